This design comes from an exercise in tuning for small area on the open sky130 flow, not from production work.
RTL that was checked went through simulation tests only; none was proved equivalent to the original.
Order is by start time. A run may have started before the one above it ended, and the first run may already hold edits.
Not every run is shown, and edits may drop behaviour that the tests do not exercise.
No functional check of the RTL was part of runs 2, 3 and 5.
Power and IR drop assume default switching activity.

File: design/flow/config.mk
export PLATFORM = sky130hd
export DESIGN_NAME = apex_core
export DESIGN_NICKNAME = apex_core
export VERILOG_FILES = /design/flow/design.v
export SDC_FILE = /design/flow/constraint.sdc
export NUM_CORES = 4
export LEC_CHECK = 0
export ABC_AREA = 0
export CAP_MARGIN = 20
export CORE_MARGIN = 2
export CORE_UTILIZATION = 40
export PLACE_DENSITY = 0.6
export SLEW_MARGIN = 20
File: design/flow/constraint.sdc
create_clock -name core_clock -period 10.0 [get_ports {clk}]
set_input_delay 2.0000 -clock core_clock [delete_from_list [all_inputs] [get_ports {clk}]]
set_output_delay 2.0000 -clock core_clock [all_outputs]
set_load 0.01 [all_outputs]
File: design/flow/design.v
`timescale 1ns/1ps
`default_nettype none
module apex_core (
    input  wire        clk,
    input  wire        rst,           
    output wire [31:0] imem_addr,     
    input  wire [63:0] imem_rdata,    
    output wire        dmem_re,       
    output wire        dmem_we,       
    output wire [31:0] dmem_addr,     
    output wire [31:0] dmem_wdata,
    input  wire [31:0] dmem_rdata,    
    output wire        halted
);
    localparam [3:0] OP_STORE = 4'd0,  OP_LOAD = 4'd1,  OP_MOVC = 4'd2,
                     OP_ADD   = 4'd3,  OP_SUB  = 4'd4,  OP_AND  = 4'd5,
                     OP_OR    = 4'd6,  OP_XOR  = 4'd7,  OP_MUL  = 4'd8,
                     OP_BZ    = 4'd9,  OP_BNZ  = 4'd10, OP_JUMP = 4'd11,
                     OP_HALT  = 4'd12, OP_NOP  = 4'd13;
    localparam [31:0] CODE_BASE = 32'd4000;
    reg  [31:0] pc;
    reg  [3:0]  d_op;
    reg  [4:0]  d_rd, d_rs1, d_rs2;
    reg  [31:0] d_imm, d_pc;
    reg  [3:0]  e_op;
    reg  [4:0]  e_rd;
    reg  [31:0] e_a, e_b, e_imm, e_pc;
    reg  [3:0]  m_op;
    reg  [4:0]  m_rd;
    reg  [31:0] m_res, m_sv;
    reg  [3:0]  w_op;
    reg  [4:0]  w_rd;
    reg  [31:0] w_res;
    reg         z;           
    reg         mul_busy;    
    reg         halted_r;
    reg  [31:0] rf [0:31];
    wire run = !halted_r;
    assign halted = halted_r;
    wire w_has_dest = (w_op >= OP_LOAD) && (w_op <= OP_MUL);
    wire m_taken = ((m_op == OP_BZ)  &&  z) ||
                   ((m_op == OP_BNZ) && !z) ||
                    (m_op == OP_JUMP);
    wire m_halt  = (m_op == OP_HALT);
    wire m_has_dest = (m_op >= OP_LOAD) && (m_op <= OP_MUL);
    assign dmem_re    = run && (m_op == OP_LOAD);
    assign dmem_we    = run && (m_op == OP_STORE);
    assign dmem_addr  = m_res;
    assign dmem_wdata = m_sv;
    wire [31:0] m_out = (m_op == OP_LOAD) ? dmem_rdata : m_res;
    wire        e_kill = m_taken || m_halt;
    wire [3:0]  e_opk  = e_kill ? OP_NOP : e_op;
    wire        e_mul_first  = (e_opk == OP_MUL) && !mul_busy;
    wire        e_mul_second = (e_opk == OP_MUL) &&  mul_busy;
    wire [31:0] product = e_a * e_b;
    reg  [31:0] ex_res;
    always @(*) begin
        case (e_opk)
            OP_STORE: ex_res = e_b + e_imm;       
            OP_LOAD:  ex_res = e_a + e_imm;       
            OP_MOVC:  ex_res = e_imm;
            OP_ADD:   ex_res = e_a + e_b;
            OP_SUB:   ex_res = e_a - e_b;
            OP_AND:   ex_res = e_a & e_b;
            OP_OR:    ex_res = e_a | e_b;
            OP_XOR:   ex_res = e_a ^ e_b;
            OP_MUL:   ex_res = product;
            OP_BZ,
            OP_BNZ:   ex_res = e_pc + e_imm;      
            OP_JUMP:  ex_res = e_a + e_imm;       
            default:  ex_res = 32'd0;
        endcase
    end
    wire ex_sets_z = (e_opk == OP_ADD) || (e_opk == OP_SUB) || e_mul_second;
    wire [3:0]  ex_out_op = e_mul_first ? OP_NOP : e_opk;
    wire        ex_has_dest = (ex_out_op >= OP_LOAD) && (ex_out_op <= OP_MUL);
    wire        mul_busy_next = e_mul_first;
    wire        d_kill = e_kill || (ex_out_op == OP_HALT);
    wire [3:0]  d_opk  = d_kill ? OP_NOP : d_op;
    wire d_use_rs1 = (d_opk == OP_STORE) || (d_opk == OP_LOAD) ||
                     ((d_opk >= OP_ADD) && (d_opk <= OP_MUL)) ||
                     (d_opk == OP_JUMP);
    wire d_use_rs2 = (d_opk == OP_STORE) ||
                     ((d_opk >= OP_ADD) && (d_opk <= OP_MUL));
    reg  [31:0] opa, opb;
    reg         pend_a, pend_b;
    always @(*) begin
        pend_a = 1'b0;
        if (ex_has_dest && e_rd == d_rs1) begin
            opa    = ex_res;
            pend_a = (ex_out_op == OP_LOAD);
        end else if (m_has_dest && m_rd == d_rs1)
            opa = m_out;
        else if (w_has_dest && w_rd == d_rs1)
            opa = w_res;
        else
            opa = rf[d_rs1];
        pend_b = 1'b0;
        if (ex_has_dest && e_rd == d_rs2) begin
            opb    = ex_res;
            pend_b = (ex_out_op == OP_LOAD);
        end else if (m_has_dest && m_rd == d_rs2)
            opb = m_out;
        else if (w_has_dest && w_rd == d_rs2)
            opb = w_res;
        else
            opb = rf[d_rs2];
    end
    wire d_pending = (d_use_rs1 && pend_a) || (d_use_rs2 && pend_b);
    wire freeze    = mul_busy_next;             
    wire stall     = !freeze && d_pending;      
    wire hold      = freeze || d_pending;       
    wire [31:0] fetch_pc = m_taken ? m_res : pc;
    assign imem_addr = fetch_pc;
    wire [3:0]  f_code = imem_rdata[63:60];
    wire        f_nop  = (f_code > OP_NOP) || (ex_out_op == OP_HALT);
    wire [3:0]  f_op   = f_nop ? OP_NOP : f_code;
    integer i;
    always @(posedge clk) begin
        if (rst) begin
            pc       <= CODE_BASE;
            d_op     <= OP_NOP;
            e_op     <= OP_NOP;
            m_op     <= OP_NOP;
            w_op     <= OP_NOP;
            z        <= 1'b0;
            mul_busy <= 1'b0;
            halted_r <= 1'b0;
            for (i = 0; i < 32; i = i + 1)
                rf[i] <= 32'd0;
        end else if (run) begin
            if (w_has_dest)
                rf[w_rd] <= w_res;
            if (w_op == OP_HALT)
                halted_r <= 1'b1;
            w_op  <= m_op;
            w_rd  <= m_rd;
            w_res <= m_out;
            m_op  <= ex_out_op;
            m_rd  <= e_rd;
            m_res <= ex_res;
            m_sv  <= e_a;
            if (ex_sets_z)
                z <= (ex_res == 32'd0);
            mul_busy <= mul_busy_next;
            if (!freeze) begin
                if (stall) begin
                    e_op <= OP_NOP;
                end else begin
                    e_op  <= d_opk;
                    e_rd  <= d_rd;
                    e_a   <= opa;
                    e_b   <= opb;
                    e_imm <= d_imm;
                    e_pc  <= d_pc;
                end
            end
            if (hold) begin
                d_op <= d_opk;
            end else begin
                d_op  <= f_op;
                d_rd  <= imem_rdata[59:55];
                d_rs1 <= imem_rdata[54:50];
                d_rs2 <= imem_rdata[49:45];
                d_imm <= imem_rdata[31:0];
                d_pc  <= fetch_pc;
                pc    <= fetch_pc + 32'd4;
            end
        end
    end
endmodule
`default_nettype wire
File: design/flow/run.sh
#!/bin/bash
# synth_recipe.tcl (not shown) runs the flow's synth.tcl, then flattens the netlist and writes it again
# the make line also repeats each setting of config.mk as NAME=value (left out here)
make -C /OpenROAD-flow-scripts/flow DESIGN_CONFIG=/design/flow/config.mk WORK_HOME=/design/flow/orfs CLKGATE_MAP_FILE= SYNTH_SCRIPT=/design/flow/synth_recipe.tcl finish
==> results of run 1 <==
through the flow:
| step | setup WS (ps) | cells | util |
|---|---|---|---|
| floorplan | 1330 | 7401 | - |
| global placement | 1040 | 10300 | 0.427 |
| detailed placement | 947 | 10300 | 0.428 |
| CTS | 836 | 10500 | 0.449 |
| global route | 346 | 10600 | 0.451 |
| finish | 721 | 10600 | 0.451 |
layer usage:
metal | part of all wire | up-vias
li1 | - | 26500
met1 | 0.36 | 33300
met2 | 0.46 | 3709
met3 | 0.099 | 1026
met4 | 0.075 | 10
met5 | 0.00019 | -
area by class of cell:
class	count	area, um^2
Inverter	542	2040
Timing Repair Buffer	446	4240
Multi-Input combinational cell	4868	47200
Clock inverter	72	777
Fill cell	20700	126000
Antenna cell	5	12.5
Clock buffer	194	3990
Sequential cell	1403	41600
Tap cell	3026	3790
sequential cells by signal (all words and copies together) (netlist names), 32 cells and up, named ones only:
name	flops
d_imm	32
d_pc	32
e_a	32
e_b	32
e_imm	32
e_pc	32
m_res	32
m_sv	32
pc	32
rf	1024
w_res	32
worst max-delay path, stage by stage, from the launching register on:
cell	delay, ps
edfxtp_1	430
inv_1	540
buf_4	410
nor2_1	100
fa_1	540
fa_1	450
fa_1	520
inv_1	50
fa_1	470
inv_1	50
fa_1	480
fa_1	590
fa_1	450
fa_1	510
ha_1	440
nand4_1	230
o41ai_2	1130
xnor2_1	210
o21ai_0	130
a211oi_1	340
buf_4	220
nand4_1	90
nor4_1	280
buf_4	210
nand3_1	100
o41ai_2	230
kinds of logic (layout without fill, tap and decap cells):
logic type                 count (synthesis)  after routing  share of synthesized area
AOI/OAI and AO/OA                        822            822                     0.0576
xor gates and xnor gates                 176            176                     0.0167
adders and majority gates                661            661                      0.123
buffers and inverters                   1130           1254                     0.0470
DFF                                     1403           1403                      0.449
muxes                                    778            778                      0.171
other                                      0              5                          0
and+or+nand+nor                         2431           2431                      0.135
placed cells by master (no fill, tap or decap), drive strengths merged, types with 69 or more instances in the layout:
cell           instances
a21oi                168
and2                1038
buf                  264
clkbuf               194
clkdlybuf4s50        182
clkinv                74
edfxtp              1342
fa                   410
ha                   251
inv                  531
mux2i                118
mux4                 640
nand2                567
nor2                 524
nor3                  69
o211ai                70
o21ai                294
xnor2                121
final timing paths:
kind | start | endpoint | slack (ps)
hold / removal | d_pc[25]$_DFFE_PP_ | e_pc[25]$_DFFE_PP_ | 400
setup / recovery | e_b[7]$_DFFE_PP_ | z$_SDFFE_PP0P_ | 720
setup reg to reg | e_b[7]$_DFFE_PP_ | z$_SDFFE_PP0P_ | 720
hold reg to reg | d_pc[25]$_DFFE_PP_ | e_pc[25]$_DFFE_PP_ | 400
==> flow_metrics.tcl, run 1 <==
set metrics [dict create \
    holdPathStages 0 \
    clockBufferDepth 3 \
    synth-edff-count 1342 \
    portBuffers 183 \
    synth_area_per_cell_um2 12.5 \
    antenna_left 0 \
    hold_buffers 0 \
    grt_setup_unrepaired "false" \
    grt_pass1_wl_mm 479 \
    yosysMostFrequentCell "edfxtp_1" \
    synth_common_cells "edfxtp_1, and2_1, mux4_2" \
    use_met2 0.454 \
    synthTopCellsByArea "edfxtp_1, mux4_2, fa_1" \
    synthToLayoutAreaGrowth_pct 12.1 \
    fin_crit_ps 9280 \
    routed_wl_mm 339 \
    drtPass1Iterations 8 \
    drtIter0Drc 8000 \
    cts_sinks 1403 \
    clockRootBuffer "clkbuf_16" \
    grt-ovfl-total 0 \
    coreArea_um2 230000 \
    synth_ff_type "edfxtp_1" \
    grt_util_met3 0.0615 \
    gr-max-usage-layer "met2" \
    die_h_um 485 \
    grt_pass1_vias 65800 \
    finalWeightedCongestion 1.01 \
    cp-start-kind "flop" \
    post_cts_buffers 0 \
    slew_headroom 0.184 \
    cp.arrival_ps 10000 \
    die-area_um2 235000 \
    hold_viol_final 0 \
    max-cap-violations 0 \
    finalNetCount 8171 \
    outcome "timing/DRC/antenna clean" \
    slew_viol_final 0 \
    cts_tree "built" \
    synth.cell_area_um2 92400 \
    fin_hold_ws_ps 404 \
    grt_start_max_net_pins 129 \
    required_ps 10720 \
    period_share 0.928 \
    dp_hpwl_mm 229 \
    yosysWarningCount 1 \
    clk_pin_slew_worst_paths_ps 60 \
    tns_ps 0 \
    io_pins 197 \
    drive_gt1_frac 0.169 \
    die_w_um 485 \
    path_class "reg -> reg" \
    start_util 0.402 \
    grt_usage 0.285 \
    use_met1 0.355 \
    worstMarginPinSlew_ps 1210 \
    synth_top_cell_by_area "edfxtp_1" \
    grt_antenna_before_repair 12 \
    routed-via-count 64500 \
    clock_skew_ps 42.6 \
    cts_resized 0 \
    ys_ff_latch 1403 \
    yosysUniqueCellTypes 111 \
    vias_per_cell 6.11 \
    syn_nets 8160 \
    ys_seq_area_frac 0.449 \
    setup_violations 0 \
    path_max_fanout 16 \
    async_flop_share 0 \
    clkLatencyLatePin_ps 830 \
    dpl_cell_area_um2 98500 \
    htree_levels 4 \
    cts_made_buffers 151 \
    num_rows 176 \
    wl_per_cell_um 32.1 \
    min_path_type "reg -> reg" \
    crit_path_end_kind "flop" \
    fmax_mhz 108 \
    fin_area_um2 104000 \
    drc_errors 0 \
    syn_inst 7401 \
    synth_top_cell_area_share 0.436 \
    reg2reg_depth 25 \
]
Power of run 1 is not shown: the default activity estimate is doubtful for this run.
==> run 2: changes to the inputs <==
==> design/flow/design.v (replaced) <==
`timescale 1ns/1ps
`default_nettype none
module apex_core (
    input  wire        clk,
    input  wire        rst,           
    output wire [31:0] imem_addr,     
    input  wire [63:0] imem_rdata,    
    output wire        dmem_re,       
    output wire        dmem_we,       
    output wire [31:0] dmem_addr,     
    output wire [31:0] dmem_wdata,
    input  wire [31:0] dmem_rdata,    
    output wire        halted
);
    localparam [3:0] OP_STORE = 4'd0,  OP_LOAD = 4'd1,  OP_MOVC = 4'd2,
                     OP_ADD   = 4'd3,  OP_SUB  = 4'd4,  OP_AND  = 4'd5,
                     OP_OR    = 4'd6,  OP_XOR  = 4'd7,  OP_MUL  = 4'd8,
                     OP_BZ    = 4'd9,  OP_BNZ  = 4'd10, OP_JUMP = 4'd11,
                     OP_HALT  = 4'd12;
    localparam [31:0] CODE_BASE = 32'd4000;
    reg  [4:0]    phase;
    reg           clr;           
    reg           halted_r;
    reg           p2_ld, p2_st, p2_mul;    
    reg           z;
    reg  [31:0]   pc;
    reg  [31:0]   sr;
    reg  [31:0]   w;
    reg           c1, c2;        
    reg  [31:1]   ms;            
    reg  [30:0]   mc;            
    reg  [1023:0] rf;            
    wire p2  = p2_ld | p2_st | p2_mul;
    wire p1  = !clr && !p2 && !halted_r;
    wire ph0  = (phase == 5'd0);
    wire ph31 = (phase == 5'd31);
    assign imem_addr  = pc;
    assign dmem_addr  = sr;
    assign dmem_wdata = w;
    assign dmem_re    = p2_ld && ph0;
    assign dmem_we    = p2_st && ph0;
    assign halted     = halted_r;
    wire [3:0] op  = imem_rdata[63:60];
    wire [4:0] rd  = imem_rdata[59:55];
    wire [4:0] rs1 = imem_rdata[54:50];
    wire [4:0] rs2 = imem_rdata[49:45];
    wire is_store = (op == OP_STORE);
    wire is_load  = (op == OP_LOAD);
    wire is_movc  = (op == OP_MOVC);
    wire is_add   = (op == OP_ADD);
    wire is_sub   = (op == OP_SUB);
    wire is_and   = (op == OP_AND);
    wire is_or    = (op == OP_OR);
    wire is_xor   = (op == OP_XOR);
    wire is_mul   = (op == OP_MUL);
    wire is_bz    = (op == OP_BZ);
    wire is_bnz   = (op == OP_BNZ);
    wire is_jump  = (op == OP_JUMP);
    wire is_halt  = (op == OP_HALT);
    wire [31:0] rout;
    genvar g;
    generate
        for (g = 0; g < 32; g = g + 1) begin : g_out
            assign rout[g] = rf[32*g];
        end
    endgenerate
    wire rs1b = rout[rs1];
    wire rs2b = rout[rs2];
    wire immb = imem_rdata[phase];
    wire pcb  = pc[phase];
    wire addsub = is_add || is_sub;
    wire a1  = is_store ? rs2b : rs1b;
    wire b1  = addsub ? (rs2b ^ is_sub) : immb;
    wire ci1 = ph0 ? is_sub : c1;
    wire sum1 = a1 ^ b1 ^ ci1;
    wire co1  = (a1 & b1) | (a1 & ci1) | (b1 & ci1);
    wire taken = (is_bz && z) || (is_bnz && !z);
    wire a2  = pcb;
    wire b2  = taken ? immb : (phase == 5'd2);
    wire ci2 = ph0 ? 1'b0 : c2;
    wire sum2 = a2 ^ b2 ^ ci2;
    wire co2  = (a2 & b2) | (a2 & ci2) | (b2 & ci2);
    wire sr_in = clr ? CODE_BASE[phase]
               : (p1 && (is_load || is_store || is_jump)) ? sum1 : sum2;
    wire        bm = p2_mul && rs2b;
    wire [31:0] pp = w & {32{bm}};
    wire [31:0] msum;
    wire [31:0] mcar;
    generate
        for (g = 0; g < 32; g = g + 1) begin : g_mul
            wire si = (g < 31) ? ms[(g < 31) ? g + 1 : 31] : 1'b0;
            wire ci = (g < 31) ? mc[(g < 31) ? g : 0] : 1'b0;
            assign msum[g] = si ^ ci ^ pp[g];
            assign mcar[g] = (si & ci) | (si & pp[g]) | (ci & pp[g]);
        end
    endgenerate
    wire prod = msum[0];
    reg p1_wbit;
    always @(*) begin
        case (op)
            OP_MOVC: p1_wbit = immb;
            OP_AND:  p1_wbit = rs1b & rs2b;
            OP_OR:   p1_wbit = rs1b | rs2b;
            OP_XOR:  p1_wbit = rs1b ^ rs2b;
            default: p1_wbit = sum1;
        endcase
    end
    wire ld_bit = ph0 ? dmem_rdata[0] : sr[0];
    wire wbit   = p2 ? (p2_ld ? ld_bit : prod) : p1_wbit;
    wire p1_wen = is_movc || addsub || is_and || is_or || is_xor;
    wire wen    = (p1 && p1_wen) || p2_ld || p2_mul;
    wire sets_z = (p1 && addsub) || p2_mul;
    wire        wd   = wbit && !clr;
    wire [31:0] wsel = {32{clr}} | ({31'd0, wen} << rd);
    integer r, k;
    always @(posedge clk) begin
        for (r = 0; r < 32; r = r + 1) begin
            for (k = 0; k < 31; k = k + 1)
                rf[32*r + k] <= rf[32*r + k + 1];
            rf[32*r + 31] <= wsel[r] ? wd : rout[r];
        end
        sr[31] <= sr_in;
        if (dmem_re)
            sr[30:0] <= dmem_rdata[31:1];
        else
            sr[30:0] <= sr[31:1];
        if (!p2)
            w <= {rs1b, w[31:1]};
        c1 <= co1;
        c2 <= co2;
        ms <= msum[31:1];
        mc <= mcar[30:0];
        if (clr || (p1 && !is_load && !is_store && !is_mul) || p2)
            if (ph31)
                pc <= {sr_in, sr[31:1]};
        if (rst) begin
            phase    <= 5'd0;
            clr      <= 1'b1;
            halted_r <= 1'b0;
            p2_ld    <= 1'b0;
            p2_st    <= 1'b0;
            p2_mul   <= 1'b0;
            z        <= 1'b0;
        end else begin
            phase <= phase + 5'd1;
            if (ph31) begin
                clr    <= 1'b0;
                p2_ld  <= p1 && is_load;
                p2_st  <= p1 && is_store;
                p2_mul <= p1 && is_mul;
            end
            if (p1 && ph0 && is_halt)
                halted_r <= 1'b1;
            if (sets_z)
                z <= (ph0 ? 1'b1 : z) && !wbit;
        end
    end
endmodule
`default_nettype wire
==> design/flow/config.mk (replaced) <==
export PLATFORM = sky130hd
export DESIGN_NAME = apex_core
export DESIGN_NICKNAME = apex_core
export VERILOG_FILES = /design/flow/design.v
export SDC_FILE = /design/flow/constraint.sdc
export NUM_CORES = 4
export LEC_CHECK = 0
export ABC_AREA = 1
export CAP_MARGIN = 20
export CORE_MARGIN = 2
export CORE_UTILIZATION = 65
export PLACE_DENSITY = 0.75
export SLEW_MARGIN = 20
==> flow_metrics.tcl, run 2 <==
set metrics [dict create \
    crit_family "simple AND/OR/NAND/NOR gates" \
    synth_ff_type "dfxtp_1" \
    clockBufferDepth 3 \
    grt_setup_unrepaired "false" \
    drtIter0Drc 865 \
    coreArea_um2 44500 \
    largest_reg_flops 1024 \
    crit_path_end_kind "flop" \
    top_register "rf" \
    min_path_type "reg -> reg" \
    routed_wl_mm 53.2 \
    start_util 0.661 \
    path_max_fanout 32 \
    slew_headroom 0.309 \
    cellPowerDensity_nw_per_um2 260 \
    finalNetCount 2429 \
    reg2reg_from "phase[1]$_SDFF_PP0_" \
    setup_violations 0 \
    grt_pass1_vias 15300 \
    slew_viol_final 0 \
    async_flop_share 0 \
    final_common_cell "dfxtp_1" \
    yosysMostFrequentCell "dfxtp_1" \
    fill_cells 2361 \
    power.total_mw 9.19 \
    grt_antenna_before_repair 5 \
    cts_resized 0 \
    antenna_left 0 \
    worstMarginPinSlew_ps 1030 \
    cp.arrival_ps 6310 \
    drtPass1Iterations 5 \
    power_leakage_nw 14.8 \
    synth_top_cell_area_share 0.769 \
    synth_area_per_cell_um2 14.4 \
    yosysWarningCount 1 \
    grt_pass1_wl_mm 83.4 \
    crit_chain "clkdlybuf4s50_1 > inv_1 > nand2_1 > nand3_1 > nand3_1 > nand2_1 > nand2_1 > nand3b_1 > nand2_2 > nor2_4 > inv_1 > nor2_1 > fa_1 > nand2_1 > o211ai_2 > nand2_4 > a21oi_1" \
    drc_errors 0 \
    hold_buffers 0 \
    crit_slowest_cell "clkdlybuf4s50_1" \
    synthToLayoutAreaGrowth_pct 20.2 \
    die_w_um 217 \
    drive_gt1_frac 0.109 \
    wl_per_cell_um 17.9 \
    ys_seq_area_frac 0.834 \
    synthTopCellsByArea "dfxtp_1, edfxtp_1, inv_1" \
    dpl_cell_area_um2 31800 \
    vias_per_cell 4.72 \
    crit_top_cell "nand2_1" \
    clkLatencyLatePin_ps 650 \
    tns_ps 0 \
    critPathMaxStageDelay_ps 830 \
    cts_made_buffers 101 \
    fin_crit_ps 5820 \
    portBuffers 183 \
    die_h_um 217 \
    dp_hpwl_mm 28.7 \
    synth.cell_area_um2 29400 \
    synth_common_cells "dfxtp_1, inv_1, nand2_1" \
    period_share 0.582 \
    max-cap-violations 0 \
    min_from "rf[286]$_DFF_P_" \
    cp-start-kind "primary input" \
    num_rows 77 \
    layout_common_cells "dfxtp_1, inv_1, clkdlybuf4s50_1" \
    io_pins 197 \
    ys_ff_latch 1195 \
    yosysUniqueCellTypes 43 \
    startpoint "imem_rdata[45]" \
    routed-via-count 14000 \
    final_util 0.795 \
    cts_sinks 1195 \
    path_class "in -> reg" \
    clock_skew_ps 24.7 \
    grt_usage 0.232 \
    grt-ovfl-total 0 \
    cts_tree "built" \
    finalWeightedCongestion 0.855 \
    clk_pin_slew_worst_paths_ps 70 \
    syn_nets 2176 \
    peakVddDrop_mv 0.202 \
    die-area_um2 47000 \
    hold_viol_final 0 \
    crit_buf_inv 3 \
    clockRootBuffer "clkbuf_16" \
    required_ps 10490 \
    fin_area_um2 35400 \
    synth-edff-count 64 \
    syn_inst 2039 \
    grt_start_max_net_pins 41 \
    fin_hold_ws_ps 305 \
    post_cts_buffers 0 \
    synth_top_cell_by_area "dfxtp_1" \
    htree_levels 3 \
    fmax_mhz 172 \
    outcome "timing/DRC/antenna clean" \
]
-- run 2: changes by cell type in the layout (fill, tap and decap cells not counted), moves of 386 or more --
cell	previous run	this run
edfxtp_1	1342	64
dfxtp_1	51	1131
and2_1	1036	1
mux4_2	640	0
nor2_1	483	68
nand2_1	565	179
-- run 2: final cells by class --
class	count	area, um^2	share of cell area
well taps	592	741	0.0209
flip-flops and latches	1195	24600	0.694
diodes	3	7.51	0.000212
clock buffers	149	3150	0.0889
clock inverters	37	439	0.0124
repair buffers	186	1850	0.0524
multi-input cells	563	3710	0.105
inverters	245	925	0.0261
-- run 2: where the power goes --
part,switching (mW),internal [mW]
clock,1.72,2.40
combinational,0.132,0.0954
sequential,0.0226,4.82
-- run 2: worst paths after layout --
| check | to | cells after the start | slack, ps |
|---|---|---|---|
| max reg2reg | rf[991]$_DFF_P_ | 16 | 6080 |
| min | rf[285]$_DFF_P_ | 0 | 310 |
| max | rf[991]$_DFF_P_ | 17 | 4180 |
| min reg2reg | rf[285]$_DFF_P_ | 0 | 310 |
-- run 2: worst register-to-register path: cells and delay by family, from the launching register on --
family	cells	cell delay (ps)
buffers and inverters	1	190
flip-flops	1	890
AO/OA/AOI/OAI	1	180
AND/OR/NAND/NOR	13	1990
adder cells (fa/ha/maj)	1	520
-- run 2: logic make-up after synthesis --
logic type / synth area share
muxes: 0.0119
and+or+nand+nor: 0.0496
buffers and inverters: 0.0402
adders and majority gates: 0.0250
AOI/OAI and AO/OA: 0.0390
DFF: 0.834
-- run 2: metal layers --
metal | GRT usage | part of all wire | wire, um | up-vias
li1 | - | - | - | 6837
met1 | 0.278 | 0.41 | 21900 | 6752
met2 | 0.410 | 0.51 | 27400 | 321
met3 | 0.0548 | 0.046 | 2470 | 100
met4 | 0.0852 | 0.026 | 1400 | 2
met5 | 0 | 0.00021 | 11 | -
-- run 2: stage by stage --
step / std cells / worst slack, ps
after floorplan: 2039 / 4800
after global placement: 2781 / 3600
after detailed placement: 2781 / 3580
after CTS: 2967 / 4180
after global routing: 2970 / 3780
final: 2970 / 4180
==> run 3: changes to the inputs <==
--- a/design/flow/config.mk
+++ b/design/flow/config.mk
@@ -9,5 +9,6 @@
 export CAP_MARGIN = 20
 export CORE_MARGIN = 2
 export CORE_UTILIZATION = 65
+export CTS_BUF_LIST = sky130_fd_sc_hd__clkbuf_4
 export PLACE_DENSITY = 0.75
 export SLEW_MARGIN = 20
==> flow_metrics.tcl, run 3 <==
set metrics [dict create \
    outcome "timing/DRC/antenna clean" \
    grt_usage 0.210 \
    required_ps 8000 \
    power_leakage_nw 15.0 \
    yosysWarningCount 1 \
    hold_buffers 0 \
    ys_ff_latch 1195 \
    syn_nets 2176 \
    final_common_cell "dfxtp_1" \
    syn_inst 2039 \
    synth_ff_type "dfxtp_1" \
    crit_family "buffers and inverters" \
    routed_wl_mm 46.9 \
    num_rows 77 \
    start_util 0.661 \
    grt_start_max_net_pins 41 \
    synthTopCellsByArea "dfxtp_1, edfxtp_1, inv_1" \
    yosysUniqueCellTypes 43 \
    yosysMostFrequentCell "dfxtp_1" \
    synth_common_cells "dfxtp_1, inv_1, nand2_1" \
    final_util 0.790 \
    cellPowerDensity_nw_per_um2 248 \
    highest_layer "met5" \
    finalWeightedCongestion 0.855 \
    largest_reg_flops 1024 \
    synth_top_cell_area_share 0.769 \
    cp-start-kind "flop" \
    drive_gt1_frac 0.196 \
    slew_headroom 0.303 \
    coreArea_um2 44500 \
    wl_met3_mm 2.52 \
    setup_violations 0 \
    io_pins 197 \
    synth_area_per_cell_um2 14.4 \
    hold_viol_final 0 \
    die_w_um 217 \
    antenna_left 0 \
    fin_crit_ps 5560 \
    period_share 0.556 \
    portBuffers 183 \
    async_flop_share 0 \
    crit_chain "buf_4 > inv_2 > ha_1 > nand3_4 > nor2_2 > buf_4 > clkdlybuf4s50_1" \
    cts_sinks 1195 \
    path_max_fanout 40 \
    dp_hpwl_mm 28.7 \
    crit_path_end_kind "primary output" \
    cts_resized 0 \
    min_path_type "reg -> reg" \
    worstMarginPinSlew_ps 1040 \
    vias_per_cell 4.55 \
    crit_buf_inv 4 \
    wl_per_cell_um 14.5 \
    met2_wirelength_mm 22.7 \
    finalNetCount 2614 \
    synthToLayoutAreaGrowth_pct 19.5 \
    clkLatencyLatePin_ps 1070 \
    grt-ovfl-total 0 \
    ys_seq_area_frac 0.834 \
    layout_common_cells "dfxtp_1, clkbuf_4, inv_1" \
    grt_antenna_before_repair 3 \
    slew_viol_final 0 \
    synth_top_cell_by_area "dfxtp_1" \
    grt_pass1_wl_mm 76.5 \
    top_register "rf" \
    crit_top_cell "buf_4" \
    grt_pass1_vias 16000 \
    synth-edff-count 64 \
    tns_ps 0 \
    die_h_um 217 \
    synth.cell_area_um2 29400 \
    fmax_mhz 180 \
    crit_slowest_cell "clkdlybuf4s50_1" \
    routed-via-count 14800 \
    clock_skew_ps 91.9 \
    path_class "reg -> out" \
    drc_errors 0 \
    cts_tree "built" \
    clockRootBuffer "clkbuf_4" \
    met1Wirelength_mm 20.4 \
    post_cts_buffers 0 \
    max-cap-violations 0 \
    drtIter0Drc 679 \
    cp.arrival_ps 3560 \
    critPathMaxStageDelay_ps 630 \
    clk_pin_slew_worst_paths_ps 60 \
    die-area_um2 47000 \
    grt_setup_unrepaired "false" \
    cts_made_buffers 286 \
    htree_levels 5 \
    peakVddDrop_mv 0.181 \
    clockBufferDepth 4 \
    drtPass1Iterations 7 \
]
## run 3: final cells by class
| cell class | instances | area [um^2] |
|---|---|---|
| Sequential cell | 1195 | 24600 |
| Fill cell | 2599 | 9330 |
| Multi-Input combinational cell | 563 | 3710 |
| Clock buffer | 424 | 3180 |
| Timing Repair Buffer | 186 | 1850 |
| Inverter | 245 | 925 |
| Tap cell | 592 | 741 |
| Clock inverter | 37 | 198 |
| Antenna cell | 3 | 7.51 |
## run 3: per-layer routing
| layer | vias to the layer above | GRT usage |
|---|---|---|
| met3 | 101 | 0.0721 |
| met4 | 2 | 0.119 |
| met5 | - | 0 |
| met2 | 339 | 0.336 |
| li1 | 7361 | - |
| met1 | 6977 | 0.250 |
## run 3: worst reg2reg max path, cell delays in order, from the launching register on
cell	delay [ps]
dfxtp_1	900
inv_6	200
nand3_1	160
nand2_1	80
nand2_1	60
nand2_1	50
nor2_1	90
nand2_1	90
and2_1	190
nor3_1	150
nor2_1	90
fa_1	530
nand2_1	90
and3_1	180
nand2_2	90
nand2_4	640
a21oi_1	200
## run 3: through the flow
stage | cells | setup slack [ps] | hold slack (ps) | total power, mW | instance area (um^2)
after global placement | 2781 | 3600 | 309 | 5.17 | 31800
after CTS | 3242 | 4270 | 272 | 8.85 | 35200
after global routing | 3244 | 4180 | 267 | 9.11 | 35200
after floorplan | 2039 | 4800 | 310 | 5.09 | 29400
final | 3245 | 4440 | 278 | 8.71 | 35200
after detailed placement | 2781 | 3580 | 312 | 5.18 | 31800
## run 3: path summary, 6_finish.rpt
kind	start	end	slack [ps]	depth (start not counted)
max reg2reg	phase[1]$_SDFF_PP0_	rf[991]$_DFF_P_	6080	16
min reg2reg	rf[26]$_DFF_P_	rf[25]$_DFF_P_	280	0
max	phase[0]$_SDFF_PP0_	dmem_re	4440	7
min	rf[26]$_DFF_P_	rf[25]$_DFF_P_	280	0
## run 3: report_power, final
group          internal [mW]  switching [mW]  total [mW]
Combinational         0.0954           0.129       0.225
Clock                   1.97            1.67        3.64
Sequential              4.82          0.0213        4.84
Total                   6.89            1.82        8.71
## run 3: cells by family (layout without fill, tap and decap cells)
logic type,after synthesis,count (layout),share of synthesized area
flip-flops,1195,1195,0.834
adder cells (fa/ha/maj),39,39,0.0250
multiplexers,31,31,0.0119
buffers and inverters,281,892,0.0402
AND/OR/NAND/NOR,341,341,0.0496
other,0,3,0
AO/OA/AOI/OAI,152,152,0.0390
==> run 4: changes to the inputs <==
--- a/design/flow/design.v
+++ b/design/flow/design.v
@@ -83,15 +83,14 @@
     wire sr_in = clr ? CODE_BASE[phase]
                : (p1 && (is_load || is_store || is_jump)) ? sum1 : sum2;
     wire        bm = p2_mul && rs2b;
-    wire [31:0] pp = w & {32{bm}};
+    wire [31:0] pp = (w & {32{bm}}) | (dmem_rdata & {32{dmem_re}});
     wire [31:0] msum;
     wire [31:0] mcar;
     generate
         for (g = 0; g < 32; g = g + 1) begin : g_mul
             wire si = (g < 31) ? ms[(g < 31) ? g + 1 : 31] : 1'b0;
             wire ci = (g < 31) ? mc[(g < 31) ? g : 0] : 1'b0;
-            assign msum[g] = si ^ ci ^ pp[g];
-            assign mcar[g] = (si & ci) | (si & pp[g]) | (ci & pp[g]);
+            assign {mcar[g], msum[g]} = {1'b0, si} + {1'b0, ci} + {1'b0, pp[g]};
         end
     endgenerate
     wire prod = msum[0];
@@ -105,8 +104,7 @@
             default: p1_wbit = sum1;
         endcase
     end
-    wire ld_bit = ph0 ? dmem_rdata[0] : sr[0];
-    wire wbit   = p2 ? (p2_ld ? ld_bit : prod) : p1_wbit;
+    wire wbit   = p2 ? prod : p1_wbit;
     wire p1_wen = is_movc || addsub || is_and || is_or || is_xor;
     wire wen    = (p1 && p1_wen) || p2_ld || p2_mul;
     wire sets_z = (p1 && addsub) || p2_mul;
@@ -119,11 +117,7 @@
                 rf[32*r + k] <= rf[32*r + k + 1];
             rf[32*r + 31] <= wsel[r] ? wd : rout[r];
         end
-        sr[31] <= sr_in;
-        if (dmem_re)
-            sr[30:0] <= dmem_rdata[31:1];
-        else
-            sr[30:0] <= sr[31:1];
+        sr <= {sr_in, sr[31:1]};
         if (!p2)
             w <= {rs1b, w[31:1]};
         c1 <= co1;
==> design/flow/flow/run.sh (new file) <==
#!/bin/bash
# Own layout flow: the standard ORFS flow (standard.sh) with
#  - an area-only ABC mapping script (no delay-driven buffering/upsizing),
#    and plain gates instead of the full-adder cell map,
#  - port buffers of the smallest buffer cell,
#  - a clock tree of small clock buffers without dummy loads.
# Registers, power grid, taps and every other step are the standard flow's.
set -euo pipefail
W=$PWD
rm -rf "$W/scripts_mod"
cp -r "$FLOW_HOME/scripts" "$W/scripts_mod"
cp "$W/flow/abc_area.script" "$W/scripts_mod/abc_area.script"
export SCRIPTS_DIR="$W/scripts_mod"
export ADDER_MAP_FILE=
export BUFFER_PORTS_ARGS="-buffer_cell sky130_fd_sc_hd__buf_1"
export CTS_ARGS="-sink_clustering_enable -repair_clock_nets -dont_use_dummy_load -buf_list sky130_fd_sc_hd__clkbuf_4 -sink_clustering_size 12 -sink_clustering_max_diameter 40"
bash standard.sh > "$W/standard.log" 2>&1
==> design/flow/flow/abc_area.script (new file) <==
strash
&get -n
&st
&dch
&nf -a
&put
topo
==> design/flow/standard.sh (new file) <==
#!/bin/bash
# synth_recipe.tcl (not shown) runs the flow's synth.tcl, then flattens the netlist and writes it again
# the make line also repeats each setting of config.mk as NAME=value (left out here)
make -C /OpenROAD-flow-scripts/flow DESIGN_CONFIG=/design/flow/config.mk WORK_HOME=/design/flow/orfs CLKGATE_MAP_FILE= SYNTH_SCRIPT=/design/flow/synth_recipe.tcl "${@:-finish}"
--- a/design/flow/config.mk
+++ b/design/flow/config.mk
@@ -9,6 +9,5 @@
 export CAP_MARGIN = 20
 export CORE_MARGIN = 2
 export CORE_UTILIZATION = 65
-export CTS_BUF_LIST = sky130_fd_sc_hd__clkbuf_4
 export PLACE_DENSITY = 0.75
 export SLEW_MARGIN = 20
removed: design/flow/run.sh
==> flow_metrics.tcl, run 4 <==
set metrics [dict create \
    cellPowerDensity_nw_per_um2 222 \
    max-cap-violations 0 \
    cp-start-kind "primary input" \
    finalWeightedCongestion 0.825 \
    synth-edff-count 64 \
    syn_inst 1602 \
    coreArea_um2 42100 \
    cts_tree "built" \
    synthMuxAreaShare 0.0345 \
    switching_share 0.198 \
    routed-via-count 12200 \
    vias_per_cell 4.95 \
    peakVddDrop_mv 0.133 \
    synth_area_per_cell_um2 17.4 \
    outcome "timing/DRC/antenna clean" \
    post-place-ws_ps 3350 \
    die-area_um2 44600 \
    synthTopCellsByArea "dfxtp_1, edfxtp_1, mux4_2" \
    pwr-share-seq 0.720 \
    grt_start_max_net_pins 40 \
    setup_violations 0 \
    portBuffers 183 \
    tns_ps 0 \
    yosysMostFrequentCell "dfxtp_1" \
    hold_viol_final 0 \
    drtIter0Drc 670 \
    grt_pass1_vias 12200 \
    synth_compound_gate_area_share 0.0343 \
    hold_buffers 0 \
    cts_made_buffers 116 \
    dp_hpwl_mm 25.1 \
    fin_hold_ws_ps 272 \
    period_share 0.552 \
    clkLatencyLatePin_ps 890 \
    synthXorXnorAreaFrac 0.0244 \
    grt_setup_unrepaired "false" \
    clockPowerShare 0.267 \
    syn_nets 1700 \
    clockBufferDepth 3 \
    cts_sinks 1195 \
    min_path_type "reg -> reg" \
    synth_top_cell_by_area "dfxtp_1" \
    worstMarginPinSlew_ps 997 \
    cts_resized 0 \
    crit_path_end_kind "flop" \
    antenna_left 0 \
    grt_antenna_before_repair 4 \
    post_cts_buffers 0 \
    layout_common_cells "dfxtp_1, buf_1, clkbuf_4" \
    path_max_fanout 32 \
    top_register "rf" \
    cp.arrival_ps 6280 \
    grt-ovfl-total 0 \
    die_h_um 211 \
    power_leakage_nw 11.8 \
    io_pins 197 \
    yosys.area_share.adder 0.00538 \
    slew_headroom 0.334 \
    ys_ff_latch 1195 \
    async_flop_share 0 \
    fill_cells 2670 \
    path_class "in -> reg" \
    htree_levels 3 \
    fin_crit_ps 5520 \
    num_rows 75 \
    synth.cell_area_um2 27900 \
    wl_per_cell_um 15.9 \
    grt_usage 0.177 \
    routed_wl_mm 39.0 \
    yosys.area_share.simple 0.0181 \
    slew_viol_final 0 \
    drtPass1Iterations 5 \
    largest_reg_flops 1024 \
    fmax_mhz 181 \
    synth_comb_area_leader "multiplexers" \
    clockRootBuffer "clkbuf_4" \
    final_util 0.717 \
    internal-power_mw 5.39 \
    drc_errors 0 \
    drive_gt1_frac 0.0781 \
    finalNetCount 2008 \
    grt_pass1_wl_mm 61.5 \
    start_util 0.662 \
    die_w_um 211 \
    power_switching_mw 1.33 \
    clk_pin_slew_worst_paths_ps 110 \
    worst_slack_ps 4480 \
    ys_seq_area_frac 0.880 \
    synth_ff_type "dfxtp_1" \
    synth_top_cell_area_share 0.811 \
    power.total_mw 6.71 \
    combPwrFrac 0.013 \
    yosysWarningCount 1 \
    yosysUniqueCellTypes 40 \
    clock_skew_ps 99.1 \
    final_common_cell "dfxtp_1" \
    synth_common_cells "dfxtp_1, edfxtp_1, nand2_1" \
    synthToLayoutAreaGrowth_pct 8.32 \
    required_ps 10760 \
]
[run 4: cell types whose count changed in the layout (fill, tap and decap cells not counted), sizes merged, moves of 22 or more]
| cell | before | now |
|---|---|---|
| a31oi | 0 | 28 |
| a21oi | 66 | 23 |
| nand2 | 182 | 42 |
| inv | 250 | 0 |
| clkdlybuf4s50 | 183 | 0 |
| nand3 | 70 | 5 |
| clkbuf | 424 | 116 |
| mux4 | 0 | 24 |
| nor2 | 78 | 23 |
| buf | 3 | 190 |
| o21ai | 68 | 27 |
| xnor2 | 0 | 22 |
| a22oi | 0 | 26 |
| fa | 33 | 0 |
[run 4: layout make-up]
cell class | instances | area (um^2) | area share
sequential | 1195 | 24600 | 0.813
multi-input combinational | 384 | 3270 | 0.108
antenna | 9 | 22.5 | 0.000745
tap | 539 | 674 | 0.0223
timing repair buffer | 190 | 739 | 0.0245
clock buffer | 116 | 871 | 0.0288
inverter | 23 | 86.3 | 0.00286
[run 4: worst max-delay path: stages]
cell and delay [ps]:
buf_1 510, mux4_2 610, mux4_2 490, mux2_1 420, and2_0 190, buf_4 220
a22oi_1 310, xnor2_1 150, a21oi_1 150, o21ai_0 260, a21oi_4 680, mux2_1 230
[run 4: routing by layer]
layer / global-route usage / part of all wire / wire length (um)
met1: 0.244 / 0.46 / 18100
met2: 0.270 / 0.46 / 17800
met3: 0.0446 / 0.052 / 2010
met4: 0.0787 / 0.027 / 1040
met5: 0 / 0 / 0
[run 4: power by group through the flow]
| stage | sequential, mW | clock (mW) | combinational (mW) |
|---|---|---|---|
| 2_1_floorplan | 4.94 | 0 | 0.0387 |
| 3_3_place_gp | 4.94 | 0 | 0.0879 |
| 3_5_place_dp | 4.94 | 0 | 0.0889 |
| 4_1_cts | 4.83 | 1.87 | 0.0892 |
| 5_1_grt | 4.84 | 2.05 | 0.0978 |
| 6_report | 4.83 | 1.79 | 0.0899 |
[run 4: cells by family (layout without fill, tap and decap cells)]
group / Yosys count / count (layout)
XOR/XNOR: 54 / 54
adder cells (fa/ha/maj): 15 / 15
AND/OR/NAND/NOR: 110 / 110
flip-flops: 1195 / 1195
multiplexers: 62 / 62
other: 0 / 9
AO/OA/AOI/OAI: 143 / 143
buffers and inverters: 23 / 329
[run 4: final timing paths]
kind                            cells after the start             from              end  slack, ps
worst max-delay path                               12   imem_rdata[45]  rf[607]$_DFF_P_       4480
worst min-delay path                                0  rf[177]$_DFF_P_  rf[176]$_DFF_P_        270
worst max register to register                     11  rf[896]$_DFF_P_  rf[607]$_DFF_P_       5840
worst min register to register                      0  rf[177]$_DFF_P_  rf[176]$_DFF_P_        270
[run 4: stage by stage]
step | cell area, um^2 | std cells
global placement | 29300 | 2331
detailed placement | 29300 | 2331
floorplan | 27900 | 1602
global route | 30200 | 2454
finish | 30200 | 2456
CTS | 30200 | 2447
==> run 5: changes to the inputs <==
--- a/design/flow/design.v
+++ b/design/flow/design.v
@@ -27,8 +27,8 @@
     reg  [31:0]   sr;
     reg  [31:0]   w;
     reg           c1, c2;        
-    reg  [31:1]   ms;            
-    reg  [30:0]   mc;            
+    reg  [31:1]   bh;            
+    reg  [5:0]    cacc_q;        
     reg  [1023:0] rf;            
     wire p2  = p2_ld | p2_st | p2_mul;
     wire p1  = !clr && !p2 && !halted_r;
@@ -82,18 +82,83 @@
     wire co2  = (a2 & b2) | (a2 & ci2) | (b2 & ci2);
     wire sr_in = clr ? CODE_BASE[phase]
                : (p1 && (is_load || is_store || is_jump)) ? sum1 : sum2;
-    wire        bm = p2_mul && rs2b;
-    wire [31:0] pp = (w & {32{bm}}) | (dmem_rdata & {32{dmem_re}});
-    wire [31:0] msum;
-    wire [31:0] mcar;
-    generate
-        for (g = 0; g < 32; g = g + 1) begin : g_mul
-            wire si = (g < 31) ? ms[(g < 31) ? g + 1 : 31] : 1'b0;
-            wire ci = (g < 31) ? mc[(g < 31) ? g : 0] : 1'b0;
-            assign {mcar[g], msum[g]} = {1'b0, si} + {1'b0, ci} + {1'b0, pp[g]};
-        end
-    endgenerate
-    wire prod = msum[0];
+    wire        bin = p2_mul && rs2b;
+    wire [31:0] bhv = {bh, bin};
+    wire [31:0] pp  = w & bhv;
+    wire [5:0]  cacc = ph0 ? 6'd0 : cacc_q;
+    wire [6:0]  col;
+    wire cs_s0, cs_c0;
+    assign {cs_c0, cs_s0} = {1'b0, pp[0]} + {1'b0, pp[1]} + {1'b0, pp[2]};
+    wire cs_s1, cs_c1;
+    assign {cs_c1, cs_s1} = {1'b0, pp[3]} + {1'b0, pp[4]} + {1'b0, pp[5]};
+    wire cs_s2, cs_c2;
+    assign {cs_c2, cs_s2} = {1'b0, pp[6]} + {1'b0, pp[7]} + {1'b0, pp[8]};
+    wire cs_s3, cs_c3;
+    assign {cs_c3, cs_s3} = {1'b0, pp[9]} + {1'b0, pp[10]} + {1'b0, pp[11]};
+    wire cs_s4, cs_c4;
+    assign {cs_c4, cs_s4} = {1'b0, pp[12]} + {1'b0, pp[13]} + {1'b0, pp[14]};
+    wire cs_s5, cs_c5;
+    assign {cs_c5, cs_s5} = {1'b0, pp[15]} + {1'b0, pp[16]} + {1'b0, pp[17]};
+    wire cs_s6, cs_c6;
+    assign {cs_c6, cs_s6} = {1'b0, pp[18]} + {1'b0, pp[19]} + {1'b0, pp[20]};
+    wire cs_s7, cs_c7;
+    assign {cs_c7, cs_s7} = {1'b0, pp[21]} + {1'b0, pp[22]} + {1'b0, pp[23]};
+    wire cs_s8, cs_c8;
+    assign {cs_c8, cs_s8} = {1'b0, pp[24]} + {1'b0, pp[25]} + {1'b0, pp[26]};
+    wire cs_s9, cs_c9;
+    assign {cs_c9, cs_s9} = {1'b0, pp[27]} + {1'b0, pp[28]} + {1'b0, pp[29]};
+    wire cs_s10, cs_c10;
+    assign {cs_c10, cs_s10} = {1'b0, pp[30]} + {1'b0, pp[31]} + {1'b0, cacc[0]};
+    wire cs_s11, cs_c11;
+    assign {cs_c11, cs_s11} = {1'b0, cs_s0} + {1'b0, cs_s1} + {1'b0, cs_s2};
+    wire cs_s12, cs_c12;
+    assign {cs_c12, cs_s12} = {1'b0, cs_s3} + {1'b0, cs_s4} + {1'b0, cs_s5};
+    wire cs_s13, cs_c13;
+    assign {cs_c13, cs_s13} = {1'b0, cs_s6} + {1'b0, cs_s7} + {1'b0, cs_s8};
+    wire cs_s14, cs_c14;
+    assign {cs_c14, cs_s14} = {1'b0, cs_c0} + {1'b0, cs_c1} + {1'b0, cs_c2};
+    wire cs_s15, cs_c15;
+    assign {cs_c15, cs_s15} = {1'b0, cs_c3} + {1'b0, cs_c4} + {1'b0, cs_c5};
+    wire cs_s16, cs_c16;
+    assign {cs_c16, cs_s16} = {1'b0, cs_c6} + {1'b0, cs_c7} + {1'b0, cs_c8};
+    wire cs_s17, cs_c17;
+    assign {cs_c17, cs_s17} = {1'b0, cs_c9} + {1'b0, cs_c10} + {1'b0, cacc[1]};
+    wire cs_s18, cs_c18;
+    assign {cs_c18, cs_s18} = {1'b0, cs_s11} + {1'b0, cs_s12} + {1'b0, cs_s13};
+    wire cs_s19, cs_c19;
+    assign {cs_c19, cs_s19} = {1'b0, cs_c11} + {1'b0, cs_c12} + {1'b0, cs_c13};
+    wire cs_s20, cs_c20;
+    assign {cs_c20, cs_s20} = {1'b0, cs_s14} + {1'b0, cs_s15} + {1'b0, cs_s16};
+    wire cs_s21, cs_c21;
+    assign {cs_c21, cs_s21} = {1'b0, cs_c14} + {1'b0, cs_c15} + {1'b0, cs_c16};
+    wire cs_s22, cs_c22;
+    assign {cs_c22, cs_s22} = {1'b0, cs_s18} + {1'b0, cs_s9} + {1'b0, cs_s10};
+    wire cs_s23, cs_c23;
+    assign {cs_c23, cs_s23} = {1'b0, cs_c18} + {1'b0, cs_s19} + {1'b0, cs_s20};
+    wire cs_s24, cs_c24;
+    assign {cs_c24, cs_s24} = {1'b0, cs_c19} + {1'b0, cs_c20} + {1'b0, cs_s21};
+    wire cs_s25, cs_c25;
+    assign {cs_c25, cs_s25} = {1'b0, cs_c22} + {1'b0, cs_s23} + {1'b0, cs_s17};
+    wire cs_s26, cs_c26;
+    assign {cs_c26, cs_s26} = {1'b0, cs_c23} + {1'b0, cs_s24} + {1'b0, cs_c17};
+    wire cs_s27, cs_c27;
+    assign {cs_c27, cs_s27} = {1'b0, cs_c24} + {1'b0, cs_c21} + {1'b0, cacc[3]};
+    wire cs_s28, cs_c28;
+    assign {cs_c28, cs_s28} = {1'b0, cs_c25} + {1'b0, cs_s26} + {1'b0, cacc[2]};
+    wire cs_s29, cs_c29;
+    assign {cs_c29, cs_s29} = {1'b0, cs_c28} + {1'b0, cs_c26} + {1'b0, cs_s27};
+    wire cs_s30, cs_c30;
+    assign {cs_c30, cs_s30} = {1'b0, cs_c29} + {1'b0, cs_c27} + {1'b0, cacc[4]};
+    wire cs_s31, cs_c31;
+    assign {cs_c31, cs_s31} = {1'b0, cs_c30} + {1'b0, cacc[5]};
+    assign col[0] = cs_s22;
+    assign col[1] = cs_s25;
+    assign col[2] = cs_s28;
+    assign col[3] = cs_s29;
+    assign col[4] = cs_s30;
+    assign col[5] = cs_s31;
+    assign col[6] = cs_c31;
+    wire prod = col[0];
     reg p1_wbit;
     always @(*) begin
         case (op)
@@ -104,7 +169,8 @@
             default: p1_wbit = sum1;
         endcase
     end
-    wire wbit   = p2 ? prod : p1_wbit;
+    wire ld_bit = ph0 ? dmem_rdata[0] : sr[0];
+    wire wbit   = p2 ? (p2_ld ? ld_bit : prod) : p1_wbit;
     wire p1_wen = is_movc || addsub || is_and || is_or || is_xor;
     wire wen    = (p1 && p1_wen) || p2_ld || p2_mul;
     wire sets_z = (p1 && addsub) || p2_mul;
@@ -117,13 +183,17 @@
                 rf[32*r + k] <= rf[32*r + k + 1];
             rf[32*r + 31] <= wsel[r] ? wd : rout[r];
         end
-        sr <= {sr_in, sr[31:1]};
+        sr[31] <= sr_in;
+        if (dmem_re)
+            sr[30:0] <= dmem_rdata[31:1];
+        else
+            sr[30:0] <= sr[31:1];
         if (!p2)
             w <= {rs1b, w[31:1]};
         c1 <= co1;
         c2 <= co2;
-        ms <= msum[31:1];
-        mc <= mcar[30:0];
+        bh   <= {bh[30:1], bin};
+        cacc_q <= col[6:1];
         if (clr || (p1 && !is_load && !is_store && !is_mul) || p2)
             if (ph31)
                 pc <= {sr_in, sr[31:1]};
==> flow_metrics.tcl, run 5 <==
set metrics [dict create \
    outcome "timing/DRC/antenna clean" \
    routed_wl_mm 41.2 \
    clockRootBuffer "clkbuf_4" \
    antenna_left 0 \
    reg2reg_from "rf[352]$_DFF_P_" \
    switching_share 0.202 \
    async_flop_share 0 \
    power_switching_mw 1.33 \
    ys_seq_area_frac 0.873 \
    post_cts_buffers 0 \
    peakVddDrop_mv 0.147 \
    synth_area_per_cell_um2 16.7 \
    highest_layer "met5" \
    wl_per_cell_um 16.5 \
    vias_per_cell 5.03 \
    cellPowerDensity_nw_per_um2 222 \
    syn_inst 1647 \
    min_from "rf[265]$_DFF_P_" \
    grt_pass1_wl_mm 64.7 \
    fill_cells 2641 \
    grt_usage 0.190 \
    synthTopCellsByArea "dfxtp_1, edfxtp_1, mux2_1" \
    finalNetCount 2051 \
    clkLatencyLatePin_ps 850 \
    num_rows 75 \
    htree_levels 3 \
    critPathMaxStageDelay_ps 570 \
    hold_viol_final 0 \
    min_path_type "reg -> reg" \
    drtPass1Iterations 6 \
    syn_nets 1745 \
    start_util 0.658 \
    path_max_fanout 8 \
    grt-ovfl-total 0 \
    holdPathStages 0 \
    internal-power_mw 5.28 \
    period_share 0.645 \
    worstMarginPinSlew_ps 1020 \
    met2_wirelength_mm 18.9 \
    crit_path_end_kind "flop" \
    routed-via-count 12500 \
    clockPowerShare 0.266 \
    tns_ps 0 \
    synth_top_cell_by_area "dfxtp_1" \
    wl_met3_mm 2.55 \
    die-area_um2 44100 \
    crit_slowest_cell "mux4_2" \
    required_ps 10690 \
    layout_common_cells "dfxtp_1, buf_1, clkbuf_4" \
    crit_chain "buf_1 > mux4_2 > o21ai_0 > o22ai_1 > o2111ai_1 > xnor3_1 > maj3_1 > xor2_1 > xnor2_1 > maj3_1 > xor3_1 > maj3_1 > maj3_1 > maj3_1 > xor2_1" \
    power_leakage_nw 11.6 \
    instances_no_fill 2492 \
    r2r_end "cacc_q[4]$_DFF_P_" \
    clk_pin_slew_worst_paths_ps 110 \
    synth.cell_area_um2 27600 \
    cp-start-kind "primary input" \
    grt_start_max_net_pins 52 \
    met1Wirelength_mm 18.6 \
    fin_crit_ps 6450 \
    cts_resized 0 \
    combPwrFrac 0.018 \
    yosysUniqueCellTypes 46 \
    synth-edff-count 64 \
    hold_buffers 0 \
    drtIter0Drc 796 \
    coreArea_um2 41900 \
    largest_reg_flops 1024 \
    die_h_um 210 \
    yosysWarningCount 1 \
    synth_ff_type "dfxtp_1" \
    slew_viol_final 0 \
    ys_ff_latch 1170 \
    reg2reg_slack_ps 4880 \
    drc_errors 0 \
    finalWeightedCongestion 0.830 \
    setup_violations 0 \
    max-cap-violations 0 \
    dp_hpwl_mm 27.0 \
    io_pins 197 \
    dp.cells 2376 \
    clock_skew_ps 107 \
    cp.arrival_ps 7140 \
    grt_antenna_before_repair 7 \
    pwr-share-seq 0.716 \
    min_to "rf[264]$_DFF_P_" \
    final_common_cell "dfxtp_1" \
    synth_top_cell_area_share 0.803 \
    reg2reg_depth 14 \
    portBuffers 183 \
    drive_gt1_frac 0.0712 \
    cts_sinks 1170 \
    path_class "in -> reg" \
    synth_common_cells "dfxtp_1, edfxtp_1, nand2_1" \
    grt_pass1_vias 12600 \
    die_w_um 210 \
    top_register "rf" \
    synthToLayoutAreaGrowth_pct 8.31 \
    clockBufferDepth 3 \
    cts_tree "built" \
    slew_headroom 0.319 \
    crit_top_cell "maj3_1" \
    yosysMostFrequentCell "dfxtp_1" \
    cts_made_buffers 114 \
    fmax_mhz 155 \
    grt_setup_unrepaired "false" \
]
-- run 5: cell count changes after synthesis, moves of 6 or more --
| cell | change |
|---|---|
| nor2_1 | +31 |
| dfxtp_1 | -25 |
| nand2_1 | +20 |
| clkinv_1 | -13 |
| o21ai_0 | -13 |
| o31ai_1 | +13 |
| a21oi_1 | +12 |
| a22o_1 | -12 |
| xor3_1 | -11 |
| a211oi_1 | +9 |
| mux4_2 | -8 |
| and4_1 | +7 |
| nand2b_1 | +6 |
-- run 5: layout make-up --
cell class	instances	area, um^2	share of cell area
Timing Repair Buffer	190	739	0.0248
Tap cell	539	674	0.0226
Sequential cell	1170	24100	0.806
Clock buffer	114	856	0.0287
Inverter	10	37.5	0.00126
Multi-Input combinational cell	467	3470	0.116
Antenna cell	2	5.00	0.000168
-- run 5: worst max-delay path by stage --
stage | end | slack [ps] | startpoint | cells after the start
2_1_floorplan | cacc_q[4]$_DFF_P_ | 3740 | imem_rdata[45] | 14
3_3_place_gp | cacc_q[4]$_DFF_P_ | 2810 | imem_rdata[45] | 15
3_5_place_dp | cacc_q[4]$_DFF_P_ | 2710 | imem_rdata[45] | 15
4_1_cts | cacc_q[4]$_DFF_P_ | 3620 | imem_rdata[45] | 15
5_1_grt | cacc_q[4]$_DFF_P_ | 3230 | imem_rdata[45] | 15
6_report | cacc_q[4]$_DFF_P_ | 3550 | imem_rdata[45] | 15
-- run 5: kinds of logic (layout without fill, tap and decap cells) --
| group | after synthesis | count (layout) | share of synthesized area |
|---|---|---|---|
| AOI/OAI and AO/OA | 159 | 159 | 0.0393 |
| xor gates and xnor gates | 52 | 52 | 0.0206 |
| adders and majority gates | 16 | 16 | 0.00581 |
| buffers and inverters | 10 | 314 | 0.00136 |
| DFF | 1170 | 1170 | 0.873 |
| muxes | 54 | 54 | 0.0284 |
| other | 0 | 2 | 0 |
| and+or+nand+nor | 186 | 186 | 0.0314 |
-- run 5: through the flow --
stage          setup WS, ps  hold WS [ps]  power [mW]  area (um^2)  utilization
2_1_floorplan          3740           310        4.90        27600            -
3_3_place_gp           2810           310        4.96        29000        0.693
3_5_place_dp           2710           312        4.96        29000        0.693
4_1_cts                3620           258        6.69        29800        0.713
5_1_grt                3230           257        6.88        29800        0.713
6_report               3550           269        6.62        29800        0.713
-- run 5: power groups by stage --
stage	Clock [mW]	Sequential [mW]	Combinational (mW)
finish	1.76	4.73	0.121
global route	2.01	4.74	0.131
CTS	1.83	4.74	0.120
detailed placement	0	4.84	0.120
global placement	0	4.84	0.117
floorplan	0	4.84	0.0537
-- run 5: per-layer routing --
metal,vias to the layer above,global-route usage
met2,349,0.303
met1,5937,0.248
met5,-,0
met3,90,0.0555
met4,10,0.0741
li1,6160,-
-- run 5: worst max-delay path: cells and delay by family --
family          cells  cell delay [ps]
buf+inv             1              460
mux                 1              570
fa+ha+maj           5             2050
compound gates      3              620
xor+xnor            5             1420
==> run 6: changes to the inputs <==
--- a/design/flow/design.v
+++ b/design/flow/design.v
@@ -27,7 +27,7 @@
     reg  [31:0]   sr;
     reg  [31:0]   w;
     reg           c1, c2;        
-    reg  [31:1]   bh;            
+    reg  [32:1]   bh;            
     reg  [5:0]    cacc_q;        
     reg  [1023:0] rf;            
     wire p2  = p2_ld | p2_st | p2_mul;
@@ -67,7 +67,6 @@
     wire rs1b = rout[rs1];
     wire rs2b = rout[rs2];
     wire immb = imem_rdata[phase];
-    wire pcb  = pc[phase];
     wire addsub = is_add || is_sub;
     wire a1  = is_store ? rs2b : rs1b;
     wire b1  = addsub ? (rs2b ^ is_sub) : immb;
@@ -75,15 +74,18 @@
     wire sum1 = a1 ^ b1 ^ ci1;
     wire co1  = (a1 & b1) | (a1 & ci1) | (b1 & ci1);
     wire taken = (is_bz && z) || (is_bnz && !z);
-    wire a2  = pcb;
+    wire a2  = sr[0];                
     wire b2  = taken ? immb : (phase == 5'd2);
     wire ci2 = ph0 ? 1'b0 : c2;
     wire sum2 = a2 ^ b2 ^ ci2;
     wire co2  = (a2 & b2) | (a2 & ci2) | (b2 & ci2);
-    wire sr_in = clr ? CODE_BASE[phase]
-               : (p1 && (is_load || is_store || is_jump)) ? sum1 : sum2;
-    wire        bin = p2_mul && rs2b;
-    wire [31:0] bhv = {bh, bin};
+    wire sr_in = clr    ? CODE_BASE[phase]
+               : p2_mul ? sr[0]
+               : p2_ld  ? w[0]
+               : p2_st  ? bh[32]
+               : (is_load || is_store || is_jump) ? sum1 : sum2;
+    wire        bin = p2_mul ? rs2b : (p1 && is_store && sum2);
+    wire [31:0] bhv = {bh[31:1], bin};
     wire [31:0] pp  = w & bhv;
     wire [5:0]  cacc = ph0 ? 6'd0 : cacc_q;
     wire [6:0]  col;
@@ -188,11 +190,11 @@
             sr[30:0] <= dmem_rdata[31:1];
         else
             sr[30:0] <= sr[31:1];
-        if (!p2)
-            w <= {rs1b, w[31:1]};
+        if (!p2_mul)
+            w <= {(is_load ? sum2 : rs1b), w[31:1]};
         c1 <= co1;
         c2 <= co2;
-        bh   <= {bh[30:1], bin};
+        bh   <= {bh[31:1], bin};
         cacc_q <= col[6:1];
         if (clr || (p1 && !is_load && !is_store && !is_mul) || p2)
             if (ph31)
--- a/design/flow/flow/run.sh
+++ b/design/flow/flow/run.sh
@@ -13,5 +13,5 @@
 export SCRIPTS_DIR="$W/scripts_mod"
 export ADDER_MAP_FILE=
 export BUFFER_PORTS_ARGS="-buffer_cell sky130_fd_sc_hd__buf_1"
-export CTS_ARGS="-sink_clustering_enable -repair_clock_nets -dont_use_dummy_load -buf_list sky130_fd_sc_hd__clkbuf_4 -sink_clustering_size 12 -sink_clustering_max_diameter 40"
+export CTS_ARGS="-sink_clustering_enable -repair_clock_nets -dont_use_dummy_load -buf_list sky130_fd_sc_hd__clkbuf_4 -sink_clustering_size 11 -sink_clustering_max_diameter 40"
 bash standard.sh > "$W/standard.log" 2>&1
==> flow_metrics.tcl, run 6 <==
set metrics [dict create \
    crit_top_cell "maj3_1" \
    ys_seq_area_frac 0.876 \
    fin_crit_ps 7240 \
    fill_cells 2669 \
    finalWeightedCongestion 0.819 \
    clockBufferDepth 3 \
    path_max_fanout 8 \
    layout.area.seq_um2 24100 \
    hold_viol_final 0 \
    grt_setup_unrepaired "false" \
    slew_viol_final 0 \
    cts_sinks 1171 \
    grt_pass1_wl_mm 62.1 \
    multi_input_area_um2 3380 \
    setup_violations 0 \
    clockRootBuffer "clkbuf_4" \
    critPathMaxStageDelay_ps 580 \
    min_path_type "reg -> reg" \
    reg2reg_slack_ps 3220 \
    portBuffers 183 \
    grt_start_max_net_pins 52 \
    drtIter0Drc 570 \
    synth_top_cell_by_area "dfxtp_1" \
    post_cts_buffers 0 \
    routed_wl_mm 38.9 \
    synth_area_per_cell_um2 17.0 \
    drive_gt1_frac 0.0804 \
    die-area_um2 44000 \
    largest_reg_flops 1024 \
    power.total_mw 6.64 \
    final_common_cell "dfxtp_1" \
    yosysWarningCount 1 \
    finalNetCount 2028 \
    slew_headroom 0.308 \
    clkLatencyLatePin_ps 830 \
    fmax_mhz 138 \
    worstMarginPinSlew_ps 1040 \
    htree_levels 3 \
    grt_antenna_before_repair 4 \
    crit_path_end_kind "flop" \
    top_register "rf" \
    synth_top_cell_area_share 0.806 \
    synth_ff_type "dfxtp_1" \
    dpl_cell_area_um2 28900 \
    synth.cell_area_um2 27500 \
    tns_ps 0 \
    synth-edff-count 64 \
    clock_skew_ps 100 \
    drtPass1Iterations 5 \
    fin_area_um2 29800 \
    cts_resized 0 \
    ys_ff_latch 1171 \
    start_util 0.657 \
    max-cap-violations 0 \
    die_w_um 210 \
    routed-via-count 12200 \
    path_class "in -> reg" \
    crit_chain "buf_1 > mux4_2 > nor2b_1 > a211oi_1 > a211oi_1 > a21oi_1 > nand2b_1 > o21ai_0 > nand2_1 > xnor3_1 > maj3_1 > maj3_1 > xnor3_1 > xor2_1 > xor3_1 > maj3_1 > maj3_1 > maj3_1 > xor2_1" \
    grt-ovfl-total 0 \
    coreArea_um2 41900 \
    peakVddDrop_mv 0.165 \
    cellPowerDensity_nw_per_um2 223 \
    num_rows 75 \
    synthTopCellsByArea "dfxtp_1, edfxtp_1, mux4_2" \
    yosysMostFrequentCell "dfxtp_1" \
    period_share 0.724 \
    cp-start-kind "primary input" \
    dp_hpwl_mm 25.5 \
    antenna_left 0 \
    cp.arrival_ps 7920 \
    outcome "timing/DRC/antenna clean" \
    layout_common_cells "dfxtp_1, buf_1, clkbuf_4" \
    hold_buffers 0 \
    cts_made_buffers 120 \
    syn_inst 1619 \
    grt_usage 0.180 \
    io_pins 197 \
    synth_common_cells "dfxtp_1, edfxtp_1, nand2_1" \
    vias_per_cell 4.92 \
    async_flop_share 0 \
    syn_nets 1717 \
    wl_per_cell_um 15.7 \
    power_leakage_nw 11.6 \
    drc_errors 0 \
    grt_pass1_vias 12200 \
    cts_tree "built" \
    required_ps 10680 \
    clk_pin_slew_worst_paths_ps 100 \
    die_h_um 210 \
    crit_slowest_cell "mux4_2" \
    synthToLayoutAreaGrowth_pct 8.54 \
    yosysUniqueCellTypes 45 \
]
-- run 6: path summary, 6_finish.rpt --
kind / from / end / cells past startpoint
worst max-delay path: imem_rdata[45] / cacc_q[4]$_DFF_P_ / 19
worst min-delay path: rf[628]$_DFF_P_ / rf[627]$_DFF_P_ / 0
worst max register to register: phase[0]$_SDFF_PP0_ / cacc_q[4]$_DFF_P_ / 18
worst min register to register: rf[628]$_DFF_P_ / rf[627]$_DFF_P_ / 0
-- run 6: layout make-up --
type                       instances  area share
antenna                            6    0.000503
tap                              539      0.0226
multi-input combinational        435       0.113
inverter                          12     0.00151
sequential                      1171       0.807
clock buffer                     120      0.0302
timing repair buffer             190      0.0250
-- run 6: through the flow --
step / hold slack, ps / std cells / util / setup slack (ps)
6_report: 285 / 2473 / 0.713 / 2760
5_1_grt: 288 / 2469 / 0.713 / 2390
4_1_cts: 290 / 2467 / 0.713 / 2770
3_5_place_dp: 312 / 2347 / 0.691 / 1880
3_3_place_gp: 310 / 2346 / 0.691 / 1970
2_1_floorplan: 310 / 1619 / - / 2910
-- run 6: kinds of logic after synthesis --
logic type | after synthesis | synth area share
AO/OA/AOI/OAI | 120 | 0.0290
flip-flops | 1171 | 0.876
buffers and inverters | 13 | 0.00191
adder cells (fa/ha/maj) | 16 | 0.00582
multiplexers | 63 | 0.0358
AND/OR/NAND/NOR | 185 | 0.0314
XOR/XNOR | 51 | 0.0203
-- run 6: power by group --
part | switching, mW | internal (mW)
Clock | 1.25 | 0.550
Sequential | 0.0217 | 4.72
Combinational | 0.0677 | 0.0391
-- run 6: routing by layer --
layer | up-vias | GRT usage | wire length, um
met5 | - | 0 | 0
met4 | 0 | 0.0907 | 1150
met3 | 83 | 0.0420 | 1970
met2 | 339 | 0.281 | 17700
met1 | 5724 | 0.240 | 18100
li1 | 6013 | - | -
-- run 6: critical path, delay by kind of cell --
family	cells	cell delay (ps)
AOI/OAI and AO/OA	4	910
muxes	1	580
buffers and inverters	1	500
xor gates and xnor gates	5	1550
and+or+nand+nor	3	450
adders and majority gates	5	1940
==> run 7: changes to the inputs <==
--- a/design/flow/flow/run.sh
+++ b/design/flow/flow/run.sh
@@ -1,6 +1,7 @@
 #!/bin/bash
 # Own layout flow: the standard ORFS flow (standard.sh) with
-#  - an area-only ABC mapping script (no delay-driven buffering/upsizing),
+#  - an area-only ABC mapping script (amap; no delay-driven buffering or
+#    upsizing),
 #    and plain gates instead of the full-adder cell map,
 #  - port buffers of the smallest buffer cell,
 #  - a clock tree of small clock buffers without dummy loads.
==> design/flow/flow/abc_area.script (replaced) <==
strash
dch
amap
topo
==> flow_metrics.tcl, run 7 <==
set metrics [dict create \
    cts_tree "built" \
    slew_viol_final 0 \
    outcome "timing/DRC/antenna clean" \
    ys_ff_latch 1171 \
    synth_top_cell_area_share 0.816 \
    ys_seq_area_frac 0.887 \
    min_path_type "reg -> reg" \
    slew_headroom 0.305 \
    cp-start-kind "primary input" \
    synth_area_per_cell_um2 15.6 \
    num_rows 74 \
    antenna_left 0 \
    crit_slowest_cell "o22ai_1" \
    grt_antenna_before_repair 2 \
    yosysUniqueCellTypes 33 \
    hold_buffers 0 \
    vias_per_cell 4.99 \
    routed_wl_mm 41.2 \
    drive_gt1_frac 0.0673 \
    grt-ovfl-total 0 \
    yosysMostFrequentCell "dfxtp_1" \
    start_util 0.662 \
    drtIter0Drc 859 \
    post_cts_buffers 0 \
    crit_path_end_kind "flop" \
    reg2reg_depth 43 \
    htree_levels 4 \
    cts_sinks 1171 \
    clockBufferDepth 3 \
    largest_reg_flops 1024 \
    clkLatencyLatePin_ps 820 \
    grt_start_max_net_pins 37 \
    fill_cells 2676 \
    grt_setup_unrepaired "false" \
    fin_hold_ws_ps 274 \
    required_ps 10690 \
    fmax_mhz 128 \
    grt_usage 0.195 \
    finalNetCount 2152 \
    fin_crit_ps 7790 \
    routed-via-count 12900 \
    finalWeightedCongestion 0.905 \
    cts_resized 0 \
    syn_nets 1833 \
    hold_viol_final 0 \
    instances_no_fill 2586 \
    clock_skew_ps 101 \
    clk_pin_slew_worst_paths_ps 110 \
    worstMarginPinSlew_ps 1040 \
    layout_common_cells "dfxtp_1, buf_1, clkbuf_4" \
    die_w_um 208 \
    dp_hpwl_mm 27.0 \
    coreArea_um2 41000 \
    period_share 0.779 \
    synthTopCellsByArea "dfxtp_1, edfxtp_1, o21ai_0" \
    peakVddDrop_mv 0.174 \
    synth_common_cells "dfxtp_1, nor2_1, o21ai_0" \
    syn_inst 1735 \
    top_register "rf" \
    synthToLayoutAreaGrowth_pct 8.83 \
    die_h_um 208 \
    power_leakage_nw 11.3 \
    final_common_cell "dfxtp_1" \
    synth-edff-count 64 \
    die-area_um2 43400 \
    async_flop_share 0 \
    synth_ff_type "dfxtp_1" \
    crit_top_cell "a21oi_1" \
    holdPathStages 0 \
    cts_made_buffers 130 \
    grt_pass1_wl_mm 66.0 \
    tns_ps 0 \
    setup_violations 0 \
    path_max_fanout 3 \
    clockRootBuffer "clkbuf_4" \
    synth_top_cell_by_area "dfxtp_1" \
    synth.cell_area_um2 27100 \
    wl_per_cell_um 15.9 \
    portBuffers 183 \
    io_pins 197 \
    critPathMaxStageDelay_ps 400 \
    cp.arrival_ps 8480 \
    yosysWarningCount 1 \
    drtPass1Iterations 5 \
    drc_errors 0 \
    path_class "in -> reg" \
    grt_pass1_vias 12900 \
    cellPowerDensity_nw_per_um2 227 \
    dp.cells 2454 \
    max-cap-violations 0 \
]
==> run 7: cell types whose count changed after synthesis, moves of 16 or more <==
cell / change
a31oi_1: -21
mux2_1: -32
xnor2_1: -26
mux4_2: -25
a22o_1: +43
o21ai_0: +75
maj3_1: -16
a21oi_1: +45
clkinv_1: +22
nor2_1: +44
xor2_1: -17
nand2_1: +21
o22ai_1: +17
==> run 7: layout make-up <==
cell class / instances / area, um^2 / area share
flip-flops and latches: 1171 / 24100 / 0.815
clock buffers: 130 / 976 / 0.0330
repair buffers: 188 / 724 / 0.0245
diodes: 2 / 5.00 / 0.000169
multi-input cells: 529 / 2960 / 0.100
well taps: 532 / 666 / 0.0225
inverters: 34 / 128 / 0.00432
==> run 7: path summary, 6_finish.rpt <==
check                                         end                start  slack (ps)
worst max-delay path            cacc_q[4]$_DFF_P_        imem_rdata[0]        2210
worst min-delay path              rf[542]$_DFF_P_      rf[543]$_DFF_P_         270
worst max register to register  cacc_q[4]$_DFF_P_  phase[0]$_SDFF_PP0_        2820
worst min register to register    rf[542]$_DFF_P_      rf[543]$_DFF_P_         270
==> run 7: where the power goes <==
group          total, mW  switching (mW)  internal, mW
combinational      0.120          0.0784        0.0419
clock               1.84            1.24         0.602
sequential          4.74          0.0186          4.72
total               6.70            1.34          5.37
==> run 7: critical path, delay by kind of cell <==
| kind | cells | cell delay (ps) |
|---|---|---|
| AO/OA/AOI/OAI | 24 | 4400 |
| AND/OR/NAND/NOR | 17 | 1860 |
| buffers and inverters | 2 | 200 |
==> run 7: metal layers <==
metal,share of wire,track usage,vias to the layer above
met4,0.037,0.0953,0
met3,0.055,0.0509,93
met5,0,0,-
met1,0.46,0.259,5958
li1,-,-,6471
met2,0.44,0.299,375
==> run 7: stage by stage <==
step	power, mW	cell area, um^2	util	worst slack, ps
after floorplan	4.90	27100	-	2210
after global placement	4.97	28600	0.696	1580
after global routing	7.00	29500	0.720	1270
final	6.70	29500	0.720	2210
after detailed placement	4.97	28600	0.696	1440
after CTS	6.80	29500	0.720	2310
==> run 7: logic make-up after synthesis <==
kind of cell	Yosys count	share of synthesized area
compound gates	295	0.0708
buf+inv	35	0.00498
flops	1171	0.887
simple gates	234	0.0371
==> run 8: changes to the inputs <==
--- a/design/flow/design.v
+++ b/design/flow/design.v
@@ -21,29 +21,32 @@
     reg  [4:0]    phase;
     reg           clr;           
     reg           halted_r;
-    reg           p2_ld, p2_st, p2_mul;    
+    reg           k_seq;         
+    reg           k_br;          
+    reg           k_jmp;         
+    reg           k_ld, k_st, k_mul;
     reg           z;
     reg  [31:0]   pc;
     reg  [31:0]   sr;
     reg  [31:0]   w;
+    reg  [4:0]    rd_l, rs2_l;   
     reg           c1, c2;        
-    reg  [32:1]   bh;            
     reg  [5:0]    cacc_q;        
     reg  [1023:0] rf;            
-    wire p2  = p2_ld | p2_st | p2_mul;
-    wire p1  = !clr && !p2 && !halted_r;
+    wire p2   = k_seq | k_br | k_jmp | k_ld | k_st | k_mul;
+    wire p1   = !clr && !p2 && !halted_r;
     wire ph0  = (phase == 5'd0);
     wire ph31 = (phase == 5'd31);
     assign imem_addr  = pc;
     assign dmem_addr  = sr;
     assign dmem_wdata = w;
-    assign dmem_re    = p2_ld && ph0;
-    assign dmem_we    = p2_st && ph0;
+    assign dmem_re    = k_ld && ph0;
+    assign dmem_we    = k_st && ph0;
     assign halted     = halted_r;
     wire [3:0] op  = imem_rdata[63:60];
-    wire [4:0] rd  = imem_rdata[59:55];
+    wire [4:0] rd  = p2 ? rd_l : imem_rdata[59:55];
     wire [4:0] rs1 = imem_rdata[54:50];
-    wire [4:0] rs2 = imem_rdata[49:45];
+    wire [4:0] rs2 = p2 ? rs2_l : imem_rdata[49:45];
     wire is_store = (op == OP_STORE);
     wire is_load  = (op == OP_LOAD);
     wire is_movc  = (op == OP_MOVC);
@@ -73,20 +76,20 @@
     wire ci1 = ph0 ? is_sub : c1;
     wire sum1 = a1 ^ b1 ^ ci1;
     wire co1  = (a1 & b1) | (a1 & ci1) | (b1 & ci1);
-    wire taken = (is_bz && z) || (is_bnz && !z);
-    wire a2  = sr[0];                
-    wire b2  = taken ? immb : (phase == 5'd2);
+    wire a2  = pc[0];
+    wire b2  = k_br ? sr[0] : (phase == 5'd2);
     wire ci2 = ph0 ? 1'b0 : c2;
     wire sum2 = a2 ^ b2 ^ ci2;
     wire co2  = (a2 & b2) | (a2 & ci2) | (b2 & ci2);
-    wire sr_in = clr    ? CODE_BASE[phase]
-               : p2_mul ? sr[0]
-               : p2_ld  ? w[0]
-               : p2_st  ? bh[32]
-               : (is_load || is_store || is_jump) ? sum1 : sum2;
-    wire        bin = p2_mul ? rs2b : (p1 && is_store && sum2);
-    wire [31:0] bhv = {bh[31:1], bin};
-    wire [31:0] pp  = w & bhv;
+    wire pc_in = clr ? CODE_BASE[phase] : k_jmp ? sr[0] : sum2;
+    wire        bin = k_mul && rs2b;
+    wire [31:0] pp;
+    generate
+        for (g = 1; g < 32; g = g + 1) begin : g_pp
+            assign pp[g] = w[g] & sr[32 - g];
+        end
+    endgenerate
+    assign pp[0] = w[0] & bin;
     wire [5:0]  cacc = ph0 ? 6'd0 : cacc_q;
     wire [6:0]  col;
     wire cs_s0, cs_c0;
@@ -161,6 +164,10 @@
     assign col[5] = cs_s31;
     assign col[6] = cs_c31;
     wire prod = col[0];
+    wire sr_in = p2 ? bin
+               : (is_load || is_store || is_jump) ? sum1
+               : (is_bz || is_bnz) ? immb
+               : 1'b0;
     reg p1_wbit;
     always @(*) begin
         case (op)
@@ -172,12 +179,13 @@
         endcase
     end
     wire ld_bit = ph0 ? dmem_rdata[0] : sr[0];
-    wire wbit   = p2 ? (p2_ld ? ld_bit : prod) : p1_wbit;
+    wire wbit   = p2 ? (k_ld ? ld_bit : prod) : p1_wbit;
     wire p1_wen = is_movc || addsub || is_and || is_or || is_xor;
-    wire wen    = (p1 && p1_wen) || p2_ld || p2_mul;
-    wire sets_z = (p1 && addsub) || p2_mul;
+    wire wen    = (p1 && p1_wen) || k_ld || k_mul;
+    wire sets_z = (p1 && addsub) || k_mul;
     wire        wd   = wbit && !clr;
     wire [31:0] wsel = {32{clr}} | ({31'd0, wen} << rd);
+    wire taken = (is_bz && z) || (is_bnz && !z);
     integer r, k;
     always @(posedge clk) begin
         for (r = 0; r < 32; r = r + 1) begin
@@ -190,30 +198,39 @@
             sr[30:0] <= dmem_rdata[31:1];
         else
             sr[30:0] <= sr[31:1];
-        if (!p2_mul)
-            w <= {(is_load ? sum2 : rs1b), w[31:1]};
+        if (!p2)
+            w <= {rs1b, w[31:1]};
+        if (!p2) begin
+            rd_l  <= imem_rdata[59:55];
+            rs2_l <= imem_rdata[49:45];
+        end
+        if (!p1)
+            pc <= {pc_in, pc[31:1]};
         c1 <= co1;
         c2 <= co2;
-        bh   <= {bh[31:1], bin};
         cacc_q <= col[6:1];
-        if (clr || (p1 && !is_load && !is_store && !is_mul) || p2)
-            if (ph31)
-                pc <= {sr_in, sr[31:1]};
         if (rst) begin
             phase    <= 5'd0;
             clr      <= 1'b1;
             halted_r <= 1'b0;
-            p2_ld    <= 1'b0;
-            p2_st    <= 1'b0;
-            p2_mul   <= 1'b0;
+            k_seq    <= 1'b0;
+            k_br     <= 1'b0;
+            k_jmp    <= 1'b0;
+            k_ld     <= 1'b0;
+            k_st     <= 1'b0;
+            k_mul    <= 1'b0;
             z        <= 1'b0;
         end else begin
             phase <= phase + 5'd1;
             if (ph31) begin
-                clr    <= 1'b0;
-                p2_ld  <= p1 && is_load;
-                p2_st  <= p1 && is_store;
-                p2_mul <= p1 && is_mul;
+                clr   <= 1'b0;
+                k_ld  <= p1 && is_load;
+                k_st  <= p1 && is_store;
+                k_mul <= p1 && is_mul;
+                k_jmp <= p1 && is_jump;
+                k_br  <= p1 && taken;
+                k_seq <= p1 && !is_load && !is_store && !is_mul &&
+                         !is_jump && !taken;
             end
             if (p1 && ph0 && is_halt)
                 halted_r <= 1'b1;
==> flow_metrics.tcl, run 8 <==
set metrics [dict create \
    multi_input_area_um2 2950 \
    fin_hold_ws_ps 275 \
    synth.cell_area_um2 26800 \
    drc_errors 0 \
    synth_top_cell_by_area "dfxtp_1" \
    hold_viol_final 0 \
    antenna_left 0 \
    clockBufferDepth 3 \
    largest_reg_flops 1024 \
    async_flop_share 0 \
    crit_path_end_kind "flop" \
    routed-via-count 13100 \
    crit_buf_inv 2 \
    synth-edff-count 64 \
    post_cts_buffers 0 \
    clkLatencyLatePin_ps 830 \
    num_rows 74 \
    grt_start_max_net_pins 43 \
    path_class "in -> reg" \
    cp.depth 39 \
    yosysMostFrequentCell "dfxtp_1" \
    grt_pass1_wl_mm 66.0 \
    cts_made_buffers 121 \
    synthToLayoutAreaGrowth_pct 8.78 \
    die_h_um 207 \
    peakVddDrop_mv 0.199 \
    layout.area.seq_um2 23700 \
    fill_cells 2642 \
    synth_area_per_cell_um2 15.6 \
    max-cap-violations 0 \
    crit_family "compound AO/OA/AOI/OAI gates" \
    vias_per_cell 5.09 \
    clockRootBuffer "clkbuf_4" \
    cp.arrival_ps 8230 \
    finalNetCount 2133 \
    cellPowerDensity_nw_per_um2 233 \
    grt_antenna_before_repair 5 \
    hold_buffers 0 \
    power.total_mw 6.78 \
    start_util 0.658 \
    min_path_type "reg -> reg" \
    clk_pin_slew_worst_paths_ps 110 \
    crit_top_cell "nor2_1" \
    drive_gt1_frac 0.0644 \
    outcome "timing/DRC/antenna clean" \
    wl_per_cell_um 16.2 \
    finalWeightedCongestion 0.884 \
    syn_nets 1820 \
    holdPathStages 0 \
    critPathMaxStageDelay_ps 590 \
    required_ps 10680 \
    coreArea_um2 40700 \
    grt_usage 0.195 \
    period_share 0.755 \
    drtIter0Drc 870 \
    slew_headroom 0.445 \
    cp-start-kind "primary input" \
    synth_top_cell_area_share 0.813 \
    yosysUniqueCellTypes 34 \
    fin_crit_ps 7550 \
    io_pins 197 \
    final_common_cell "dfxtp_1" \
    synthTopCellsByArea "dfxtp_1, edfxtp_1, o21ai_0" \
    path_max_fanout 9 \
    die_w_um 207 \
    die-area_um2 42900 \
    slew_viol_final 0 \
    tns_ps 0 \
    dp_hpwl_mm 27.2 \
    worstMarginPinSlew_ps 828 \
    drtPass1Iterations 5 \
    cts_sinks 1152 \
    cts_tree "built" \
    setup_violations 0 \
    fmax_mhz 132 \
    ys_ff_latch 1152 \
    grt_pass1_vias 12800 \
    clock_skew_ps 94.9 \
    reg2reg_depth 45 \
    routed_wl_mm 41.7 \
    htree_levels 3 \
    power_leakage_nw 11.3 \
    synth_common_cells "dfxtp_1, nor2_1, nand2_1" \
    syn_inst 1722 \
    grt_setup_unrepaired "false" \
    synth_ff_type "dfxtp_1" \
    yosysWarningCount 1 \
    layout_common_cells "dfxtp_1, buf_1, clkbuf_4" \
    ys_seq_area_frac 0.885 \
    cts_resized 0 \
    top_register "rf" \
    portBuffers 183 \
    crit_slowest_cell "o22ai_1" \
    grt-ovfl-total 0 \
]
-- run 8: path summary, 6_finish.rpt --
kind / startpoint / to / slack [ps]
worst max-delay path: imem_rdata[46] / cacc_q[4]$_DFF_P_ / 2450
worst max register to register: k_br$_SDFFE_PP0N_ / cacc_q[4]$_DFF_P_ / 2540
worst min register to register: rf[93]$_DFF_P_ / rf[92]$_DFF_P_ / 270
worst min-delay path: rf[93]$_DFF_P_ / rf[92]$_DFF_P_ / 270
-- run 8: worst register-to-register path: cells and delay by family (launching register included) --
family          cells  cell delay (ps)
simple gates       18             2180
compound gates     22             3570
buf+inv             5             1260
flops               1              350
-- run 8: cell families after synthesis --
| family | share of synthesized area |
|---|---|
| AND/OR/NAND/NOR | 0.0364 |
| flip-flops | 0.885 |
| AO/OA/AOI/OAI | 0.0730 |
| buffers and inverters | 0.00575 |
-- run 8: layout make-up --
cell class,count,area share
clock buffers,121,0.0312
diodes,4,0.000344
flip-flops and latches,1152,0.813
well taps,532,0.0228
repair buffers,191,0.0259
inverters,39,0.00502
multi-input cells,530,0.101
-- run 8: report_power, final --
group | internal (mW) | total [mW] | leakage (nW) | switching (mW)
registers | 4.68 | 4.72 | 9.51 | 0.0389
logic | 0.105 | 0.281 | 1.19 | 0.176
clock network | 0.555 | 1.78 | 0.557 | 1.23
total | 5.34 | 6.78 | 11.3 | 1.44
-- run 8: routing by layer --
metal	vias to the layer above	track usage	wire, um
met2	439	0.307	19000
met4	0	0.0926	1380
met3	107	0.0432	2460
li1	6437	-	-
met1	6085	0.260	18900
met5	-	0	0
-- run 8: metrics by stage --
step                      cells  setup slack (ps)  instance area [um^2]   util
after global placement     2443              2010                 28200  0.692
after detailed placement   2444              1740                 28200  0.693
final                      2569              2450                 29100  0.715
after CTS                  2565              2500                 29100  0.715
after global routing       2567              1700                 29100  0.715
after floorplan            1722              2020                 26800      -
==> run 9: changes to the inputs <==
--- a/design/flow/design.v
+++ b/design/flow/design.v
@@ -21,8 +21,7 @@
     reg  [4:0]    phase;
     reg           clr;           
     reg           halted_r;
-    reg           k_seq;         
-    reg           k_br;          
+    reg           p2;            
     reg           k_jmp;         
     reg           k_ld, k_st, k_mul;
     reg           z;
@@ -31,9 +30,8 @@
     reg  [31:0]   w;
     reg  [4:0]    rd_l, rs2_l;   
     reg           c1, c2;        
-    reg  [5:0]    cacc_q;        
+    reg  [4:0]    cacc_q;        
     reg  [1023:0] rf;            
-    wire p2   = k_seq | k_br | k_jmp | k_ld | k_st | k_mul;
     wire p1   = !clr && !p2 && !halted_r;
     wire ph0  = (phase == 5'd0);
     wire ph31 = (phase == 5'd31);
@@ -76,12 +74,12 @@
     wire ci1 = ph0 ? is_sub : c1;
     wire sum1 = a1 ^ b1 ^ ci1;
     wire co1  = (a1 & b1) | (a1 & ci1) | (b1 & ci1);
-    wire a2  = pc[0];
-    wire b2  = k_br ? sr[0] : (phase == 5'd2);
+    wire a2  = pc[0] && !k_jmp;
+    wire b2  = (k_ld || k_st || k_mul) ? (phase == 5'd2) : sr[0];
     wire ci2 = ph0 ? 1'b0 : c2;
     wire sum2 = a2 ^ b2 ^ ci2;
     wire co2  = (a2 & b2) | (a2 & ci2) | (b2 & ci2);
-    wire pc_in = clr ? CODE_BASE[phase] : k_jmp ? sr[0] : sum2;
+    wire pc_in = clr ? CODE_BASE[phase] : sum2;
     wire        bin = k_mul && rs2b;
     wire [31:0] pp;
     generate
@@ -90,8 +88,8 @@
         end
     endgenerate
     assign pp[0] = w[0] & bin;
-    wire [5:0]  cacc = ph0 ? 6'd0 : cacc_q;
-    wire [6:0]  col;
+    wire [4:0]  cacc = ph0 ? 5'd0 : cacc_q;
+    wire [5:0]  col;
     wire cs_s0, cs_c0;
     assign {cs_c0, cs_s0} = {1'b0, pp[0]} + {1'b0, pp[1]} + {1'b0, pp[2]};
     wire cs_s1, cs_c1;
@@ -154,20 +152,19 @@
     assign {cs_c29, cs_s29} = {1'b0, cs_c28} + {1'b0, cs_c26} + {1'b0, cs_s27};
     wire cs_s30, cs_c30;
     assign {cs_c30, cs_s30} = {1'b0, cs_c29} + {1'b0, cs_c27} + {1'b0, cacc[4]};
-    wire cs_s31, cs_c31;
-    assign {cs_c31, cs_s31} = {1'b0, cs_c30} + {1'b0, cacc[5]};
     assign col[0] = cs_s22;
     assign col[1] = cs_s25;
     assign col[2] = cs_s28;
     assign col[3] = cs_s29;
     assign col[4] = cs_s30;
-    assign col[5] = cs_s31;
-    assign col[6] = cs_c31;
+    assign col[5] = cs_c30;
     wire prod = col[0];
+    wire taken = (is_bz && z) || (is_bnz && !z);
     wire sr_in = p2 ? bin
                : (is_load || is_store || is_jump) ? sum1
-               : (is_bz || is_bnz) ? immb
-               : 1'b0;
+               : is_mul ? 1'b0
+               : taken ? immb
+               : (phase == 5'd2);
     reg p1_wbit;
     always @(*) begin
         case (op)
@@ -185,7 +182,6 @@
     wire sets_z = (p1 && addsub) || k_mul;
     wire        wd   = wbit && !clr;
     wire [31:0] wsel = {32{clr}} | ({31'd0, wen} << rd);
-    wire taken = (is_bz && z) || (is_bnz && !z);
     integer r, k;
     always @(posedge clk) begin
         for (r = 0; r < 32; r = r + 1) begin
@@ -208,13 +204,12 @@
             pc <= {pc_in, pc[31:1]};
         c1 <= co1;
         c2 <= co2;
-        cacc_q <= col[6:1];
+        cacc_q <= col[5:1];
         if (rst) begin
             phase    <= 5'd0;
             clr      <= 1'b1;
             halted_r <= 1'b0;
-            k_seq    <= 1'b0;
-            k_br     <= 1'b0;
+            p2       <= 1'b0;
             k_jmp    <= 1'b0;
             k_ld     <= 1'b0;
             k_st     <= 1'b0;
@@ -228,9 +223,7 @@
                 k_st  <= p1 && is_store;
                 k_mul <= p1 && is_mul;
                 k_jmp <= p1 && is_jump;
-                k_br  <= p1 && taken;
-                k_seq <= p1 && !is_load && !is_store && !is_mul &&
-                         !is_jump && !taken;
+                p2    <= p1;
             end
             if (p1 && ph0 && is_halt)
                 halted_r <= 1'b1;
==> flow_metrics.tcl, run 9 <==
set metrics [dict create \
    drc_errors 0 \
    largest_reg_flops 1024 \
    ys_ff_latch 1150 \
    wl_met3_mm 2.66 \
    final_common_cell "dfxtp_1" \
    synth_top_cell_area_share 0.814 \
    synth.cell_area_um2 26700 \
    layout_common_cells "dfxtp_1, buf_1, clkbuf_4" \
    synth-edff-count 64 \
    grt_start_max_net_pins 47 \
    clockRootBuffer "clkbuf_4" \
    clk_pin_slew_worst_paths_ps 100 \
    instances_no_fill 2559 \
    synthTopCellsByArea "dfxtp_1, edfxtp_1, o21ai_0" \
    outcome "timing/DRC/antenna clean" \
    num_rows 74 \
    yosysWarningCount 1 \
    critPathMaxStageDelay_ps 540 \
    yosysMostFrequentCell "dfxtp_1" \
    cts_made_buffers 119 \
    start_util 0.656 \
    grt_setup_unrepaired "false" \
    required_ps 10710 \
    grt_usage 0.190 \
    fin_crit_ps 7580 \
    top_register "rf" \
    layout.area.seq_um2 23700 \
    fmax_mhz 132 \
    met2_wirelength_mm 18.5 \
    crit_top_cell "nand2_1" \
    die_h_um 207 \
    die-area_um2 42700 \
    min_path_type "reg -> reg" \
    switching_share 0.217 \
    antenna_left 0 \
    power_leakage_nw 11.3 \
    clockBufferDepth 3 \
    pwr-share-seq 0.692 \
    syn_nets 1809 \
    path_class "in -> reg" \
    coreArea_um2 40700 \
    fin_hold_ws_ps 268 \
    synth_top_cell_by_area "dfxtp_1" \
    drtIter0Drc 883 \
    hold_viol_final 0 \
    routed_wl_mm 41.2 \
    die_w_um 207 \
    grt-ovfl-total 0 \
    dp.cells 2434 \
    slew_headroom 0.414 \
    cp.arrival_ps 8290 \
    hold_buffers 0 \
    cp-start-kind "primary input" \
    slew_viol_final 0 \
    drive_gt1_frac 0.0638 \
    routed-via-count 13000 \
    internal-power_mw 5.34 \
    async_flop_share 0 \
    syn_inst 1711 \
    path_max_fanout 9 \
    worst_slack_ps 2420 \
    grt_pass1_vias 12400 \
    synth_ff_type "dfxtp_1" \
    multi_input_area_um2 2930 \
    grt_antenna_before_repair 5 \
    finalNetCount 2121 \
    post-place-ws_ps 1690 \
    cts_tree "built" \
    power_switching_mw 1.48 \
    portBuffers 183 \
    synth_area_per_cell_um2 15.6 \
    peakVddDrop_mv 0.155 \
    dp_hpwl_mm 26.7 \
    ys_seq_area_frac 0.886 \
    power.total_mw 6.82 \
    period_share 0.758 \
    cellPowerDensity_nw_per_um2 235 \
    cts_sinks 1150 \
    finalWeightedCongestion 0.887 \
    htree_levels 3 \
    met1Wirelength_mm 18.6 \
    fill_cells 2686 \
    vias_per_cell 5.09 \
    synth_common_cells "dfxtp_1, nor2_1, nand2_1, o21ai_0" \
    setup_violations 0 \
    yosysUniqueCellTypes 35 \
    io_pins 197 \
    clkLatencyLatePin_ps 830 \
    worstMarginPinSlew_ps 874 \
    clock_skew_ps 77.7 \
    grt_pass1_wl_mm 62.2 \
    highest_layer "met4" \
    cts_resized 0 \
    tns_ps 0 \
    synthToLayoutAreaGrowth_pct 8.72 \
    combPwrFrac 0.047 \
    crit_path_end_kind "flop" \
    wl_per_cell_um 16.1 \
    max-cap-violations 0 \
    crit_slowest_cell "o22ai_1" \
    clockPowerShare 0.261 \
    post_cts_buffers 0 \
    drtPass1Iterations 5 \
]
-- run 9: cell types whose count changed in the layout (fill, tap and decap cells not counted), sizes merged, moves of 3 or more --
cell    previous run  this run
a21oi             68        64
a221o              0         4
a221oi            10         5
a22o              38        46
a22oi              0         3
a32o               8         0
and2              13        16
clkinv            39        36
nor2              96        89
o21a              16        22
o221ai            14        10
o22ai             41        45
-- run 9: area by class of cell --
type,count,area share
well taps,532,0.0229
repair buffers,191,0.0257
multi-input cells,525,0.101
clock buffers,119,0.0308
diodes,6,0.000517
inverters,36,0.00465
flip-flops and latches,1150,0.815
-- run 9: cell families after synthesis --
| kind of cell | count (synthesis) | synth area share |
|---|---|---|
| AO/OA/AOI/OAI | 303 | 0.0737 |
| buffers and inverters | 36 | 0.00506 |
| flip-flops | 1150 | 0.886 |
| AND/OR/NAND/NOR | 222 | 0.0355 |
-- run 9: metal layers --
metal	global-route usage	vias to the layer above
met3	0.0490	99
met2	0.299	454
met1	0.248	6059
met4	0.0940	0
met5	0	-
li1	-	6405
-- run 9: power by group through the flow --
stage | Clock, mW | Combinational (mW) | Sequential (mW)
after floorplan | 0 | 0.200 | 4.83
after global placement | 0 | 0.312 | 4.82
after detailed placement | 0 | 0.320 | 4.82
after CTS | 1.85 | 0.322 | 4.72
after global routing | 2.03 | 0.365 | 4.73
final | 1.78 | 0.322 | 4.72
-- run 9: worst paths after layout --
check                           slack, ps  cells past startpoint                end             from
worst min register to register        270                      0    rf[946]$_DFF_P_  rf[947]$_DFF_P_
worst min-delay path                  270                      0    rf[946]$_DFF_P_  rf[947]$_DFF_P_
worst max register to register       2960                     42  cacc_q[3]$_DFF_P_  p2$_SDFFE_PP0N_
worst max-delay path                 2420                     41  cacc_q[3]$_DFF_P_   imem_rdata[46]
-- run 9: worst max-delay path: cells and delay by family --
family          cells  cell delay [ps]
compound gates     20             3700
simple gates       18             1810
buf+inv             3              780
-- run 9: stage by stage --
| step | util | area, um^2 |
|---|---|---|
| 2_1_floorplan | - | 26700 |
| 3_5_place_dp | 0.691 | 28100 |
| 3_3_place_gp | 0.691 | 28100 |
| 4_1_cts | 0.713 | 29000 |
| 6_report | 0.713 | 29000 |
| 5_1_grt | 0.713 | 29000 |
==> run 10: changes to the inputs <==
--- a/design/flow/design.v
+++ b/design/flow/design.v
@@ -29,7 +29,7 @@
     reg  [31:0]   sr;
     reg  [31:0]   w;
     reg  [4:0]    rd_l, rs2_l;   
-    reg           c1, c2;        
+    reg           cy;            
     reg  [4:0]    cacc_q;        
     reg  [1023:0] rf;            
     wire p1   = !clr && !p2 && !halted_r;
@@ -69,17 +69,13 @@
     wire rs2b = rout[rs2];
     wire immb = imem_rdata[phase];
     wire addsub = is_add || is_sub;
-    wire a1  = is_store ? rs2b : rs1b;
-    wire b1  = addsub ? (rs2b ^ is_sub) : immb;
-    wire ci1 = ph0 ? is_sub : c1;
+    wire a1  = p2 ? (pc[0] && !k_jmp) : is_store ? rs2b : rs1b;
+    wire b1  = p2 ? ((k_ld || k_st || k_mul) ? (phase == 5'd2) : sr[0])
+             : addsub ? (rs2b ^ is_sub) : immb;
+    wire ci1 = ph0 ? (!p2 && is_sub) : cy;
     wire sum1 = a1 ^ b1 ^ ci1;
     wire co1  = (a1 & b1) | (a1 & ci1) | (b1 & ci1);
-    wire a2  = pc[0] && !k_jmp;
-    wire b2  = (k_ld || k_st || k_mul) ? (phase == 5'd2) : sr[0];
-    wire ci2 = ph0 ? 1'b0 : c2;
-    wire sum2 = a2 ^ b2 ^ ci2;
-    wire co2  = (a2 & b2) | (a2 & ci2) | (b2 & ci2);
-    wire pc_in = clr ? CODE_BASE[phase] : sum2;
+    wire pc_in = clr ? CODE_BASE[phase] : sum1;
     wire        bin = k_mul && rs2b;
     wire [31:0] pp;
     generate
@@ -202,8 +198,7 @@
         end
         if (!p1)
             pc <= {pc_in, pc[31:1]};
-        c1 <= co1;
-        c2 <= co2;
+        cy <= co1;
         cacc_q <= col[5:1];
         if (rst) begin
             phase    <= 5'd0;
==> flow_metrics.tcl, run 10 <==
set metrics [dict create \
    htree_levels 3 \
    die-area_um2 42700 \
    grt-ovfl-total 0 \
    clockBufferDepth 3 \
    synth_top_cell_area_share 0.814 \
    largest_reg_flops 1024 \
    vias_per_cell 5.05 \
    post_cts_buffers 0 \
    tns_ps 0 \
    syn_inst 1708 \
    slew_viol_final 0 \
    grt_usage 0.193 \
    period_share 0.769 \
    min_path_type "reg -> reg" \
    gr-max-usage-layer "met2" \
    fmax_mhz 130 \
    grt_pass1_vias 12500 \
    num_rows 74 \
    routed-via-count 12900 \
    synth.cell_area_um2 26700 \
    cts_made_buffers 120 \
    clkLatencyLatePin_ps 870 \
    power.total_mw 6.79 \
    max-cap-violations 0 \
    crit_top_cell "nand2_1" \
    finalNetCount 2118 \
    yosys.area_share.adder 0 \
    layout_common_cells "dfxtp_1, buf_1, clkbuf_4" \
    cts_tree "built" \
    drc_errors 0 \
    synth_comb_area_leader "compound AO/OA/AOI/OAI gates" \
    cp-start-kind "primary input" \
    post-place-ws_ps 1640 \
    grt_antenna_before_repair 8 \
    crit_slowest_cell "o22ai_1" \
    die_h_um 207 \
    peakVddDrop_mv 0.139 \
    hold_buffers 0 \
    hold_viol_final 0 \
    ys_seq_area_frac 0.886 \
    coreArea_um2 40600 \
    clockRootBuffer "clkbuf_4" \
    cp.arrival_ps 8340 \
    cts_resized 0 \
    async_flop_share 0 \
    yosysMostFrequentCell "dfxtp_1" \
    portBuffers 183 \
    fin_area_um2 29000 \
    synth_ff_type "dfxtp_1" \
    synthMuxAreaShare 0 \
    outcome "timing/DRC/antenna clean" \
    syn_nets 1806 \
    synthXorXnorAreaFrac 0 \
    use_met1 0.266 \
    dp_hpwl_mm 26.5 \
    synth_compound_gate_area_share 0.0739 \
    worst_slack_ps 2310 \
    grt_pass1_wl_mm 63.2 \
    fin_crit_ps 7690 \
    slew_headroom 0.382 \
    dpl_cell_area_um2 28100 \
    io_pins 197 \
    crit_path_end_kind "flop" \
    wl_per_cell_um 16.0 \
    cellPowerDensity_nw_per_um2 234 \
    path_class "in -> reg" \
    critPathMaxStageDelay_ps 620 \
    drtPass1Iterations 5 \
    top_register "rf" \
    grt_setup_unrepaired "false" \
    setup_violations 0 \
    ys_ff_latch 1149 \
    cts_sinks 1149 \
    drtIter0Drc 784 \
    antenna_left 0 \
    grt_util_met3 0.0432 \
    use_met2 0.292 \
    worstMarginPinSlew_ps 921 \
    synthToLayoutAreaGrowth_pct 8.74 \
    drive_gt1_frac 0.0644 \
    yosys.area_share.simple 0.0348 \
    grt_start_max_net_pins 49 \
    yosysWarningCount 1 \
    final_common_cell "dfxtp_1" \
    routed_wl_mm 41.0 \
    clock_skew_ps 113 \
    synthTopCellsByArea "dfxtp_1, edfxtp_1, o21ai_0" \
    yosysUniqueCellTypes 33 \
    clk_pin_slew_worst_paths_ps 90 \
    start_util 0.656 \
    synth_area_per_cell_um2 15.6 \
    synth-edff-count 64 \
    required_ps 10660 \
    power_leakage_nw 11.2 \
    synth_top_cell_by_area "dfxtp_1" \
    final_util 0.714 \
    path_max_fanout 9 \
    die_w_um 207 \
    finalWeightedCongestion 0.830 \
    synth_common_cells "dfxtp_1, nand2_1, nor2_1" \
]
run 10: worst paths after layout:
kind,depth (start not counted),start,slack (ps),to
worst min-delay path,0,rf[947]$_DFF_P_,230,rf[946]$_DFF_P_
worst max-delay path,41,imem_rdata[46],2310,cacc_q[3]$_DFF_P_
worst min register to register,0,rf[947]$_DFF_P_,230,rf[946]$_DFF_P_
worst max register to register,41,p2$_SDFFE_PP0N_,2830,cacc_q[3]$_DFF_P_
run 10: worst max-delay path, delay by kind of cell:
family / cells / cell delay (ps)
and+or+nand+nor: 18 / 1740
AOI/OAI and AO/OA: 20 / 3790
buffers and inverters: 3 / 790
run 10: area by class of cell:
type | count | area (um^2)
flip-flops and latches | 1149 | 23600
fillers | 2699 | 11600
multi-input cells | 522 | 2910
clock buffers | 120 | 901
repair buffers | 190 | 739
well taps | 532 | 666
inverters | 37 | 139
diodes | 7 | 17.5
run 10: through the flow:
step	hold WS, ps	std cells
CTS	256	2550
floorplan	310	1708
global route	250	2556
finish	229	2557
detailed placement	312	2430
global placement	310	2430
run 10: cells by family after synthesis:
kind of cell | count (synthesis)
buffers and inverters | 37
AOI/OAI and AO/OA | 304
and+or+nand+nor | 218
DFF | 1149
run 10: power by group:
| part | switching, mW | internal (mW) |
|---|---|---|
| combinational | 0.192 | 0.121 |
| sequential | 0.0396 | 4.67 |
| clock | 1.22 | 0.550 |
run 10: routing by layer:
metal  vias up  routed length (um)
li1       6408                   -
met4         0                1350
met3        96                2400
met5         -                   0
met2       361               18400
met1      6051               18900
==> run 11: changes to the inputs <==
--- a/design/flow/flow/run.sh
+++ b/design/flow/flow/run.sh
@@ -14,5 +14,5 @@
 export SCRIPTS_DIR="$W/scripts_mod"
 export ADDER_MAP_FILE=
 export BUFFER_PORTS_ARGS="-buffer_cell sky130_fd_sc_hd__buf_1"
-export CTS_ARGS="-sink_clustering_enable -repair_clock_nets -dont_use_dummy_load -buf_list sky130_fd_sc_hd__clkbuf_4 -sink_clustering_size 11 -sink_clustering_max_diameter 40"
+export CTS_ARGS="-sink_clustering_enable -repair_clock_nets -dont_use_dummy_load -buf_list sky130_fd_sc_hd__clkbuf_4 -sink_clustering_size 12 -sink_clustering_max_diameter 40"
 bash standard.sh > "$W/standard.log" 2>&1
==> flow_metrics.tcl, run 11 <==
set metrics [dict create \
    period_share 0.769 \
    slew_headroom 0.399 \
    synthTopCellsByArea "dfxtp_1, edfxtp_1, o21ai_0" \
    wl_per_cell_um 16.1 \
    layout_common_cells "dfxtp_1, buf_1, clkbuf_4" \
    synth_top_cell_by_area "dfxtp_1" \
    power_leakage_nw 11.2 \
    synth_top_cell_area_share 0.814 \
    grt_antenna_before_repair 7 \
    grt_pass1_wl_mm 62.9 \
    cp.arrival_ps 8320 \
    fmax_mhz 130 \
    die_h_um 207 \
    tns_ps 0 \
    slew_viol_final 0 \
    cts_tree "built" \
    path_max_fanout 9 \
    largest_reg_flops 1024 \
    routed-via-count 12900 \
    ys_ff_latch 1149 \
    die_w_um 207 \
    syn_nets 1806 \
    required_ps 10630 \
    synthToLayoutAreaGrowth_pct 8.55 \
    io_pins 197 \
    clkLatencyLatePin_ps 840 \
    post_cts_buffers 0 \
    drc_errors 0 \
    grt_pass1_vias 12500 \
    synth_ff_type "dfxtp_1" \
    finalNetCount 2111 \
    fin_crit_ps 7690 \
    start_util 0.656 \
    outcome "timing/DRC/antenna clean" \
    setup_violations 0 \
    synth_area_per_cell_um2 15.6 \
    cellPowerDensity_nw_per_um2 233 \
    dp_hpwl_mm 26.5 \
    crit_path_end_kind "flop" \
    grt_start_max_net_pins 49 \
    clockBufferDepth 3 \
    clock_skew_ps 113 \
    clockRootBuffer "clkbuf_4" \
    cts_made_buffers 113 \
    cp-start-kind "primary input" \
    top_register "rf" \
    final_common_cell "dfxtp_1" \
    ys_seq_area_frac 0.886 \
    num_rows 74 \
    finalWeightedCongestion 0.830 \
    synth.cell_area_um2 26700 \
    syn_inst 1708 \
    clk_pin_slew_worst_paths_ps 100 \
    die-area_um2 42700 \
    hold_buffers 0 \
    yosysMostFrequentCell "dfxtp_1" \
    path_class "in -> reg" \
    htree_levels 3 \
    async_flop_share 0 \
    drive_gt1_frac 0.0612 \
    portBuffers 183 \
    peakVddDrop_mv 0.154 \
    cts_resized 0 \
    drtIter0Drc 762 \
    fill_cells 2703 \
    reg2reg_slack_ps 2830 \
    grt-ovfl-total 0 \
    worstMarginPinSlew_ps 896 \
    antenna_left 0 \
    drtPass1Iterations 5 \
    yosysUniqueCellTypes 33 \
    hold_viol_final 0 \
    vias_per_cell 5.06 \
    synth-edff-count 64 \
    coreArea_um2 40600 \
    cts_sinks 1149 \
    grt_usage 0.193 \
    crit_top_cell "nand2_1" \
    max-cap-violations 0 \
    crit_slowest_cell "o22ai_1" \
    grt_setup_unrepaired "false" \
    synth_common_cells "dfxtp_1, nand2_1, nor2_1" \
    min_path_type "reg -> reg" \
    power.total_mw 6.76 \
    routed_wl_mm 41.1 \
    yosysWarningCount 1 \
    critPathMaxStageDelay_ps 610 \
]
-- run 11: layer usage --
metal | share of wire | global-route usage
met1 | 0.46 | 0.265
met2 | 0.44 | 0.289
met3 | 0.051 | 0.0394
met4 | 0.043 | 0.107
met5 | 0 | 0
-- run 11: path summary, 6_finish.rpt --
path | startpoint | endpoint | depth (start not counted)
setup reg to reg | p2$_SDFFE_PP0N_ | cacc_q[3]$_DFF_P_ | 44
hold reg to reg | rf[947]$_DFF_P_ | rf[946]$_DFF_P_ | 0
setup / recovery | imem_rdata[46] | cacc_q[3]$_DFF_P_ | 41
hold / removal | rf[947]$_DFF_P_ | rf[946]$_DFF_P_ | 0
-- run 11: logic make-up after synthesis --
group	Yosys count	share of synthesized area
DFF	1149	0.886
AOI/OAI and AO/OA	304	0.0739
buffers and inverters	37	0.00520
and+or+nand+nor	218	0.0348
-- run 11: report_power, final --
part           internal, mW  switching [mW]
clock network         0.520            1.22
registers              4.67          0.0399
logic                 0.121           0.191
total                  5.31            1.45
-- run 11: layout make-up --
class	count	area [um^2]	area share
inverters	37	139	0.00479
diodes	8	20.0	0.000691
multi-input cells	522	2910	0.100
repair buffers	190	739	0.0255
flip-flops and latches	1149	23600	0.816
well taps	532	666	0.0230
clock buffers	113	848	0.0293
-- run 11: metrics by stage --
| stage | hold WS, ps | area, um^2 | util | worst slack, ps | instances |
|---|---|---|---|---|---|
| floorplan | 310 | 26700 | - | 2530 | 1708 |
| global placement | 310 | 28100 | 0.691 | 1870 | 2430 |
| detailed placement | 312 | 28100 | 0.691 | 1640 | 2430 |
| CTS | 253 | 28900 | 0.712 | 2470 | 2543 |
| global route | 279 | 29000 | 0.712 | 1530 | 2548 |
| finish | 260 | 29000 | 0.713 | 2310 | 2551 |
-- run 11: critical path, delay by kind of cell --
kind,cells,cell delay (ps)
buffers and inverters,3,790
AO/OA/AOI/OAI,20,3760
AND/OR/NAND/NOR,18,1730
==> run 12: changes to the inputs <==
--- a/design/flow/design.v
+++ b/design/flow/design.v
@@ -28,7 +28,7 @@
     reg  [31:0]   pc;
     reg  [31:0]   sr;
     reg  [31:0]   w;
-    reg  [4:0]    rd_l, rs2_l;   
+    reg  [4:0]    rd_l;          
     reg           cy;            
     reg  [4:0]    cacc_q;        
     reg  [1023:0] rf;            
@@ -44,7 +44,7 @@
     wire [3:0] op  = imem_rdata[63:60];
     wire [4:0] rd  = p2 ? rd_l : imem_rdata[59:55];
     wire [4:0] rs1 = imem_rdata[54:50];
-    wire [4:0] rs2 = p2 ? rs2_l : imem_rdata[49:45];
+    wire [4:0] rs2 = p2 ? rd_l : imem_rdata[49:45];
     wire is_store = (op == OP_STORE);
     wire is_load  = (op == OP_LOAD);
     wire is_movc  = (op == OP_MOVC);
@@ -165,6 +165,7 @@
     always @(*) begin
         case (op)
             OP_MOVC: p1_wbit = immb;
+            OP_MUL:  p1_wbit = rs2b;
             OP_AND:  p1_wbit = rs1b & rs2b;
             OP_OR:   p1_wbit = rs1b | rs2b;
             OP_XOR:  p1_wbit = rs1b ^ rs2b;
@@ -173,7 +174,7 @@
     end
     wire ld_bit = ph0 ? dmem_rdata[0] : sr[0];
     wire wbit   = p2 ? (k_ld ? ld_bit : prod) : p1_wbit;
-    wire p1_wen = is_movc || addsub || is_and || is_or || is_xor;
+    wire p1_wen = is_movc || addsub || is_and || is_or || is_xor || is_mul;
     wire wen    = (p1 && p1_wen) || k_ld || k_mul;
     wire sets_z = (p1 && addsub) || k_mul;
     wire        wd   = wbit && !clr;
@@ -194,7 +195,6 @@
             w <= {rs1b, w[31:1]};
         if (!p2) begin
             rd_l  <= imem_rdata[59:55];
-            rs2_l <= imem_rdata[49:45];
         end
         if (!p1)
             pc <= {pc_in, pc[31:1]};
==> flow_metrics.tcl, run 12 <==
set metrics [dict create \
    synth_ff_type "dfxtp_1" \
    reg2reg_depth 44 \
    cellPowerDensity_nw_per_um2 233 \
    start_util 0.655 \
    final_common_cell "dfxtp_1" \
    worstMarginPinSlew_ps 873 \
    syn_nets 1811 \
    antenna_left 0 \
    synth_top_cell_by_area "dfxtp_1" \
    routed_wl_mm 40.9 \
    critPathMaxStageDelay_ps 310 \
    post_cts_buffers 0 \
    reg2reg_from "p2$_SDFFE_PP0N_" \
    synth_area_per_cell_um2 15.5 \
    clock_skew_ps 101 \
    holdPathStages 0 \
    cts_sinks 1144 \
    largest_reg_flops 1024 \
    yosysUniqueCellTypes 33 \
    routed-via-count 12800 \
    slew_viol_final 0 \
    grt_setup_unrepaired "false" \
    drc_errors 0 \
    crit_path_end_kind "flop" \
    io_pins 197 \
    grt-ovfl-total 0 \
    finalNetCount 2114 \
    setup_violations 0 \
    fmax_mhz 138 \
    clockRootBuffer "clkbuf_4" \
    outcome "timing/DRC/antenna clean" \
    htree_levels 3 \
    die-area_um2 42600 \
    vias_per_cell 5.03 \
    grt_start_max_net_pins 50 \
    yosysWarningCount 1 \
    clockBufferDepth 3 \
    clk_pin_slew_worst_paths_ps 100 \
    min_path_type "reg -> reg" \
    tns_ps 0 \
    layout_common_cells "dfxtp_1, buf_1, clkbuf_4" \
    synthToLayoutAreaGrowth_pct 8.47 \
    ys_seq_area_frac 0.885 \
    peakVddDrop_mv 0.151 \
    finalWeightedCongestion 0.857 \
    path_max_fanout 17 \
    slew_headroom 0.412 \
    cts_tree "built" \
    period_share 0.723 \
    synth_common_cells "dfxtp_1, nor2_1, nand2_1, o21ai_0, a21oi_1" \
    drtPass1Iterations 5 \
    min_to "rf[925]$_DFF_P_" \
    num_rows 74 \
    min_from "rf[926]$_DFF_P_" \
    worst_slack_ps 2770 \
    r2r_end "cacc_q[3]$_DFF_P_" \
    die_w_um 206 \
    wl_per_cell_um 16.1 \
    die_h_um 206 \
    grt_antenna_before_repair 3 \
    grt_pass1_wl_mm 63.3 \
    cp.arrival_ps 7900 \
    synth_top_cell_area_share 0.813 \
    portBuffers 183 \
    max-cap-violations 0 \
    grt_pass1_vias 12600 \
    crit_slowest_cell "o22ai_1" \
    drtIter0Drc 801 \
    dp_hpwl_mm 27.0 \
    cp-start-kind "primary input" \
    async_flop_share 0 \
    synthTopCellsByArea "dfxtp_1, edfxtp_1, o21ai_0" \
    hold_viol_final 0 \
    fill_cells 2614 \
    required_ps 10670 \
    fin_crit_ps 7230 \
    ys_ff_latch 1144 \
    cts_made_buffers 111 \
    coreArea_um2 40600 \
    post-place-ws_ps 2010 \
    path_class "in -> reg" \
    drive_gt1_frac 0.0606 \
    synth.cell_area_um2 26600 \
    clkLatencyLatePin_ps 820 \
    synth-edff-count 64 \
    reg2reg_slack_ps 2980 \
    syn_inst 1713 \
    grt_usage 0.194 \
    yosysMostFrequentCell "dfxtp_1" \
    power_leakage_nw 11.2 \
    hold_buffers 0 \
    top_register "rf" \
    cts_resized 0 \
]
-- run 12: worst max-delay path by stage --
stage	from	to	slack, ps	cells after the start
2_1_floorplan	imem_rdata[45]	z$_SDFFE_PP0P_	2460	30
3_3_place_gp	imem_rdata[45]	cacc_q[3]$_DFF_P_	2190	41
3_5_place_dp	imem_rdata[45]	cacc_q[3]$_DFF_P_	2010	43
4_1_cts	imem_rdata[45]	cacc_q[3]$_DFF_P_	2860	43
5_1_grt	imem_rdata[45]	cacc_q[3]$_DFF_P_	1900	43
6_report	imem_rdata[45]	cacc_q[3]$_DFF_P_	2770	43
-- run 12: cells by family (layout without fill, tap and decap cells) --
family	after synthesis	in the layout	share of synthesized area
flops	1144	1144	0.885
simple gates	235	235	0.0375
other cells	0	3	0
compound gates	296	296	0.0724
buf+inv	38	339	0.00536
-- run 12: metrics by stage --
stage               total power [mW]  hold WS [ps]   util  std cells  cell area [um^2]
floorplan                       5.00           310      -       1713             26600
global placement                5.11           310  0.689       2435             28000
detailed placement              5.12           312  0.689       2435             28000
CTS                             6.80           276  0.710       2546             28900
global route                    7.01           275  0.710       2548             28900
finish                          6.72           282  0.710       2549             28900
-- run 12: critical path: cells and delay by family --
kind | cells | cell delay (ps)
simple gates | 19 | 1800
buf+inv | 4 | 860
compound gates | 20 | 3220
-- run 12: power by group --
group          internal, mW  switching, mW
sequential             4.65         0.0390
combinational         0.124          0.203
clock                 0.510           1.19
-- run 12: cell type report --
cell class / count / area (um^2) / share of cell area
antenna: 3 / 7.51 / 0.000260
timing repair buffer: 190 / 739 / 0.0256
clock buffer: 111 / 833 / 0.0289
inverter: 38 / 143 / 0.00494
tap: 532 / 666 / 0.0231
multi-input combinational: 531 / 2930 / 0.102
sequential: 1144 / 23500 / 0.816
-- run 12: per-layer routing --
metal  vias up  GRT usage  routed length, um
met5         -          0                  0
met4         0      0.100               1510
met3       106     0.0399               1920
met2       330      0.301              18600
met1      5998      0.260              18900
li1       6381          -                  -

## re-timing with driven ports
The flow's constraints put no driver on any port. The routed layouts listed below were extracted and timed again, unchanged, in two steps. Step 1 sets driving cells, clkbuf_16 on the clock port and buf_2 on the other inputs (assumed; they add their load-dependent delay and slew). Step 2, shift: input delay + t, output delay - t, t = (earliest + latest rising clock arrival at the registers) / 2. This alone moves slack from input paths to output paths. a / b / c = ideal / step 1 / step 2; a / b = the first two.
run | t (ns) | setup WS [ns] | hold WS [ns] | clock arrival spread, ns | worst register clock-pin slew, ns
run 1 | 0.905 | 0.721 / 0.721 / 0.721 | 0.404 / 0.404 / 0.404 | 0.043 / 0.043 | 0.07 / 0.07
run 2 | 0.696 | 4.178 / 4.197 / 3.502 | 0.305 / 0.305 / 0.305 | 0.027 / 0.027 | 0.07 / 0.07
run 3 | 1.074 | 4.436 / 4.383 / 3.610 | 0.278 / 0.278 / 0.278 | 0.092 / 0.092 | 0.09 / 0.09
run 4 | 0.888 | 4.480 / 4.484 / 3.595 | 0.272 / 0.272 / 0.272 | 0.108 / 0.109 | 0.12 / 0.12
run 5 | 0.846 | 3.547 / 3.526 / 2.680 | 0.269 / 0.269 / 0.269 | 0.115 / 0.114 | 0.12 / 0.12
run 6 | 0.832 | 2.758 / 2.763 / 1.931 | 0.285 / 0.285 / 0.285 | 0.101 / 0.100 | 0.12 / 0.12
run 7 | 0.817 | 2.208 / 2.231 / 1.415 | 0.274 / 0.274 / 0.274 | 0.106 / 0.105 | 0.11 / 0.11
run 8 | 0.834 | 2.450 / 2.465 / 1.632 | 0.275 / 0.275 / 0.275 | 0.095 / 0.095 | 0.12 / 0.12
run 9 | 0.846 | 2.416 / 2.436 / 1.590 | 0.268 / 0.268 / 0.268 | 0.096 / 0.096 | 0.12 / 0.12
run 10 | 0.868 | 2.312 / 2.341 / 1.474 | 0.229 / 0.229 / 0.229 | 0.117 / 0.117 | 0.12 / 0.12
run 11 | 0.837 | 2.312 / 2.341 / 1.504 | 0.260 / 0.260 / 0.260 | 0.113 / 0.113 | 0.12 / 0.12
run 12 | 0.823 | 2.769 / 2.787 / 1.964 | 0.282 / 0.282 / 0.282 | 0.114 / 0.114 | 0.12 / 0.12
After both steps every run listed still meets setup and hold. The setup slack of run 4, which loses most, moves by +0.004 ns with the drivers and by -0.885 ns with both steps.
